This design comes from an exercise in tuning for small area on the open sky130 flow, not from production work.
Where RTL was checked, it was by simulation tests only, not by an equivalence proof against the original.
Runs are listed by start time; runs that overlapped did not see each other's results, and the first one shown may already differ from the original design.
Not every run is shown, and edits may drop behaviour that the tests do not exercise.
The RTL of run 3 was laid out without a check of its function.

==> config.mk <==
export PLATFORM = sky130hd
export DESIGN_NAME = crsf_core
export DESIGN_NICKNAME = crsf_core
export VERILOG_FILES = /design/flow/design.v
export SDC_FILE = /design/flow/constraint.sdc
export NUM_CORES = 4
export LEC_CHECK = 0
export CAP_MARGIN = 20
export CORE_AREA = 5 5 475 475
export DIE_AREA = 0 0 480 480
export PLACE_DENSITY = 0.5
export SLEW_MARGIN = 20
==> constraint.sdc <==
create_clock -name core_clock -period 15.0 [get_ports {clk}]
set_input_delay 3.0000 -clock core_clock [delete_from_list [all_inputs] [get_ports {clk}]]
set_output_delay 3.0000 -clock core_clock [all_outputs]
set_load 0.01 [all_outputs]
==> design.v <==
module crsf_core (
    input  wire         clk,
    input  wire         rst,
    input  wire [1:0]   verb_in,
    input  wire         mirror_en_in,
    input  wire         rx_valid,
    output wire         rx_ready,
    input  wire [7:0]   rx_data,
    input  wire         rx_eos,
    output wire         mir_valid,
    input  wire         mir_ready,
    output wire [7:0]   mir_data,
    output wire         rep_valid,
    input  wire         rep_ready,
    output wire [4:0]   rep_kind,
    output wire         rep_detail,
    output wire [15:0]  bat_voltage_dV,
    output wire [15:0]  bat_current_dA,
    output wire [15:0]  bat_consumed_mAh,
    output wire [7:0]   bat_remaining_pct,
    output wire [8:0]   lnk_txRSSI1,
    output wire [8:0]   lnk_txRSSI2,
    output wire [7:0]   lnk_txLQ,
    output wire [7:0]   lnk_txSNR,
    output wire [7:0]   lnk_activeAntenna,
    output wire [7:0]   lnk_rfMode,
    output wire [10:0]  lnk_txPower_mW,
    output wire [8:0]   lnk_rxRSSI,
    output wire [7:0]   lnk_rxLQ,
    output wire [7:0]   lnk_rxSNR,
    output wire [8:0]   lnk_activeRSSI,
    output wire [13:0]  att_pitch_e4rad,
    output wire [13:0]  att_roll_e4rad,
    output wire [13:0]  att_yaw_e4rad,
    output wire [31:0]  syn_rate_dus,
    output wire [31:0]  syn_lag_dus,
    output wire [5:0]   fm_len,
    output wire [479:0] fm_text,
    output wire [7:0]   unk_type,
    output wire [7:0]   noise_byte,
    output wire [7:0]   bad_len,
    output wire [5:0]   raw_len,
    output wire [495:0] raw_bytes,
    output wire [7:0]   mm_type,
    output wire [5:0]   mm_dlen,
    output wire [4:0]   mm_expected,
    output wire [2:0]   nd_fields,
    output wire [1:0]   st_out,
    output wire [1:0]   eos_at_out
);
    localparam [1:0] SEEK  = 2'd0;
    localparam [1:0] RDLEN = 2'd1;
    localparam [1:0] RDPAY = 2'd2;
    localparam [1:0] DONE  = 2'd3;
    localparam [4:0] K_BATTERY     = 5'h01;
    localparam [4:0] K_LINK_STATS  = 5'h02;
    localparam [4:0] K_ATTITUDE    = 5'h03;
    localparam [4:0] K_RADIO_SYNC  = 5'h04;
    localparam [4:0] K_FLIGHT_MODE = 5'h05;
    localparam [4:0] K_GPS_SEEN    = 5'h06;
    localparam [4:0] K_VARIO_SEEN  = 5'h07;
    localparam [4:0] K_UNKNOWN     = 5'h08;
    localparam [4:0] K_NOISE       = 5'h10;
    localparam [4:0] K_OVERSIZE    = 5'h11;
    localparam [4:0] K_EMPTY       = 5'h12;
    localparam [4:0] K_RAW         = 5'h18;
    localparam [4:0] K_LEN_MISMATCH= 5'h19;
    localparam [4:0] K_ATT_NONDEC  = 5'h1A;
    localparam [7:0] MARKER   = 8'hEA;
    localparam [5:0] MAXLEN   = 6'd62;
    reg  [1:0]  st;
    reg  [5:0]  len;
    reg  [5:0]  cnt;
    reg  [7:0]  buf_q [0:61];
    reg  [1:0]  eos_at;
    reg  [1:0]  verb;
    reg         mir_en;
    reg  [5:0]  fm_cnt;
    reg  [7:0]  fm_q [0:59];
    reg         mir_pend;      
    reg         ev_pend;       
    reg  [4:0]  ev_kind;
    reg         raw_pend;      
    reg         disp_pend;     
    reg  [7:0]  tok_byte;      
    wire [7:0] typ  = buf_q[0];
    wire [5:0] dlen = (len >= 6'd2) ? (len - 6'd2) : 6'd0;
    function [13:0] bcd4;
        input [7:0] hi;
        input [7:0] lo;
        begin
            bcd4 = hi[7:4] * 14'd1000 + hi[3:0] * 14'd100 + lo[7:4] * 14'd10 + {10'd0, lo[3:0]};
        end
    endfunction
    function is_dec;
        input [7:0] hi;
        input [7:0] lo;
        begin
            is_dec = (hi[7:4] <= 4'd9) && (hi[3:0] <= 4'd9) &&
                     (lo[7:4] <= 4'd9) && (lo[3:0] <= 4'd9);
        end
    endfunction
    function [8:0] neg9;
        input [7:0] b;
        begin
            neg9 = 9'd0 - {1'b0, b};
        end
    endfunction
    function [10:0] pwr;
        input [7:0] p;
        begin
            case (p)
                8'd0: pwr = 11'd0;
                8'd1: pwr = 11'd10;
                8'd2: pwr = 11'd25;
                8'd3: pwr = 11'd100;
                8'd4: pwr = 11'd500;
                8'd5: pwr = 11'd1000;
                8'd6: pwr = 11'd2000;
                8'd7: pwr = 11'd250;
                8'd8: pwr = 11'd50;
                default: pwr = {3'd0, p};
            endcase
        end
    endfunction
    wire ok_pitch = is_dec(buf_q[1], buf_q[2]);
    wire ok_roll  = is_dec(buf_q[3], buf_q[4]);
    wire ok_yaw   = is_dec(buf_q[5], buf_q[6]);
    wire sync_ok  = (buf_q[1] == MARKER) && (buf_q[3] == 8'h10);
    reg  [4:0] out_kind;
    reg        out_exists;
    reg        out_diag;         
    reg  [4:0] out_expected;
    always @(*) begin
        out_kind     = K_UNKNOWN;
        out_exists   = 1'b1;
        out_diag     = 1'b0;
        out_expected = 5'd0;
        case (typ)
            8'd8: begin
                out_expected = 5'd8;
                if (dlen == 6'd8) out_kind = K_BATTERY;
                else begin out_kind = K_LEN_MISMATCH; out_diag = 1'b1; end
            end
            8'd20: begin
                out_expected = 5'd10;
                if (dlen == 6'd10) out_kind = K_LINK_STATS;
                else begin out_kind = K_LEN_MISMATCH; out_diag = 1'b1; end
            end
            8'd30: begin
                out_expected = 5'd6;
                if (dlen == 6'd6) begin
                    if (ok_pitch && ok_roll && ok_yaw) out_kind = K_ATTITUDE;
                    else begin out_kind = K_ATT_NONDEC; out_diag = 1'b1; end
                end else begin
                    out_kind = K_LEN_MISMATCH; out_diag = 1'b1;
                end
            end
            8'd58: begin
                out_expected = 5'd11;
                if (dlen == 6'd11) begin
                    out_kind   = K_RADIO_SYNC;
                    out_exists = sync_ok;
                end else begin
                    out_kind = K_LEN_MISMATCH; out_diag = 1'b1;
                end
            end
            8'd33: out_kind = K_FLIGHT_MODE;
            8'd2:  out_kind = K_GPS_SEEN;
            8'd7:  out_kind = K_VARIO_SEEN;
            default: out_kind = K_UNKNOWN;
        endcase
    end
    wire out_shown = out_exists && (verb != 2'd0) && (!out_diag || verb == 2'd3);
    wire busy = mir_pend | ev_pend | raw_pend | disp_pend;
    assign rx_ready  = !rst && (st != DONE) && !busy;
    assign mir_valid = !rst && mir_pend;
    assign mir_data  = tok_byte;
    wire raw_sel  = !mir_pend && raw_pend;
    wire disp_sel = !mir_pend && !raw_pend && disp_pend;
    wire ev_sel   = !mir_pend && ev_pend;
    assign rep_valid = !rst && (raw_sel || (disp_sel && out_shown) || ev_sel);
    assign rep_kind  = !rep_valid ? 5'd0 :
                       raw_sel    ? K_RAW :
                       disp_sel   ? out_kind : ev_kind;
    assign rep_detail = rep_valid && verb[1];
    wire rx_fire  = rx_valid && rx_ready;
    wire mir_fire = mir_valid && mir_ready;
    wire rep_fire = rep_valid && rep_ready;
    wire is_marker = (rx_data == MARKER);
    wire is_print  = (rx_data >= 8'h20) && (rx_data <= 8'h7E);
    wire last_byte = (cnt + 6'd1 == len);
    integer i;
    always @(posedge clk) begin
        if (rst) begin
            st        <= SEEK;
            len       <= 6'd0;
            cnt       <= 6'd0;
            eos_at    <= 2'd0;
            verb      <= verb_in;
            mir_en    <= mirror_en_in;
            mir_pend  <= 1'b0;
            ev_pend   <= 1'b0;
            ev_kind   <= 5'd0;
            raw_pend  <= 1'b0;
            disp_pend <= 1'b0;
            tok_byte  <= 8'd0;
            fm_cnt    <= 6'd0;
        end else begin
            if (mir_fire)
                mir_pend <= 1'b0;
            if (rep_fire && ev_sel)
                ev_pend <= 1'b0;
            if (rep_fire && raw_sel)
                raw_pend <= 1'b0;
            if (disp_sel && (rep_fire || !out_shown))
                disp_pend <= 1'b0;
            if (rx_fire) begin
                tok_byte <= rx_data;
                if (rx_eos) begin
                    eos_at <= st;
                    st     <= DONE;
                end else begin
                    case (st)
                        SEEK: begin
                            if (is_marker) begin
                                mir_pend <= mir_en;
                                st       <= RDLEN;
                            end else begin
                                ev_pend <= (verb != 2'd0);
                                ev_kind <= K_NOISE;
                            end
                        end
                        RDLEN: begin
                            mir_pend <= mir_en;
                            if (rx_data > {2'b00, MAXLEN}) begin
                                ev_pend <= (verb != 2'd0);
                                ev_kind <= K_OVERSIZE;
                                st      <= SEEK;
                            end else if (rx_data == 8'd0) begin
                                ev_pend <= (verb != 2'd0);
                                ev_kind <= K_EMPTY;
                                st      <= SEEK;
                            end else begin
                                len    <= rx_data[5:0];
                                cnt    <= 6'd0;
                                fm_cnt <= 6'd0;
                                st     <= RDPAY;
                            end
                        end
                        RDPAY: begin
                            mir_pend <= mir_en;
                            if (last_byte) begin
                                raw_pend  <= (verb == 2'd3);
                                disp_pend <= 1'b1;
                                st        <= SEEK;
                            end else begin
                                cnt <= cnt + 6'd1;
                                if (cnt != 6'd0 && buf_q[0] == 8'd33 && is_print)
                                    fm_cnt <= fm_cnt + 6'd1;
                            end
                        end
                        default: ;
                    endcase
                end
            end
        end
    end
    always @(posedge clk) begin
        if (!rst && rx_fire && !rx_eos) begin
            if (st == RDPAY)
                buf_q[cnt] <= rx_data;
            if (st == RDPAY && !last_byte && cnt != 6'd0 && buf_q[0] == 8'd33 && is_print)
                fm_q[fm_cnt] <= rx_data;
        end
        if (!rst && rx_fire && !rx_eos && st == RDLEN && rx_data != 8'd0 &&
            rx_data <= {2'b00, MAXLEN}) begin
            for (i = 0; i < 60; i = i + 1)
                fm_q[i] <= 8'd0;
        end
    end
    wire show     = rep_valid && rep_detail;
    wire sel_bat  = show && rep_kind == K_BATTERY;
    wire sel_lnk  = show && rep_kind == K_LINK_STATS;
    wire sel_att  = show && rep_kind == K_ATTITUDE;
    wire sel_syn  = show && rep_kind == K_RADIO_SYNC;
    wire sel_fm   = show && rep_kind == K_FLIGHT_MODE;
    wire sel_unk  = show && rep_kind == K_UNKNOWN;
    wire sel_noi  = show && rep_kind == K_NOISE;
    wire sel_ovs  = show && rep_kind == K_OVERSIZE;
    wire sel_raw  = show && rep_kind == K_RAW;
    wire sel_mm   = show && rep_kind == K_LEN_MISMATCH;
    wire sel_nd   = show && rep_kind == K_ATT_NONDEC;
    assign bat_voltage_dV    = sel_bat ? {buf_q[1], buf_q[2]} : 16'd0;
    assign bat_current_dA    = sel_bat ? {buf_q[3], buf_q[4]} : 16'd0;
    assign bat_consumed_mAh  = sel_bat ? {buf_q[5], buf_q[6]} : 16'd0;
    assign bat_remaining_pct = sel_bat ? buf_q[8] : 8'd0;
    wire [8:0] r1 = neg9(buf_q[1]);
    wire [8:0] r2 = neg9(buf_q[2]);
    assign lnk_txRSSI1       = sel_lnk ? r1 : 9'd0;
    assign lnk_txRSSI2       = sel_lnk ? r2 : 9'd0;
    assign lnk_txLQ          = sel_lnk ? buf_q[3] : 8'd0;
    assign lnk_txSNR         = sel_lnk ? buf_q[4] : 8'd0;
    assign lnk_activeAntenna = sel_lnk ? buf_q[5] : 8'd0;
    assign lnk_rfMode        = sel_lnk ? buf_q[6] : 8'd0;
    assign lnk_txPower_mW    = sel_lnk ? pwr(buf_q[7]) : 11'd0;
    assign lnk_rxRSSI        = sel_lnk ? neg9(buf_q[8]) : 9'd0;
    assign lnk_rxLQ          = sel_lnk ? buf_q[9] : 8'd0;
    assign lnk_rxSNR         = sel_lnk ? buf_q[10] : 8'd0;
    assign lnk_activeRSSI    = sel_lnk ? ((buf_q[5] == 8'd1) ? r2 : r1) : 9'd0;
    assign att_pitch_e4rad   = sel_att ? bcd4(buf_q[1], buf_q[2]) : 14'd0;
    assign att_roll_e4rad    = sel_att ? bcd4(buf_q[3], buf_q[4]) : 14'd0;
    assign att_yaw_e4rad     = sel_att ? bcd4(buf_q[5], buf_q[6]) : 14'd0;
    assign syn_rate_dus      = sel_syn ? {buf_q[4], buf_q[5], buf_q[6], buf_q[7]}   : 32'd0;
    assign syn_lag_dus       = sel_syn ? {buf_q[8], buf_q[9], buf_q[10], buf_q[11]} : 32'd0;
    assign fm_len            = sel_fm ? fm_cnt : 6'd0;
    genvar g;
    generate
        for (g = 0; g < 60; g = g + 1) begin : g_fm
            assign fm_text[8*g +: 8] = sel_fm ? fm_q[g] : 8'd0;
        end
        for (g = 0; g < 62; g = g + 1) begin : g_raw
            assign raw_bytes[8*g +: 8] = (sel_raw && g < len) ? buf_q[g] : 8'd0;
        end
    endgenerate
    assign unk_type          = sel_unk ? typ : 8'd0;
    assign noise_byte        = sel_noi ? tok_byte : 8'd0;
    assign bad_len           = sel_ovs ? tok_byte : 8'd0;
    assign raw_len           = sel_raw ? len : 6'd0;
    assign mm_type           = sel_mm ? typ : 8'd0;
    assign mm_dlen           = sel_mm ? dlen : 6'd0;
    assign mm_expected       = sel_mm ? out_expected : 5'd0;
    assign nd_fields         = sel_nd ? {!ok_pitch, !ok_roll, !ok_yaw} : 3'd0;
    assign st_out            = st;
    assign eos_at_out        = eos_at;
endmodule
==> run.sh <==
#!/bin/bash
# synth_recipe.tcl (not shown) runs the flow's synth.tcl, then flattens the netlist and writes it again
# the make line also repeats each setting of config.mk as NAME=value (left out here)
make -C /OpenROAD-flow-scripts/flow DESIGN_CONFIG=/design/flow/config.mk WORK_HOME=/design/flow/orfs CLKGATE_MAP_FILE= SYNTH_SCRIPT=/design/flow/synth_recipe.tcl finish
==> impl_metrics.yaml, run 1 <==
place:
  hpwl_mm: 200
  dp_cells: 9358
  io_buffer_count: 1324
  gp_congestion: 0.916
layout:
  nets: 6776
  multiInputGateArea_sq_mm: 0.0231
  n_fill_cell: 22700
  regArea_sq_mm: 0.0253
  final_layout_size_suffix_gt1_frac: 0.0583
  areaGrowthSynthToFinish_pct: 40.4
  finalNonFillerCells: 9587
  final_core_util: 0.322
logic_synthesis:
  synth_flop_cell: "dfxtp_1"
  async_reset_ff_frac: 0
  ys_ff_latch: 1016
  synth_edf_count: 499
  yosys_warnings: 1
  ys_types: 91
  avgSynthCellArea_sq_um: 9.38
  netlist_instances: 5369
  syn_area_sq_mm: 0.0503
  yosysSeqAreaShare: 0.503
floorplan:
  die_x_um: 480
  die_area_sq_mm: 0.230
  initial_core_util: 0.229
  rows: 172
  io_pins: 1329
  fp.coreArea_sq_mm: 0.220
  die-height_um: 480
run_status:
  status: "finished clean"
global_route:
  grt_pass1_vias: 44700
  grt_max_degree: 188
  grt_pass1_wl_mm: 366
  track_usage: 0.221
  gr-total-overflow: 0
  antenna_found_initial: 21
worst_setup_path:
  path_buf_inv: 4
  critPathMaxStageDelay_ps: 990
  cp_cell_sequence: "inv_1 > ha_1 > nand2_1 > o32ai_4 > nand4_2 > a31oi_4 > o211ai_2 > a21bo_4 > inv_2 > nand2_4 > buf_4 > nor4_1 > clkdlybuf4s50_1"
  cp_top_family: "buffers and inverters"
  cp-end-kind: "output pin"
  slowest_stage: "dfxtp_1"
  critPathLaunchType: "flip-flop"
  crit_path_max_fanout: 65
  worst_ep_arrival_time_ps: 7210
  crit_required_ps: 12000
  worstSetupPathType: "flip-flop to output pin"
route:
  routed_wl_mm: 269
  postRouteAntennaNets: 0
  met3WireLength_mm: 24.0
  vias: 45600
  firstDrtPassIters: 5
  m1WireLength_mm: 112
  drt_iter0_markers: 4317
  post_drt_wl_per_cell_um: 28.0
  drcViolationCount: 0
  highest_layer: "met5"
  vias_per_cell: 4.76
  met2_length_mm: 122
timing:
  finalSetupTns_ps: 0
  fin_crit_ps: 10210
  setup_viol: 0
  clock_skew_ps: 66.2
  tightest_slew_ps: 1080
  period_share: 0.681
  rsz0062_at_grt: "no"
  hold_viol_final: 0
  final_max_slew_viol_count: 0
  maxSlewHeadroom: 0.283
  fmax_mhz: 97.9
clocking:
  cts.sinks: 1016
  ctsHoldBuffers: 0
  ctsResizeCount: 0
  cts_tree: "done"
  clock_latency_ps: 800
  cts.clk_slew.worst_paths_ps: 60
  clock_path_buffers: 3
  cts_setup_buffers: 0
  cts_inserted_buffers: 119
  root_buffer: "clkbuf_16"
  htreeDepth: 3
flow_run:
  cap_violations: 0
min_path:
  hold_path_class: "flip-flop to flip-flop"
-- synthesized netlist by cell type, types with 19 or more instances --
cell type / instances / share of area
nand2_1: 888 / 0.066
and2_1: 743 / 0.092
dfxtp_1: 517 / 0.21
edfxtp_1: 499 / 0.30
a21oi_1: 469 / 0.047
and3_1: 322 / 0.040
clkbuf_1: 288 / 0.021
nor3_1: 207 / 0.021
nor2_1: 199 / 0.015
ha_1: 187 / 0.046
inv_1: 162 / 0.012
nand3_1: 154 / 0.015
nor4_1: 91 / 0.011
o21ai_0: 75 / 0.0075
xnor2_1: 62 / 0.011
fa_1: 51 / 0.020
buf_2: 45 / 0.0045
nor3b_1: 33 / 0.0049
nor4_2: 32 / 0.0080
xor2_1: 28 / 0.0049
mux2i_1: 25 / 0.0050
buf_4: 21 / 0.0031
nand4_1: 19 / 0.0024
-- metrics by stage --
step | hold WS [ps] | worst slack (ps) | area [sq um]
3_5_place_dp | 427 | 5050 | 66600
3_3_place_gp | 420 | 4250 | 66500
5_1_grt | 447 | 4310 | 70700
4_1_cts | 438 | 4690 | 70600
6_report | 434 | 4790 | 70700
2_1_floorplan | 410 | 7220 | 50300
-- cell usage in the layout (no fill, tap or decap), types with 28 or more instances in the layout --
master	n
xnor2_1	62
inv_1	161
nor4_2	41
edfxtp_1	499
nand3_1	153
nand2_1	886
clkbuf_1	33
and2_1	740
nor3_1	203
buf_4	81
o21ai_0	74
nor4_1	78
and3_1	321
a21oi_1	469
clkdlybuf4s50_1	1315
xor2_1	28
nor3b_1	31
nor2_1	195
dfxtp_1	514
ha_1	187
fa_1	51
clkbuf_16	119
-- layer usage --
metal,track usage,vias to the layer above
met1,0.280,22800
met3,0.0655,372
met2,0.356,1902
met4,0.0836,2
met5,0,-
li1,-,20600
-- worst min-delay path, cell delays in order (launching register included) --
cell and delay [ps]:
dfxtp_1 310, nand2_1 50, nor2_1 30
-- cells by family (layout without fill, tap and decap cells) --
kind of cell    count (synthesis)  count (layout)  synth area share
simple gates                 2810            2810             0.294
flops                        1016            1016             0.503
compound gates                645             645            0.0712
buf+inv                       543            1793            0.0435
fa+ha+maj                     238             238            0.0668
xor+xnor                       90              90            0.0157
mux                            26              26           0.00519
other cells                     1              11         0.0000745
-- state kept, by name, summed over array words and instances, names as in the netlist, 2 cells and up --
name and flops:
buf_q 496, len 6, tok_byte 8, ev_kind 3
st 2, fm_q 480, verb 2, cnt 6
eos_at 2, fm_cnt 6
-- final cells by class --
class,count,area share
antenna,7,0.000248
clock buffer,162,0.0458
clock inverter,60,0.0111
inverter,164,0.00871
multi-input combinational,3813,0.327
sequential,1016,0.358
tap,2958,0.0524
timing repair buffer,1407,0.197
-- final timing paths --
kind,start,end,slack [ps],cells past startpoint
max,len[2]$_SDFFE_PP0P_,syn_rate_dus[21],4790,13
min,fm_q[57][7]$_SDFFE_PP0P_,fm_q[57][7]$_SDFFE_PP0P_,430,2
max reg2reg,st[0]$_SDFFE_PP0P_,fm_q[56][4]$_SDFFE_PP0P_,10090,8
min reg2reg,fm_q[57][7]$_SDFFE_PP0P_,fm_q[57][7]$_SDFFE_PP0P_,430,2
Power of run 1 is not shown: the default activity estimate is doubtful for this run.
==> run 2, diff against run 1 <==
==> design.v (replaced) <==
module crsf_core (
    input  wire         clk,
    input  wire         rst,
    input  wire [1:0]   verb_in,
    input  wire         mirror_en_in,
    input  wire         rx_valid,
    output wire         rx_ready,
    input  wire [7:0]   rx_data,
    input  wire         rx_eos,
    output wire         mir_valid,
    input  wire         mir_ready,
    output wire [7:0]   mir_data,
    output wire         rep_valid,
    input  wire         rep_ready,
    output wire [4:0]   rep_kind,
    output wire         rep_detail,
    output wire [15:0]  bat_voltage_dV,
    output wire [15:0]  bat_current_dA,
    output wire [15:0]  bat_consumed_mAh,
    output wire [7:0]   bat_remaining_pct,
    output wire [8:0]   lnk_txRSSI1,
    output wire [8:0]   lnk_txRSSI2,
    output wire [7:0]   lnk_txLQ,
    output wire [7:0]   lnk_txSNR,
    output wire [7:0]   lnk_activeAntenna,
    output wire [7:0]   lnk_rfMode,
    output wire [10:0]  lnk_txPower_mW,
    output wire [8:0]   lnk_rxRSSI,
    output wire [7:0]   lnk_rxLQ,
    output wire [7:0]   lnk_rxSNR,
    output wire [8:0]   lnk_activeRSSI,
    output wire [13:0]  att_pitch_e4rad,
    output wire [13:0]  att_roll_e4rad,
    output wire [13:0]  att_yaw_e4rad,
    output wire [31:0]  syn_rate_dus,
    output wire [31:0]  syn_lag_dus,
    output wire [5:0]   fm_len,
    output wire [479:0] fm_text,
    output wire [7:0]   unk_type,
    output wire [7:0]   noise_byte,
    output wire [7:0]   bad_len,
    output wire [5:0]   raw_len,
    output wire [495:0] raw_bytes,
    output wire [7:0]   mm_type,
    output wire [5:0]   mm_dlen,
    output wire [4:0]   mm_expected,
    output wire [2:0]   nd_fields,
    output wire [1:0]   st_out,
    output wire [1:0]   eos_at_out
);
    localparam [1:0] SEEK  = 2'd0;
    localparam [1:0] RDLEN = 2'd1;
    localparam [1:0] RDPAY = 2'd2;
    localparam [1:0] DONE  = 2'd3;
    localparam [4:0] K_BATTERY     = 5'h01;
    localparam [4:0] K_LINK_STATS  = 5'h02;
    localparam [4:0] K_ATTITUDE    = 5'h03;
    localparam [4:0] K_RADIO_SYNC  = 5'h04;
    localparam [4:0] K_FLIGHT_MODE = 5'h05;
    localparam [4:0] K_GPS_SEEN    = 5'h06;
    localparam [4:0] K_VARIO_SEEN  = 5'h07;
    localparam [4:0] K_UNKNOWN     = 5'h08;
    localparam [4:0] K_NOISE       = 5'h10;
    localparam [4:0] K_OVERSIZE    = 5'h11;
    localparam [4:0] K_EMPTY       = 5'h12;
    localparam [4:0] K_RAW         = 5'h18;
    localparam [4:0] K_LEN_MISMATCH= 5'h19;
    localparam [4:0] K_ATT_NONDEC  = 5'h1A;
    localparam [7:0] MARKER   = 8'hEA;
    localparam [2:0] P_IDLE  = 3'd0;
    localparam [2:0] P_RAW   = 3'd1;
    localparam [2:0] P_DISP  = 3'd2;
    localparam [2:0] P_ATT   = 3'd3;
    localparam [2:0] P_ALIGN = 3'd4;    
    localparam [2:0] P_FMAL  = 3'd5;    
    localparam [2:0] P_FM    = 3'd6;    
    reg  [7:0]  B [0:61];
    reg  [1:0]  st;
    reg  [1:0]  eos_at;
    reg  [1:0]  verb;
    reg         mir_en;
    reg  [5:0]  len;
    reg  [5:0]  cnt;
    reg  [5:0]  k;           
    reg  [2:0]  ph;
    reg         mir_pend;
    reg         rv;          
    reg  [4:0]  kind;
    reg  [9:0]  acc;         
    wire [7:0] typ  = B[0];
    wire [5:0] dlen = (len >= 6'd2) ? (len - 6'd2) : 6'd0;
    function is_dec;
        input [7:0] hi;
        input [7:0] lo;
        begin
            is_dec = (hi[7:4] <= 4'd9) && (hi[3:0] <= 4'd9) &&
                     (lo[7:4] <= 4'd9) && (lo[3:0] <= 4'd9);
        end
    endfunction
    function [8:0] neg9;
        input [7:0] b;
        begin
            neg9 = 9'd0 - {1'b0, b};
        end
    endfunction
    function [10:0] pwr;
        input [7:0] p;
        begin
            case (p)
                8'd0: pwr = 11'd0;
                8'd1: pwr = 11'd10;
                8'd2: pwr = 11'd25;
                8'd3: pwr = 11'd100;
                8'd4: pwr = 11'd500;
                8'd5: pwr = 11'd1000;
                8'd6: pwr = 11'd2000;
                8'd7: pwr = 11'd250;
                8'd8: pwr = 11'd50;
                default: pwr = {3'd0, p};
            endcase
        end
    endfunction
    wire ok_pitch = is_dec(B[1], B[2]);
    wire ok_roll  = is_dec(B[3], B[4]);
    wire ok_yaw   = is_dec(B[5], B[6]);
    wire sync_ok  = (B[1] == MARKER) && (B[3] == 8'h10);
    reg  [4:0] out_kind;
    reg        out_exists;
    reg        out_diag;
    reg  [4:0] out_expected;
    always @(*) begin
        out_kind     = K_UNKNOWN;
        out_exists   = 1'b1;
        out_diag     = 1'b0;
        out_expected = 5'd0;
        case (typ)
            8'd8: begin
                out_expected = 5'd8;
                if (dlen == 6'd8) out_kind = K_BATTERY;
                else begin out_kind = K_LEN_MISMATCH; out_diag = 1'b1; end
            end
            8'd20: begin
                out_expected = 5'd10;
                if (dlen == 6'd10) out_kind = K_LINK_STATS;
                else begin out_kind = K_LEN_MISMATCH; out_diag = 1'b1; end
            end
            8'd30: begin
                out_expected = 5'd6;
                if (dlen == 6'd6) begin
                    if (ok_pitch && ok_roll && ok_yaw) out_kind = K_ATTITUDE;
                    else begin out_kind = K_ATT_NONDEC; out_diag = 1'b1; end
                end else begin
                    out_kind = K_LEN_MISMATCH; out_diag = 1'b1;
                end
            end
            8'd58: begin
                out_expected = 5'd11;
                if (dlen == 6'd11) begin
                    out_kind   = K_RADIO_SYNC;
                    out_exists = sync_ok;
                end else begin
                    out_kind = K_LEN_MISMATCH; out_diag = 1'b1;
                end
            end
            8'd33: out_kind = K_FLIGHT_MODE;
            8'd2:  out_kind = K_GPS_SEEN;
            8'd7:  out_kind = K_VARIO_SEEN;
            default: out_kind = K_UNKNOWN;
        endcase
    end
    wire out_shown = out_exists && (verb != 2'd0) && (!out_diag || verb == 2'd3);
    wire idle = (ph == P_IDLE);
    assign rx_ready   = !rst && (st != DONE) && idle && !mir_pend && !rv;
    assign mir_valid  = !rst && mir_pend;
    assign mir_data   = B[61];
    assign rep_valid  = !rst && rv && !mir_pend;
    assign rep_kind   = kind;
    assign rep_detail = verb[1];
    wire rx_fire  = rx_valid && rx_ready;
    wire mir_fire = mir_valid && mir_ready;
    wire rep_fire = rep_valid && rep_ready;
    wire tok      = rx_fire && !rx_eos;
    wire is_marker = (rx_data == MARKER);
    wire last_pos  = (cnt + 6'd1 == len);
    wire cnt62     = (cnt == 6'd62);
    wire b0_print  = (B[0] >= 8'h20) && (B[0] <= 8'h7E);
    wire fm_keep   = (cnt != 6'd0) && b0_print;
    wire fm_step   = (ph == P_FM) && !last_pos;
    wire [3:0]  digit   = cnt[0] ? B[0][7:4] : B[0][3:0];
    wire        first   = (cnt[1:0] == 2'b01);
    wire [13:0] acc10   = {acc, 3'b000} + {3'b000, acc, 1'b0};
    wire [13:0] acc_nx  = (first ? 14'd0 : acc10) + {10'd0, digit};
    wire        att_wr  = (ph == P_ATT) && (cnt[1:0] == 2'b00) && (cnt != 6'd0);
    wire align_sh = ph[2] && !ph[1] && !mir_pend && !cnt62;
    wire sh_all   = tok || align_sh || (fm_step && fm_keep) ||
                    ((ph == P_ATT) && !cnt[0]);
    wire sh_low   = fm_step && !fm_keep;
    wire [7:0] tail_in = (fm_step) ? B[0] :
                         (att_wr)  ? acc_nx[7:0] : rx_data;
    genvar g;
    generate
        for (g = 0; g < 62; g = g + 1) begin : g_b
            wire en = sh_all || (sh_low && (k <= 61 - g));
            always @(posedge clk) begin
                if (en) begin
                    if (g == 61)
                        B[g] <= tail_in;
                    else if (g == 60)
                        B[g] <= att_wr ? {2'b00, acc_nx[13:8]} : B[g + 1];
                    else
                        B[g] <= B[g + 1];
                end
            end
        end
    endgenerate
    always @(posedge clk) begin
        if (ph == P_ATT)
            acc <= acc_nx[9:0];
    end
    always @(posedge clk) begin
        if (rst) begin
            st       <= SEEK;
            verb     <= verb_in;
            mir_en   <= mirror_en_in;
            mir_pend <= 1'b0;
            rv       <= 1'b0;
            ph       <= P_IDLE;
        end else begin
            if (mir_fire)
                mir_pend <= 1'b0;
            if (rep_fire)
                rv <= 1'b0;
            if (rx_fire) begin
                if (rx_eos) begin
                    eos_at <= st;
                    st     <= DONE;
                end else begin
                    case (st)
                        SEEK: begin
                            if (is_marker) begin
                                mir_pend <= mir_en;
                                st       <= RDLEN;
                            end else begin
                                rv   <= (verb != 2'd0);
                                kind <= K_NOISE;
                            end
                        end
                        RDLEN: begin
                            mir_pend <= mir_en;
                            if (rx_data > 8'd62) begin
                                rv   <= (verb != 2'd0);
                                kind <= K_OVERSIZE;
                                st   <= SEEK;
                            end else if (rx_data == 8'd0) begin
                                rv   <= (verb != 2'd0);
                                kind <= K_EMPTY;
                                st   <= SEEK;
                            end else begin
                                len <= rx_data[5:0];
                                cnt <= 6'd0;
                                st  <= RDPAY;
                            end
                        end
                        RDPAY: begin
                            mir_pend <= mir_en;
                            cnt      <= cnt + 6'd1;
                            if (last_pos) begin
                                st <= SEEK;
                                ph <= P_ALIGN;
                            end
                        end
                        default: ;
                    endcase
                end
            end
            case (ph)
                P_ALIGN, P_FMAL: begin
                    if (!mir_pend) begin
                        if (cnt62) begin
                            if (ph == P_ALIGN) begin
                                ph   <= P_RAW;
                                rv   <= (verb == 2'd3);
                                kind <= K_RAW;
                            end else begin
                                ph <= P_IDLE;
                                rv <= 1'b1;
                            end
                        end else
                            cnt <= cnt + 6'd1;
                    end
                end
                P_RAW: begin
                    if (!rv)
                        ph <= P_DISP;
                end
                P_DISP: begin
                    kind <= out_kind;
                    cnt  <= 6'd0;
                    k    <= 6'd0;
                    if (!out_shown)
                        ph <= P_IDLE;
                    else if (typ == 8'd33)
                        ph <= P_FM;
                    else if (out_kind == K_ATTITUDE)
                        ph <= P_ATT;
                    else begin
                        ph <= P_IDLE;
                        rv <= 1'b1;
                    end
                end
                P_FM: begin
                    if (last_pos) begin
                        ph  <= P_FMAL;
                        cnt <= k;
                    end else begin
                        cnt <= cnt + 6'd1;
                        if (fm_keep)
                            k <= k + 6'd1;
                    end
                end
                P_ATT: begin
                    cnt <= cnt + 6'd1;
                    if (cnt == 6'd12) begin
                        ph <= P_IDLE;
                        rv <= 1'b1;
                    end
                end
                default: ;
            endcase
        end
    end
    assign bat_voltage_dV    = {B[1], B[2]};
    assign bat_current_dA    = {B[3], B[4]};
    assign bat_consumed_mAh  = {B[5], B[6]};
    assign bat_remaining_pct = B[8];
    wire [8:0] r1 = neg9(B[1]);
    wire [8:0] r2 = neg9(B[2]);
    assign lnk_txRSSI1       = r1;
    assign lnk_txRSSI2       = r2;
    assign lnk_txLQ          = B[3];
    assign lnk_txSNR         = B[4];
    assign lnk_activeAntenna = B[5];
    assign lnk_rfMode        = B[6];
    assign lnk_txPower_mW    = pwr(B[7]);
    assign lnk_rxRSSI        = neg9(B[8]);
    assign lnk_rxLQ          = B[9];
    assign lnk_rxSNR         = B[10];
    assign lnk_activeRSSI    = (B[5] == 8'd1) ? r2 : r1;
    assign att_pitch_e4rad   = {B[56][5:0], B[57]};
    assign att_roll_e4rad    = {B[58][5:0], B[59]};
    assign att_yaw_e4rad     = {B[60][5:0], B[61]};
    assign syn_rate_dus      = {B[4], B[5], B[6], B[7]};
    assign syn_lag_dus       = {B[8], B[9], B[10], B[11]};
    assign fm_len            = k;
    generate
        for (g = 0; g < 60; g = g + 1) begin : g_fm
            assign fm_text[8*g +: 8] = B[g];
        end
        for (g = 0; g < 62; g = g + 1) begin : g_raw
            assign raw_bytes[8*g +: 8] = B[g];
        end
    endgenerate
    assign unk_type          = typ;
    assign noise_byte        = B[61];
    assign bad_len           = B[61];
    assign raw_len           = len;
    assign mm_type           = typ;
    assign mm_dlen           = dlen;
    assign mm_expected       = out_expected;
    assign nd_fields         = {!ok_pitch, !ok_roll, !ok_yaw};
    assign st_out            = st;
    assign eos_at_out        = eos_at;
endmodule
==> run 2 against run 1 <==
- largest cell class unchanged
- design area fell by 43%
- still clean
- via count fell by 58%
- core utilization down 14 points
- synthesized cell count decreased by 62%
- highest routed layer unchanged
- non-clock buffer count fell by 48
- maximum frequency up 22%
- worst setup slack improved by 1900 ps
- clock skew fell by 31 ps
- register-to-register slack gained 460 ps
==> impl_metrics.yaml, run 2 <==
run_status:
  status: "finished clean"
worst_setup_path:
  worst_ep_arrival_time_ps: 5340
  critPathLaunchType: "input pin"
  critPathMaxStageDelay_ps: 730
  regToRegStartpoint: "cnt[0]$_DFFE_PN_"
  crit_required_ps: 12000
  worstSetupPathType: "input pin to output pin"
  reg2reg_slack_ps: 10550
  cp_cell_sequence: "clkdlybuf4s50_1 > inv_1 > and3_1 > clkdlybuf4s50_1"
  slowest_stage: "clkdlybuf4s50_1"
  r2r_cells: 12
  r2r-end: "B[21][4]$_DFFE_PP_"
  cp_top_family: "buffers and inverters"
  cp-end-kind: "output pin"
  path_buf_inv: 3
  crit_top_cell: "clkdlybuf4s50_1"
  crit_path_max_fanout: 17
floorplan:
  io_pins: 1329
  die-height_um: 480
  fp.coreArea_sq_mm: 0.220
  die_area_sq_mm: 0.230
  initial_core_util: 0.120
  rows: 172
  die_x_um: 480
min_path:
  hold_start: "B[26][3]$_DFFE_PP_"
  hold_path_class: "flip-flop to flip-flop"
  min_to: "B[25][3]$_DFFE_PP_"
  holdPathStages: 0
global_route:
  track_usage: 0.161
  grt_pass1_wl_mm: 237
  gr-total-overflow: 0
  antenna_found_initial: 32
  grt_max_degree: 25
  grt_pass1_vias: 18800
timing:
  final_max_slew_viol_count: 0
  fmax_mhz: 120
  finalSetupTns_ps: 0
  setup_viol: 0
  tightest_slew_ps: 1100
  clock_skew_ps: 35.2
  fin_crit_ps: 8340
  rsz0062_at_grt: "no"
  hold_viol_final: 0
  maxSlewHeadroom: 0.260
  period_share: 0.556
logic_synthesis:
  synth_area_leaders: "edfxtp_1 (61%), buf_4 (21%), o21ai_0 (1.7%)"
  async_reset_ff_frac: 0
  synth_most_common_cell: "buf_4"
  synth_commonest_cells: "buf_4 (735), edfxtp_1 (534), o21ai_0 (90)"
  synth.top_cell.area_share: 0.607
  avgSynthCellArea_sq_um: 13.0
  netlist_instances: 2030
  syn_area_sq_mm: 0.0264
  yosysSeqAreaShare: 0.613
  synth_flop_cell: "edfxtp_1"
  ys_types: 80
  yosys_warnings: 2
  synth_edf_count: 534
  yosysTopAreaCell: "edfxtp_1"
  ys_ff_latch: 541
clocking:
  cts.clk_slew.worst_paths_ps: 50
  ctsResizeCount: 0
  htreeDepth: 3
  cts_inserted_buffers: 67
  clock_path_buffers: 3
  cts_setup_buffers: 0
  clock_latency_ps: 690
  cts.sinks: 541
  ctsHoldBuffers: 0
  cts_tree: "done"
  root_buffer: "clkbuf_16"
layout:
  regMostFlops: "B"
  areaGrowthSynthToFinish_pct: 52.6
  nets: 2720
  final_layout_size_suffix_gt1_frac: 0.0712
  largestRegisters: "B (496), acc (10)"
  layout_commonest_cell: "clkdlybuf4s50_1"
  multiInputGateArea_sq_mm: 0.00446
  n_fill_cell: 23900
  final_cell_mix: "clkdlybuf4s50_1 (1327), edfxtp_1 (534), nor2_1 (79), clkbuf_16 (67), nand2_1 (63)"
  regArea_sq_mm: 0.0162
  largest_reg_flops: 496
  design_area_sq_mm: 0.0403
place:
  io_buffer_count: 1327
  hpwl_mm: 167
  placed_area_sq_mm: 0.0380
  gp_congestion: 0.860
route:
  vias: 19100
  post_drt_wl_per_cell_um: 34.3
  firstDrtPassIters: 5
  vias_per_cell: 3.35
  routed_wl_mm: 195
  drcViolationCount: 0
  drt_iter0_markers: 1549
  postRouteAntennaNets: 0
flow_run:
  cap_violations: 0
run 2: cell types whose count changed after synthesis, moves of 77 or more:
cell | before | now
a21oi_1 | 469 | 33
and2_1 | 743 | 15
and3_1 | 322 | 13
buf_4 | 21 | 735
clkbuf_1 | 288 | 41
dfxtp_1 | 517 | 7
ha_1 | 187 | 30
inv_1 | 162 | 40
nand2_1 | 888 | 63
nand3_1 | 154 | 18
nor2_1 | 199 | 82
nor3_1 | 207 | 20
nor4_1 | 91 | 14
run 2: kinds of logic after synthesis:
logic type / synth area share
buffers and inverters: 0.223
flip-flops: 0.613
AND/OR/NAND/NOR: 0.0632
AO/OA/AOI/OAI: 0.0591
XOR/XNOR: 0.0165
adder cells (fa/ha/maj): 0.0157
multiplexers: 0.0101
other: 0.000142
run 2: worst register-to-register path, stage by stage (launching register included):
cell	delay [ps]
edfxtp_1	650
inv_1	190
ha_1	390
xor2_1	180
nor2_1	120
o2111a_1	230
a21oi_2	80
buf_4	220
a21oi_4	120
buf_4	410
buf_4	580
o21ai_1	510
o21bai_2	430
run 2: worst max path at each step:
stage | start | endpoint | slack, ps | depth (start not counted)
floorplan | rst | rx_ready | 8220 | 3
global placement | rst | mir_valid | 6370 | 3
detailed placement | rst | rx_ready | 6580 | 4
CTS | rst | rx_ready | 6580 | 4
global route | rst | rx_ready | 6470 | 4
finish | rst | rx_ready | 6660 | 4
run 2: cell type report:
type                       count  area share
multi-input combinational    662       0.111
sequential                   541       0.402
clock inverter                44      0.0132
inverter                      40     0.00373
tap                         2958      0.0919
antenna                       10    0.000621
timing repair buffer        1359       0.336
clock buffer                  77      0.0426
run 2: per-layer routing:
layer	vias up	share of wire	track usage
li1	7748	-	-
met1	9888	0.37	0.179
met2	1274	0.47	0.264
met3	132	0.14	0.0968
met4	12	0.019	0.0311
met5	-	0.00047	0
run 2: through the flow:
step	setup slack [ps]	hold WS [ps]	instances	utilization
final	6660	498	5691	0.183
after global placement	6370	480	5558	0.173
after global routing	6470	512	5683	0.183
after detailed placement	6580	482	5558	0.173
after CTS	6580	500	5679	0.183
after floorplan	8220	499	2030	-
Power of run 2 is not shown: the default activity estimate is doubtful for this run.
==> run 3, diff against run 2 <==
--- a/design.v
+++ b/design.v
@@ -88,3 +88,2 @@
     reg  [4:0]  kind;
-    reg  [9:0]  acc;         
     wire [7:0] typ  = B[0];
@@ -188,17 +187,33 @@
     wire fm_step   = (ph == P_FM) && !last_pos;
-    wire [3:0]  digit   = cnt[0] ? B[0][7:4] : B[0][3:0];
-    wire        first   = (cnt[1:0] == 2'b01);
-    wire [13:0] acc10   = {acc, 3'b000} + {3'b000, acc, 1'b0};
-    wire [13:0] acc_nx  = (first ? 14'd0 : acc10) + {10'd0, digit};
-    wire        att_wr  = (ph == P_ATT) && (cnt[1:0] == 2'b00) && (cnt != 6'd0);
+    function [6:0] dec2;
+        input [7:0] b;
+        begin
+            dec2 = {b[7:4], 3'b000} + {2'b00, b[7:4], 1'b0} + {3'b000, b[3:0]};
+        end
+    endfunction
+    wire        att     = (ph == P_ATT);
+    wire [6:0]  v0      = dec2(B[0]);
+    wire [13:0] att_r   = {B[61][6:0], 6'b0} + {1'b0, B[61][6:0], 5'b0} +
+                          {5'b0, B[61][6:0], 2'b0} + {7'b0, v0};
+    wire        att_wr  = att && !cnt[0] && (cnt[2:1] != 2'b00);
+    wire        att_hi  = att && cnt[0];
     wire align_sh = ph[2] && !ph[1] && !mir_pend && !cnt62;
-    wire sh_all   = tok || align_sh || (fm_step && fm_keep) ||
-                    ((ph == P_ATT) && !cnt[0]);
+    wire sh_all   = tok || align_sh || (fm_step && fm_keep) || att;
     wire sh_low   = fm_step && !fm_keep;
     wire [7:0] tail_in = (fm_step) ? B[0] :
-                         (att_wr)  ? acc_nx[7:0] : rx_data;
+                         (att_hi)  ? {1'b0, v0} :
+                         (att_wr)  ? att_r[7:0] : rx_data;
+    wire [5:0] m = 6'd61 - k;
+    wire [7:0] grp_all;      
+    wire [7:0] grp_part;     
+    wire [7:0] lo_le;        
     genvar g;
     generate
+        for (g = 0; g < 8; g = g + 1) begin : g_th
+            assign grp_all[g]  = sh_all || (sh_low && (g < m[5:3]));
+            assign grp_part[g] = sh_low && (g == m[5:3]);
+            assign lo_le[g]    = (g <= m[2:0]);
+        end
         for (g = 0; g < 62; g = g + 1) begin : g_b
-            wire en = sh_all || (sh_low && (k <= 61 - g));
+            wire en = grp_all[g / 8] || (grp_part[g / 8] && lo_le[g % 8]);
             always @(posedge clk) begin
@@ -208,3 +223,3 @@
                     else if (g == 60)
-                        B[g] <= att_wr ? {2'b00, acc_nx[13:8]} : B[g + 1];
+                        B[g] <= att_wr ? {2'b00, att_r[13:8]} : B[g + 1];
                     else
@@ -216,6 +231,2 @@
     always @(posedge clk) begin
-        if (ph == P_ATT)
-            acc <= acc_nx[9:0];
-    end
-    always @(posedge clk) begin
         if (rst) begin
@@ -322,3 +333,3 @@
                     cnt <= cnt + 6'd1;
-                    if (cnt == 6'd12) begin
+                    if (cnt == 6'd6) begin
                         ph <= P_IDLE;
==> flow/run.sh (new file) <==
#!/bin/bash
# The standard layout (standard.sh), with the port buffers made from the
# smallest buffer cell instead of the cell buffer_ports picks by default.
export BUFFER_PORTS_ARGS="-buffer_cell sky130_fd_sc_hd__buf_1"
bash standard.sh > standard.log 2>&1
==> standard.sh (new file) <==
#!/bin/bash
# synth_recipe.tcl (not shown) runs the flow's synth.tcl, then flattens the netlist and writes it again
# the make line also repeats each setting of config.mk as NAME=value (left out here)
make -C /OpenROAD-flow-scripts/flow DESIGN_CONFIG=/design/flow/config.mk WORK_HOME=/design/flow/orfs CLKGATE_MAP_FILE= SYNTH_SCRIPT=/design/flow/synth_recipe.tcl "${@:-finish}"
--- a/config.mk
+++ b/config.mk
@@ -9,2 +9,3 @@
 export CORE_AREA = 5 5 475 475
+export CTS_BUF_LIST = sky130_fd_sc_hd__clkbuf_2 sky130_fd_sc_hd__clkbuf_4
 export DIE_AREA = 0 0 480 480
removed: run.sh
==> run 3 against run 2 <==
- design area down 22%
- die area unchanged
- synthesized cell count down 3.7%
- maximum frequency up 16%
- worst hold slack worse by 28 ps
- first-iteration DRC count up 6.5%
- still clean on timing, DRC and antenna
- critical path type unchanged
- non-clock buffer count down 7
- cell count up 1.7%
- count of clock-buffer cells in the layout up 122
- clock skew up 99 ps
- routed wire length down 0.38%
- worst setup slack better by 1200 ps
==> impl_metrics.yaml, run 3 <==
layout:
  layout_commonest_cell: "buf_1"
  n_fill_cell: 24900
  regMostFlops: "B"
  areaGrowthSynthToFinish_pct: 20.2
  nets: 2776
  regArea_sq_mm: 0.0159
  final_layout_size_suffix_gt1_frac: 0.111
  multiInputGateArea_sq_mm: 0.00436
  final_cell_mix: "buf_1 (1327), edfxtp_1 (524), clkbuf_4 (199), o21ai_0 (65), nor2_1 (59)"
  largest_reg_flops: 496
worst_setup_path:
  critPathLaunchType: "input pin"
  r2r-end: "B[60][4]$_DFFE_PP_"
  crit_required_ps: 12000
  r2r_cells: 18
  reg2reg_slack_ps: 9670
  worstSetupPathType: "input pin to output pin"
  regToRegStartpoint: "B[0][4]$_DFFE_PP_"
  cp-end-kind: "output pin"
  cp-startpoint: "rst"
  crit_path_max_fanout: 14
  crit_end: "rx_ready"
  worst_ep_arrival_time_ps: 4160
clocking:
  ctsHoldBuffers: 0
  cts_tree: "done"
  cts_setup_buffers: 0
  cts_inserted_buffers: 153
  cts.sinks: 531
  root_buffer: "clkbuf_4"
  clock_latency_ps: 1170
  ctsResizeCount: 0
  htreeDepth: 4
  cts.clk_slew.worst_paths_ps: 60
  clock_path_buffers: 3
global_route:
  antenna_found_initial: 29
  gr-total-overflow: 0
  track_usage: 0.160
  grt_max_degree: 21
  grt_pass1_vias: 18800
  grt_pass1_wl_mm: 233
logic_synthesis:
  synth_edf_count: 524
  avgSynthCellArea_sq_um: 13.3
  netlist_instances: 1954
  yosys_warnings: 2
  synth_most_common_cell: "buf_4"
  synth.top_cell.area_share: 0.605
  yosysTopAreaCell: "edfxtp_1"
  synth_commonest_cells: "buf_4 (736), edfxtp_1 (524), o21ai_0 (102)"
  synth_area_leaders: "edfxtp_1 (61%), buf_4 (21%), ha_1 (2.6%)"
  yosysSeqAreaShare: 0.611
  syn_area_sq_mm: 0.0260
  synth_flop_cell: "edfxtp_1"
  ys_types: 93
  async_reset_ff_frac: 0
  ys_ff_latch: 531
min_path:
  hold_path_class: "flip-flop to flip-flop"
floorplan:
  io_pins: 1329
  rows: 172
  die-height_um: 480
  initial_core_util: 0.118
  die_x_um: 480
  die_area_sq_mm: 0.230
  fp.coreArea_sq_mm: 0.220
route:
  routed_wl_mm: 194
  drcViolationCount: 0
  postRouteAntennaNets: 0
  vias_per_cell: 3.40
  post_drt_wl_per_cell_um: 33.6
  drt_iter0_markers: 1649
  firstDrtPassIters: 6
  vias: 19700
timing:
  period_share: 0.477
  clock_skew_ps: 134
  finalSetupTns_ps: 0
  final_max_slew_viol_count: 0
  fmax_mhz: 140
  fin_crit_ps: 7160
  rsz0062_at_grt: "no"
  tightest_slew_ps: 1130
  hold_viol_final: 0
  maxSlewHeadroom: 0.240
  setup_viol: 0
flow_run:
  cap_violations: 0
place:
  hpwl_mm: 166
  gp_congestion: 0.956
  io_buffer_count: 1327
run_status:
  status: "finished clean"
[run 3: cell count changes in the layout (fill, tap and decap cells not counted), sizes merged, moves of 10 or more]
cell | before | now
buf | 32 | 1351
clkbuf | 77 | 200
clkdlybuf4s50 | 1327 | 0
clkinv | 28 | 57
diode | 10 | 20
edfxtp | 534 | 524
ha | 30 | 55
nand2 | 63 | 53
nor2 | 82 | 60
nor2b | 24 | 13
o21ai | 93 | 107
or2 | 13 | 3
[run 3: routing by layer]
layer,track usage,vias to the layer above,wire length [um]
met4,0.0468,2,5960
li1,-,7783,-
met1,0.176,10100,69700
met5,0,-,13
met2,0.265,1543,92100
met3,0.0884,214,26500
[run 3: through the flow]
step                       util  instances  worst slack, ps  hold WS, ps  cell area, sq um
after global routing      0.142       5776             7800          478             31200
after floorplan               -       1954             8340          499             26000
final                     0.142       5785             7840          470             31200
after detailed placement  0.133       5497             7820          463             29300
after CTS                 0.142       5763             7810          459             31200
after global placement    0.133       5496             7820          465             29200
[run 3: how the worst min path moves through the flow]
stage                                start                 end  slack (ps)  cells after the start
floorplan           B[60][6]$_SDFFCE_PP0P_  B[59][6]$_DFFE_PP_         500                      0
global placement        B[13][4]$_DFFE_PP_  B[12][4]$_DFFE_PP_         460                      0
detailed placement      B[19][2]$_DFFE_PP_  B[18][2]$_DFFE_PP_         460                      0
CTS                     B[59][3]$_DFFE_PP_  B[58][3]$_DFFE_PP_         460                      0
global route            B[13][4]$_DFFE_PP_  B[12][4]$_DFFE_PP_         480                      0
finish                  B[59][3]$_DFFE_PP_  B[58][3]$_DFFE_PP_         470                      0
[run 3: kinds of logic after synthesis]
| group | after synthesis | synth area share |
|---|---|---|
| and+or+nand+nor | 255 | 0.0524 |
| AOI/OAI and AO/OA | 228 | 0.0543 |
| other | 1 | 0.000144 |
| xor gates and xnor gates | 50 | 0.0185 |
| muxes | 15 | 0.00626 |
| adders and majority gates | 64 | 0.0330 |
| DFF | 531 | 0.611 |
| buffers and inverters | 810 | 0.224 |
[run 3: final cells by class]
type,count,share of cell area
inverter,45,0.00545
tap,2958,0.118
clock inverter,67,0.0137
clock buffer,199,0.0478
sequential,531,0.508
timing repair buffer,1352,0.165
antenna,20,0.00160
multi-input combinational,613,0.139
[run 3: critical path, cell delays in order]
cell and delay, ps:
buf_1 110, buf_4 210, or4_4 480, nor2_1 160, buf_1 190
Power of run 3 is not shown: the default activity estimate is doubtful for this run.
==> run 4, diff against run 3 <==
--- a/design.v
+++ b/design.v
@@ -73,2 +73,3 @@
     localparam [2:0] P_ATT   = 3'd3;
+    localparam [2:0] P_LNK   = 3'd7;    
     localparam [2:0] P_ALIGN = 3'd4;    
@@ -98,8 +99,2 @@
     endfunction
-    function [8:0] neg9;
-        input [7:0] b;
-        begin
-            neg9 = 9'd0 - {1'b0, b};
-        end
-    endfunction
     function [10:0] pwr;
@@ -200,5 +195,16 @@
     wire align_sh = ph[2] && !ph[1] && !mir_pend && !cnt62;
-    wire sh_all   = tok || align_sh || (fm_step && fm_keep) || att;
+    wire sh_all   = tok || align_sh || (fm_step && fm_keep) || att || lnk;
     wire sh_low   = fm_step && !fm_keep;
-    wire [7:0] tail_in = (fm_step) ? B[0] :
+    wire lnk     = (ph == P_LNK);
+    wire lnk_neg = lnk && ((cnt == 6'd1) || (cnt == 6'd2) || (cnt == 6'd8));
+    wire [7:0] pre;
+    assign pre[0] = 1'b0;
+    genvar q;
+    generate
+        for (q = 1; q < 8; q = q + 1) begin : g_pre
+            assign pre[q] = pre[q - 1] | B[0][q - 1];
+        end
+    endgenerate
+    wire [7:0] b0n = B[0] ^ ({8{lnk_neg}} & pre);
+    wire [7:0] tail_in = (fm_step || lnk) ? b0n :
                          (att_hi)  ? {1'b0, v0} :
@@ -316,2 +322,4 @@
                         ph <= P_ATT;
+                    else if (out_kind == K_LINK_STATS)
+                        ph <= P_LNK;
                     else begin
@@ -331,5 +339,5 @@
                 end
-                P_ATT: begin
+                P_ATT, P_LNK: begin
                     cnt <= cnt + 6'd1;
-                    if (cnt == 6'd6) begin
+                    if (cnt == (lnk ? 6'd11 : 6'd6)) begin
                         ph <= P_IDLE;
@@ -346,15 +354,15 @@
     assign bat_remaining_pct = B[8];
-    wire [8:0] r1 = neg9(B[1]);
-    wire [8:0] r2 = neg9(B[2]);
+    wire [8:0] r1 = {|B[51], B[51]};
+    wire [8:0] r2 = {|B[52], B[52]};
     assign lnk_txRSSI1       = r1;
     assign lnk_txRSSI2       = r2;
-    assign lnk_txLQ          = B[3];
-    assign lnk_txSNR         = B[4];
-    assign lnk_activeAntenna = B[5];
-    assign lnk_rfMode        = B[6];
-    assign lnk_txPower_mW    = pwr(B[7]);
-    assign lnk_rxRSSI        = neg9(B[8]);
-    assign lnk_rxLQ          = B[9];
-    assign lnk_rxSNR         = B[10];
-    assign lnk_activeRSSI    = (B[5] == 8'd1) ? r2 : r1;
+    assign lnk_txLQ          = B[53];
+    assign lnk_txSNR         = B[54];
+    assign lnk_activeAntenna = B[55];
+    assign lnk_rfMode        = B[56];
+    assign lnk_txPower_mW    = pwr(B[57]);
+    assign lnk_rxRSSI        = {|B[58], B[58]};
+    assign lnk_rxLQ          = B[59];
+    assign lnk_rxSNR         = B[60];
+    assign lnk_activeRSSI    = (B[55] == 8'd1) ? r2 : r1;
     assign att_pitch_e4rad   = {B[56][5:0], B[57]};
--- a/config.mk
+++ b/config.mk
@@ -9,3 +9,5 @@
 export CORE_AREA = 5 5 475 475
-export CTS_BUF_LIST = sky130_fd_sc_hd__clkbuf_2 sky130_fd_sc_hd__clkbuf_4
+export CTS_BUF_LIST = sky130_fd_sc_hd__clkbuf_8
+export CTS_CLUSTER_DIAMETER = 80
+export CTS_CLUSTER_SIZE = 16
 export DIE_AREA = 0 0 480 480
==> run 4 against run 3 <==
- count of clock-buffer cells in the layout decreased by 153
- flip-flop and latch count unchanged
- clock skew decreased by 73 ps
- cell count decreased by 4.5%
- maximum frequency decreased by 2.8%
- routed wire length decreased by 9.8%
- non-clock buffer count decreased by 9
- critical path depth decreased by 1
- worst setup slack got worse by 210 ps
- critical path type unchanged
==> impl_metrics.yaml, run 4 <==
worst_setup_path:
  crit_path_max_fanout: 12
  worstSetupPathType: "input pin to output pin"
  worst_ep_arrival_time_ps: 4370
  crit_required_ps: 12000
  cp-end-kind: "output pin"
  r2r_cells: 17
  critPathLaunchType: "input pin"
timing:
  tightest_slew_ps: 1130
  holdWs_ps: 491
  maxSlewHeadroom: 0.241
  final_max_slew_viol_count: 0
  hold_viol_final: 0
  rsz0062_at_grt: "no"
  finalSetupTns_ps: 0
  fmax_mhz: 136
  setup_viol: 0
  clock_skew_ps: 60.6
  fin_crit_ps: 7370
  period_share: 0.491
place:
  io_buffer_count: 1327
  placed_area_sq_mm: 0.0289
  gp_congestion: 0.985
  dp_cells: 5449
  hpwl_mm: 151
layout:
  n_fill_cell: 24800
  areaGrowthSynthToFinish_pct: 15.4
  final_cell_mix: "buf_1 (1327), edfxtp_1 (524), o21ai_0 (55), nor2_1 (51)"
  regArea_sq_mm: 0.0159
  finalNonFillerCells: 5524
  design_area_sq_mm: 0.0298
  regMostFlops: "B"
  layout_commonest_cell: "buf_1"
  multiInputGateArea_sq_mm: 0.00409
  final_layout_size_suffix_gt1_frac: 0.0489
  largest_reg_flops: 496
  nets: 2613
global_route:
  antenna_found_initial: 19
  grt_pass1_vias: 17400
  gr-total-overflow: 0
  track_usage: 0.143
  grt_max_degree: 19
  grt_pass1_wl_mm: 213
floorplan:
  io_pins: 1329
  die_area_sq_mm: 0.230
  die_x_um: 480
  initial_core_util: 0.118
  fp.coreArea_sq_mm: 0.220
  die-height_um: 480
  rows: 172
clocking:
  ctsHoldBuffers: 0
  ctsResizeCount: 0
  cts_inserted_buffers: 46
  cts.clk_slew.worst_paths_ps: 100
  cts.sinks: 531
  clock_path_buffers: 3
  root_buffer: "clkbuf_8"
  cts_tree: "done"
  htreeDepth: 2
  clock_latency_ps: 750
  cts_setup_buffers: 0
run_status:
  status: "finished clean"
min_path:
  hold_path_class: "flip-flop to flip-flop"
  holdPathStages: 0
route:
  vias: 18500
  postRouteAntennaNets: 0
  drt_iter0_markers: 1830
  post_drt_wl_per_cell_um: 31.7
  vias_per_cell: 3.34
  drcViolationCount: 0
  routed_wl_mm: 175
  firstDrtPassIters: 6
logic_synthesis:
  synth_flop_cell: "edfxtp_1"
  netlist_instances: 1936
  ys_ff_latch: 531
  synth_area_leaders: "edfxtp_1 (61%), buf_4 (22%), ha_1 (2.4%)"
  synth_most_common_cell: "buf_4"
  synth.top_cell.area_share: 0.609
  yosysTopAreaCell: "edfxtp_1"
  async_reset_ff_frac: 0
  ys_types: 75
  avgSynthCellArea_sq_um: 13.3
  syn_area_sq_mm: 0.0258
  yosysSeqAreaShare: 0.615
  synth_edf_count: 524
  yosys_warnings: 2
  synth_commonest_cells: "buf_4 (757), edfxtp_1 (524), o21ai_0 (96)"
flow_run:
  cap_violations: 0
run 4: cell types whose count changed after synthesis, moves of 8 or more:
cell     change
inv_1       -11
xnor2_1     -10
nor2_1       -9
a21o_1       +8
buf_4       +21
nor3_1       -9
run 4: critical path: stages:
cell,delay [ps]
buf_1,280
or4_1,590
nor2_1,290
buf_1,210
run 4: per-layer routing:
metal  part of all wire  vias to the layer above  track usage
met2               0.47                     1411        0.237
met5             0.0010                        -      0.00497
li1                   -                     7305            -
met4              0.038                        6       0.0513
met3               0.13                      163       0.0696
met1               0.36                     9588        0.159
run 4: layout make-up:
cell class	count	share of cell area
clock buffer	46	0.0213
sequential	531	0.533
tap	2958	0.124
multi-input combinational	583	0.137
inverter	34	0.00428
antenna	8	0.000672
clock inverter	21	0.00811
timing repair buffer	1343	0.171
run 4: per-stage QoR:
stage                      util  setup slack, ps
after floorplan               -             8040
after global placement    0.132             7660
after detailed placement  0.132             7650
after CTS                 0.135             7650
after global routing      0.136             7550
final                     0.136             7630
run 4: final timing paths:
| kind | from | endpoint | slack, ps |
|---|---|---|---|
| setup / recovery | rst | rx_ready | 7630 |
| hold / removal | B[32][0]$_DFFE_PP_ | B[31][0]$_DFFE_PP_ | 490 |
| setup reg to reg | B[0][6]$_DFFE_PP_ | B[60][4]$_DFFE_PP_ | 9770 |
| hold reg to reg | B[32][0]$_DFFE_PP_ | B[31][0]$_DFFE_PP_ | 490 |
run 4: cells by family (layout without fill, tap and decap cells):
family	after synthesis	after routing	share of synthesized area
buf+inv	822	1444	0.230
compound gates	234	234	0.0568
mux	13	13	0.00552
simple gates	242	242	0.0506
xor+xnor	36	36	0.0122
other cells	1	9	0.000145
fa+ha+maj	57	57	0.0299
flops	531	531	0.615
Power of run 4 is not shown: the default activity estimate is doubtful for this run.
==> run 5, diff against run 4 <==
--- a/design.v
+++ b/design.v
@@ -90,3 +90,36 @@
     wire [7:0] typ  = B[0];
-    wire [5:0] dlen = (len >= 6'd2) ? (len - 6'd2) : 6'd0;
+    function [13:0] radd14;
+        input [13:0] a;
+        input [13:0] b;
+        integer j;
+        reg c;
+        begin
+            c = 1'b0;
+            for (j = 0; j < 14; j = j + 1) begin
+                radd14[j] = a[j] ^ b[j] ^ c;
+                c = (a[j] & b[j]) | (c & (a[j] ^ b[j]));
+            end
+        end
+    endfunction
+    function [5:0] inc6;
+        input [5:0] a;
+        integer j;
+        reg c;
+        begin
+            c = 1'b1;
+            for (j = 0; j < 6; j = j + 1) begin
+                inc6[j] = a[j] ^ c;
+                c = a[j] & c;
+            end
+        end
+    endfunction
+    wire [4:0] len_hi_dec;
+    assign len_hi_dec[0] = ~len[1];
+    genvar q2;
+    generate
+        for (q2 = 1; q2 < 5; q2 = q2 + 1) begin : g_ldec
+            assign len_hi_dec[q2] = len[q2 + 1] ^ ~(|len[q2:1]);
+        end
+    endgenerate
+    wire [5:0] dlen = (len[5:1] == 5'd0) ? 6'd0 : {len_hi_dec, len[0]};
     function is_dec;
@@ -177,3 +210,4 @@
     wire is_marker = (rx_data == MARKER);
-    wire last_pos  = (cnt + 6'd1 == len);
+    wire [5:0] cnt_inc = inc6(cnt);
+    wire last_pos  = (cnt_inc == len);
     wire cnt62     = (cnt == 6'd62);
@@ -185,3 +219,3 @@
         begin
-            dec2 = {b[7:4], 3'b000} + {2'b00, b[7:4], 1'b0} + {3'b000, b[3:0]};
+            dec2 = radd14({7'b0, b[7:4], 3'b000}, radd14({9'b0, b[7:4], 1'b0}, {10'b0, b[3:0]}));
         end
@@ -190,4 +224,6 @@
     wire [6:0]  v0      = dec2(B[0]);
-    wire [13:0] att_r   = {B[61][6:0], 6'b0} + {1'b0, B[61][6:0], 5'b0} +
-                          {5'b0, B[61][6:0], 2'b0} + {7'b0, v0};
+    wire [6:0]  ay      = B[61][6:0];
+    wire [13:0] ay3     = radd14({7'b0, ay}, {6'b0, ay, 1'b0});           
+    wire [13:0] au      = radd14({5'b0, ay, 2'b0}, {7'b0, v0});           
+    wire [13:0] att_r   = radd14({ay3[8:0], 5'b0}, au);                   
     wire        att_wr  = att && !cnt[0] && (cnt[2:1] != 2'b00);
@@ -282,3 +318,3 @@
                             mir_pend <= mir_en;
-                            cnt      <= cnt + 6'd1;
+                            cnt      <= cnt_inc;
                             if (last_pos) begin
@@ -305,3 +341,3 @@
                         end else
-                            cnt <= cnt + 6'd1;
+                            cnt <= cnt_inc;
                     end
@@ -334,5 +370,5 @@
                     end else begin
-                        cnt <= cnt + 6'd1;
+                        cnt <= cnt_inc;
                         if (fm_keep)
-                            k <= k + 6'd1;
+                            k <= inc6(k);
                     end
@@ -340,3 +376,3 @@
                 P_ATT, P_LNK: begin
-                    cnt <= cnt + 6'd1;
+                    cnt <= cnt_inc;
                     if (cnt == (lnk ? 6'd11 : 6'd6)) begin
--- a/config.mk
+++ b/config.mk
@@ -7,2 +7,3 @@
 export LEC_CHECK = 0
+export ABC_AREA = 1
 export CAP_MARGIN = 20
@@ -13,3 +14,3 @@
 export DIE_AREA = 0 0 480 480
-export PLACE_DENSITY = 0.5
+export PLACE_DENSITY = 0.8
 export SLEW_MARGIN = 20
==> run 5 against run 4 <==
- maximum frequency decreased by 3.4%
- critical path depth rose by 1
- synthesized area decreased by 1.1%
- non-clock buffer count decreased by 2
- global-route usage up 1.7 points
- synthesized cell count rose by 3.6%
- cell count grew 2.0%
- via count is 2.2% higher
- clock skew fell by 3.2 ps
- register-to-register slack worse by 1100 ps
- core utilization down 0.085 points
- count of clock-buffer cells in the layout unchanged
==> impl_metrics.yaml, run 5 <==
logic_synthesis:
  netlist_instances: 2005
  synth_edf_count: 524
  ys_ff_latch: 531
  synth_most_common_cell: "buf_4"
  syn_area_sq_mm: 0.0255
  synth_flop_cell: "edfxtp_1"
  avgSynthCellArea_sq_um: 12.7
  synth.top_cell.area_share: 0.616
  synth_area_leaders: "edfxtp_1 (62%), buf_4 (22%), nand2_1 (2.2%)"
  ys_types: 47
  synth_commonest_cells: "buf_4 (756), edfxtp_1 (524), nand2_1 (149)"
  yosys_warnings: 2
  yosysTopAreaCell: "edfxtp_1"
  yosysSeqAreaShare: 0.622
  async_reset_ff_frac: 0
worst_setup_path:
  crit_required_ps: 12000
  crit_top_cell: "buf_1"
  crit_path_max_fanout: 18
  worst_ep_arrival_time_ps: 4630
  critPathLaunchType: "input pin"
  cp-end-kind: "output pin"
  critPathMaxStageDelay_ps: 690
  cp_cell_sequence: "buf_1 > clkinv_1 > nand3_1 > nor2_1 > buf_1"
  worstSetupPathType: "input pin to output pin"
  slowest_stage: "clkinv_1"
timing:
  tightest_slew_ps: 1170
  fin_crit_ps: 7630
  hold_viol_final: 0
  finalSetupTns_ps: 0
  period_share: 0.508
  rsz0062_at_grt: "no"
  setup_viol: 0
  final_max_slew_viol_count: 0
  clock_skew_ps: 57.4
  maxSlewHeadroom: 0.215
  fmax_mhz: 131
layout:
  final_cell_mix: "buf_1 (1325), edfxtp_1 (524), nand2_1 (148), inv_1 (130), nor2_1 (95)"
  areaGrowthSynthToFinish_pct: 15.9
  regMostFlops: "B"
  final_layout_size_suffix_gt1_frac: 0.0456
  layout_commonest_cell: "buf_1"
  largest_reg_flops: 496
  nets: 2703
route:
  firstDrtPassIters: 5
  post_drt_wl_per_cell_um: 34.7
  vias: 18900
  met2_length_mm: 93.0
  drt_iter0_markers: 2136
  met3WireLength_mm: 30.6
  m1WireLength_mm: 64.6
  drcViolationCount: 0
  routed_wl_mm: 196
  vias_per_cell: 3.35
  highest_layer: "met5"
  postRouteAntennaNets: 0
clocking:
  clock_latency_ps: 770
  cts.clk_slew.worst_paths_ps: 80
  clock_path_buffers: 3
  ctsHoldBuffers: 0
  htreeDepth: 2
  cts_inserted_buffers: 46
  cts_tree: "done"
  cts.sinks: 531
  root_buffer: "clkbuf_8"
  ctsResizeCount: 0
  cts_setup_buffers: 0
floorplan:
  die-height_um: 480
  die_area_sq_mm: 0.230
  fp.coreArea_sq_mm: 0.220
  io_pins: 1329
  initial_core_util: 0.116
  rows: 172
  die_x_um: 480
global_route:
  antenna_found_initial: 26
  grt_pass1_vias: 17100
  grt_pass1_wl_mm: 231
  track_usage: 0.160
  gr-total-overflow: 0
  grt_max_degree: 19
place:
  hpwl_mm: 172
  gp_congestion: 0.978
  io_buffer_count: 1327
flow_run:
  cap_violations: 0
run_status:
  status: "finished clean"
min_path:
  hold_path_class: "flip-flop to flip-flop"
[run 5: per-stage QoR]
step | setup WS [ps] | hold slack (ps) | std cells | utilization | instance area (sq um)
global route | 7330 | 501 | 5616 | 0.135 | 29600
global placement | 7310 | 463 | 5543 | 0.131 | 28700
floorplan | 8410 | 464 | 2005 | - | 25500
finish | 7370 | 486 | 5634 | 0.135 | 29600
CTS | 7410 | 487 | 5612 | 0.134 | 29500
detailed placement | 7390 | 466 | 5543 | 0.131 | 28700
[run 5: final cells by class]
type / instances / area, sq um
clock inverter: 23 / 204
timing repair buffer: 1341 / 5090
tap: 2958 / 3700
multi-input combinational: 582 / 3550
clock buffer: 46 / 633
sequential: 531 / 15900
inverter: 132 / 495
fill: 24700 / 190000
antenna: 21 / 52.6
[run 5: cell families after synthesis]
family	after synthesis	synth area share
muxes	8	0.00353
AOI/OAI and AO/OA	162	0.0364
other	1	0.000147
xor gates and xnor gates	19	0.00681
adders and majority gates	52	0.0308
buffers and inverters	892	0.242
DFF	531	0.622
and+or+nand+nor	340	0.0581
[run 5: worst max-delay path, delay by kind of cell]
family                 cells  cell delay, ps
buffers and inverters      3            1290
and+or+nand+nor            2             340
[run 5: path summary, 6_finish.rpt]
path / startpoint / endpoint / slack (ps) / depth (start not counted)
worst max-delay path: rst / rx_ready / 7370 / 5
worst min-delay path: B[35][1]$_DFFE_PP_ / B[34][1]$_DFFE_PP_ / 490 / 0
worst max register to register: B[0][1]$_DFFE_PP_ / B[60][4]$_DFFE_PP_ / 8710 / 23
worst min register to register: B[35][1]$_DFFE_PP_ / B[34][1]$_DFFE_PP_ / 490 / 0
[run 5: layer usage]
layer | vias to the layer above | global-route usage
li1 | 7339 | -
met1 | 9438 | 0.165
met5 | - | 0
met2 | 1826 | 0.271
met4 | 6 | 0.0504
met3 | 275 | 0.0949
Power of run 5 is not shown: the default activity estimate is doubtful for this run.
==> run 6, diff against run 5 <==
==> flow/run.sh (replaced) <==
#!/bin/bash
# The standard layout (standard.sh) with two changes: the port buffers
# are made from the smallest buffer cell, and the pins may sit one routing
# track apart, so that the die can be about half as wide.
export BUFFER_PORTS_ARGS="-buffer_cell sky130_fd_sc_hd__buf_1"
export PLACE_PINS_ARGS="-min_distance 1 -min_distance_in_tracks"
bash standard.sh > standard.log 2>&1
--- a/config.mk
+++ b/config.mk
@@ -9,3 +9,3 @@
 export CAP_MARGIN = 20
-export CORE_AREA = 5 5 475 475
+export CORE_AREA = 5 5 235 235
 export CTS_BUF_LIST = sky130_fd_sc_hd__clkbuf_8
@@ -13,4 +13,4 @@
 export CTS_CLUSTER_SIZE = 16
-export DIE_AREA = 0 0 480 480
-export PLACE_DENSITY = 0.8
+export DIE_AREA = 0 0 240 240
+export PLACE_DENSITY = 0.7
 export SLEW_MARGIN = 20
==> run 6 against run 5 <==
- cell count fell by 41%
- via count fell by 5.1%
- first-iteration DRC count fell by 20%
- sequential share of layout area rose by 6.4 points
- die area fell by 75%
- core utilization rose by 37 points
- register-to-register slack improved by 60 ps
- synthesized cell count did not move
- global-route usage rose by 12 points
- highest routed layer is now met4
==> impl_metrics.yaml, run 6 <==
layout:
  largest_reg_flops: 496
  nets: 2688
  n_fill_cell: 4505
  regMostFlops: "B"
  final_cell_mix: "buf_1 (1327), edfxtp_1 (524), nand2_1 (149), inv_1 (131), nor2_1 (96)"
  final_layout_size_suffix_gt1_frac: 0.0338
  layout_commonest_cell: "buf_1"
  areaGrowthSynthToFinish_pct: 3.50
  multiInputGateArea_sq_mm: 0.00351
  regArea_sq_mm: 0.0159
global_route:
  gr-usage-met3: 0.0619
  antenna_found_initial: 5
  gr-total-overflow: 0
  grt_pass1_vias: 16600
  track_usage: 0.280
  use_met1: 0.345
  busiest_layer: "met2"
  grt_pass1_wl_mm: 117
  grt_util_met2: 0.457
  grt_max_degree: 19
clocking:
  clock_path_buffers: 3
  ctsHoldBuffers: 0
  clock_latency_ps: 650
  cts.clk_slew.worst_paths_ps: 100
  cts.sinks: 531
  root_buffer: "clkbuf_8"
  cts_tree: "done"
  htreeDepth: 2
  cts_inserted_buffers: 40
  ctsResizeCount: 0
  cts_setup_buffers: 0
worst_setup_path:
  worst_ep_arrival_time_ps: 4520
  slowest_stage: "clkinv_1"
  crit_top_cell: "buf_1"
  crit_required_ps: 12000
  path_buf_inv: 3
  critPathLaunchType: "input pin"
  cp-end-kind: "output pin"
  cp_top_family: "buffers and inverters"
  worstSetupPathType: "input pin to output pin"
  cp_cell_sequence: "buf_1 > clkinv_1 > nand3_1 > nor2_1 > buf_1"
  crit_path_max_fanout: 18
  critPathMaxStageDelay_ps: 650
route:
  postRouteAntennaNets: 0
  routed_wl_mm: 88.4
  post_drt_wl_per_cell_um: 26.6
  vias: 17900
  drcViolationCount: 0
  firstDrtPassIters: 24
  drt_iter0_markers: 1704
  vias_per_cell: 5.40
logic_synthesis:
  synthAdderAreaFrac: 0.0308
  yosysTopAreaCell: "edfxtp_1"
  synth.area.mux_share: 0.00353
  ys_ff_latch: 531
  yosysSeqAreaShare: 0.622
  yosys_warnings: 2
  synth_area_leaders: "edfxtp_1 (62%), buf_4 (22%), nand2_1 (2.2%)"
  synth_xor_area_frac: 0.00681
  netlist_instances: 2005
  syn_area_sq_mm: 0.0255
  async_reset_ff_frac: 0
  synth_compound_area_frac: 0.0364
  synth_edf_count: 524
  synth_commonest_cells: "buf_4 (756), edfxtp_1 (524), nand2_1 (149)"
  synth.top_cell.area_share: 0.616
  ys_types: 47
  synth_flop_cell: "edfxtp_1"
  avgSynthCellArea_sq_um: 12.7
  synth-simple-area-share: 0.0581
  synth_most_common_cell: "buf_4"
  synth_comb_area_leader: "buffers and inverters"
floorplan:
  initial_core_util: 0.487
  die-height_um: 240
  die_area_sq_mm: 0.0576
  fp.coreArea_sq_mm: 0.0524
  io_pins: 1329
  rows: 84
  die_x_um: 240
min_path:
  hold_path_class: "flip-flop to flip-flop"
timing:
  fmax_mhz: 133
  tightest_slew_ps: 1130
  period_share: 0.501
  setup_ws_ps: 7480
  fin_crit_ps: 7520
  final_max_slew_viol_count: 0
  hold_viol_final: 0
  maxSlewHeadroom: 0.241
  setup_viol: 0
  clock_skew_ps: 35.4
  finalSetupTns_ps: 0
  rsz0062_at_grt: "no"
flow_run:
  cap_violations: 0
place:
  hpwl_mm: 69.8
  pre_cts_ws_ps: 7460
  gp_congestion: 1.03
  io_buffer_count: 1327
run_status:
  status: "finished clean"
==> run 6: cell counts after synthesis <==
No cell type changed its count.
==> run 6: layer usage <==
| layer | vias up | share of wire | routed length [um] |
|---|---|---|---|
| li1 | 7264 | - | - |
| met1 | 8581 | 0.35 | 30500 |
| met2 | 1750 | 0.46 | 41000 |
| met3 | 333 | 0.12 | 10500 |
| met4 | 0 | 0.071 | 6310 |
| met5 | - | 0 | 0 |
==> run 6: layout make-up <==
type / instances / area share
sequential: 531 / 0.601
clock buffer: 40 / 0.0208
inverter: 132 / 0.0188
tap: 688 / 0.0326
clock inverter: 13 / 0.00421
multi-input combinational: 582 / 0.133
timing repair buffer: 1332 / 0.190
antenna: 1 / 0.0000947
==> run 6: worst register-to-register path: stages (launching register included) <==
cell and delay (ps):
edfxtp_1 620, ha_1 230, inv_1 50, fa_1 360, inv_1 70, fa_1 420
ha_1 320, inv_1 60, fa_1 400, fa_1 360, inv_1 70, fa_1 150
inv_1 50, fa_1 500, fa_1 180, inv_1 50, fa_1 370, fa_1 380
fa_1 380, ha_1 210, ha_1 200, fa_1 420, nand2_1 70, o21ai_0 80
==> run 6: worst paths after layout <==
kind	slack, ps	startpoint	cells after the start	to
max	7480	rst	5	rx_ready
min	460	B[36][3]$_DFFE_PP_	0	B[35][3]$_DFFE_PP_
max reg2reg	8770	B[0][4]$_DFFE_PP_	23	B[60][4]$_DFFE_PP_
min reg2reg	460	B[36][3]$_DFFE_PP_	0	B[35][3]$_DFFE_PP_
==> run 6: through the flow <==
stage	cell area, sq um	utilization	instances	hold slack [ps]
2_1_floorplan	25500	-	2005	464
6_report	26400	0.504	3319	462
4_1_cts	26400	0.504	3317	453
3_3_place_gp	25700	0.491	3264	461
3_5_place_dp	25800	0.491	3264	464
5_1_grt	26400	0.504	3319	478
==> run 6: kinds of logic (layout without fill, tap and decap cells) <==
| family | Yosys count | after routing |
|---|---|---|
| buf+inv | 892 | 1517 |
| flops | 531 | 531 |
| simple gates | 340 | 340 |
| compound gates | 162 | 162 |
| fa+ha+maj | 52 | 52 |
| xor+xnor | 19 | 19 |
| mux | 8 | 8 |
| other cells | 1 | 2 |
Power of run 6 is not shown: the default activity estimate is doubtful for this run.

-- afterwards: timing with drivers on the ports --
Ports are ideal in the flow. The routed layouts listed here were re-timed in OpenROAD. Step 1: set_driving_cell puts a clkbuf_16 on clk and a buf_2 on each other input, an assumption about the parent block. Step 2 adds t to the input delays and takes it off the output delays; t is the mean of the earliest and latest rising clock arrival at the registers after step 1. Input paths then give back, and output paths get back, about the clock's delay inside the block. a / b / c = no drivers / after step 1 / after step 2; a / b = the first two.
run	t, ns	slack for setup (ns)	worst setup path after step 2	worst data-port slew with drivers (ns)	pins driven straight from the clock port
run 1	0.834	4.790 / 4.718 / 4.935	input to output	0.25	1
run 2	0.773	6.662 / 6.628 / 6.628	input to output	0.37	1
run 3	1.190	7.842 / 7.801 / 7.801	input to output	0.26	1
run 4	0.818	7.632 / 7.610 / 7.610	input to output	0.28	1
run 5	0.845	7.373 / 7.346 / 7.346	input to output	0.18	1
run 6	0.690	7.484 / 7.454 / 7.454	input to output	0.06	1
After both steps every run listed still meets setup and hold. For run 3, which loses most, drivers alone change the setup slack by -0.041 ns; drivers and shift together by -0.041 ns.
